This is an optimization exercise on Yosys and OpenROAD, whose aim is small area, a short achievable clock period and few clock cycles per item, not a production implementation.
Only simulation tests tie the RTL to the original design; equivalence was not proved.
Runs are listed by start time; runs that overlapped did not see each other's results, and the first one shown may already differ from the original design.
Some runs may be left out. An edit can pass the tests and still lose a function that they never use.
Power and IR drop assume default switching activity.

$ cat run.sh
#!/bin/bash
# synth_recipe.tcl (not shown) runs the flow's synth.tcl, then flattens the netlist and writes it again
# the make line also repeats each setting of config.mk as NAME=value (left out here)
make -C /OpenROAD-flow-scripts/flow DESIGN_CONFIG=/design/flow/config.mk WORK_HOME=/design/flow/orfs CLKGATE_MAP_FILE= SYNTH_SCRIPT=/design/flow/synth_recipe.tcl finish
$ cat config.mk
export PLATFORM = sky130hd
export DESIGN_NAME = clip_os4
export DESIGN_NICKNAME = clip_os4
export VERILOG_FILES = /design/flow/design.v
export SDC_FILE = /design/flow/constraint.sdc
export NUM_CORES = 4
export LEC_CHECK = 0
export CAP_MARGIN = 20
export CORE_MARGIN = 2
export CORE_UTILIZATION = 40
export SLEW_MARGIN = 20
$ cat constraint.sdc
create_clock -name core_clock -period 50.0 [get_ports {clk}]
set_input_delay 10.0000 -clock core_clock [delete_from_list [all_inputs] [get_ports {clk}]]
set_output_delay 10.0000 -clock core_clock [all_outputs]
set_load 0.01 [all_outputs]
$ cat design.v
module fp_round #(
    parameter W = 28
) (
    input  wire              sign,
    input  wire signed [10:0] etop,
    input  wire [W-1:0]      m,
    output reg  [31:0]       result
);
    integer lz;
    integer i;
    integer shr;
    reg signed [11:0] eres;
    reg [W-1:0] nm;
    reg         ext_sticky;
    reg [23:0]  frac;
    reg         guard;
    reg         sticky;
    reg         inc;
    reg [33:0]  packed_mag;
    always @(*) begin
        lz = W;
        for (i = 0; i < W; i = i + 1)
            if (m[i]) lz = W - 1 - i;
        ext_sticky = 1'b0;
        if (etop - lz >= 1) begin
            nm   = m << lz;
            eres = etop - lz;
        end else if (etop >= 1) begin
            nm   = m << (etop - 1);
            eres = 12'sd1;
        end else begin
            shr  = 1 - etop;
            if (shr > W) shr = W;
            nm   = m >> shr;
            eres = 12'sd1;
            for (i = 0; i < W; i = i + 1)
                if (i < shr && m[i]) ext_sticky = 1'b1;
        end
        frac   = nm[W-1 -: 24];
        guard  = nm[W-25];
        sticky = ext_sticky | (|nm[W-26:0]);
        inc    = guard & (sticky | frac[0]);
        packed_mag = (({22'd0, eres} - 34'd1) << 23) + {10'd0, frac} + {33'd0, inc};
        if (m == {W{1'b0}})
            result = {sign, 31'd0};
        else if (packed_mag >= 34'h07F800000)
            result = {sign, 31'h7F800000};
        else
            result = {sign, packed_mag[30:0]};
    end
endmodule
module fp_mul (
    input  wire [31:0] a,
    input  wire [31:0] b,
    output reg  [31:0] y
);
    wire       sa = a[31];
    wire       sb = b[31];
    wire [7:0] ea = a[30:23];
    wire [7:0] eb = b[30:23];
    wire [22:0] fa = a[22:0];
    wire [22:0] fb = b[22:0];
    wire a_nan  = (ea == 8'hFF) && (fa != 0);
    wire b_nan  = (eb == 8'hFF) && (fb != 0);
    wire a_inf  = (ea == 8'hFF) && (fa == 0);
    wire b_inf  = (eb == 8'hFF) && (fb == 0);
    wire a_zero = (ea == 8'h00) && (fa == 0);
    wire b_zero = (eb == 8'h00) && (fb == 0);
    wire        sy = sa ^ sb;
    wire [23:0] ma = {ea != 8'h00, fa};
    wire [23:0] mb = {eb != 8'h00, fb};
    wire [7:0]  ea1 = (ea == 8'h00) ? 8'd1 : ea;
    wire [7:0]  eb1 = (eb == 8'h00) ? 8'd1 : eb;
    wire [47:0] prod = ma * mb;
    wire signed [10:0] etop = $signed({3'b000, ea1}) + $signed({3'b000, eb1}) - 11'sd126;
    wire [31:0] rounded;
    fp_round #(.W(48)) u_round (
        .sign   (sy),
        .etop   (etop),
        .m      (prod),
        .result (rounded)
    );
    always @(*) begin
        if (a_nan || b_nan || (a_inf && b_zero) || (a_zero && b_inf))
            y = 32'h7FC00000;
        else if (a_inf || b_inf)
            y = {sy, 31'h7F800000};
        else
            y = rounded;
    end
endmodule
module fp_add (
    input  wire [31:0] a,
    input  wire [31:0] b,
    output reg  [31:0] y
);
    wire a_nan = (a[30:23] == 8'hFF) && (a[22:0] != 0);
    wire b_nan = (b[30:23] == 8'hFF) && (b[22:0] != 0);
    wire a_inf = (a[30:23] == 8'hFF) && (a[22:0] == 0);
    wire b_inf = (b[30:23] == 8'hFF) && (b[22:0] == 0);
    wire        swap = b[30:0] > a[30:0];
    wire [31:0] big  = swap ? b : a;
    wire [31:0] sml  = swap ? a : b;
    wire [7:0]  eb = (big[30:23] == 8'h00) ? 8'd1 : big[30:23];
    wire [7:0]  es = (sml[30:23] == 8'h00) ? 8'd1 : sml[30:23];
    wire [23:0] mb = {big[30:23] != 8'h00, big[22:0]};
    wire [23:0] ms = {sml[30:23] != 8'h00, sml[22:0]};
    wire [7:0]  d  = eb - es;
    reg  [26:0] ms_al;
    reg         st;
    always @(*) begin
        if (d >= 8'd27) begin
            ms_al = 27'd0;
            st    = (ms != 0);
        end else begin
            ms_al = {ms, 3'b000} >> d;
            st    = |({ms, 3'b000} & ((27'd1 << d) - 27'd1));
        end
    end
    wire        sub = big[31] ^ sml[31];
    wire [27:0] ms_st = {1'b0, ms_al[26:1], ms_al[0] | st};
    wire [27:0] sum = sub ? ({1'b0, mb, 3'b000} - ms_st)
                          : ({1'b0, mb, 3'b000} + ms_st);
    wire signed [10:0] etop = $signed({3'b000, eb}) + 11'sd1;
    wire [31:0] rounded;
    fp_round #(.W(28)) u_round (
        .sign   (big[31]),
        .etop   (etop),
        .m      (sum),
        .result (rounded)
    );
    always @(*) begin
        if (a_nan || b_nan || (a_inf && b_inf && (a[31] != b[31])))
            y = 32'h7FC00000;
        else if (a_inf)
            y = a;
        else if (b_inf)
            y = b;
        else if (sum == 28'd0)
            y = {a[31] & b[31], 31'd0};
        else
            y = rounded;
    end
endmodule
module clip_os4 (
    input  wire        clk,
    input  wire        rst,
    input  wire        in_valid,
    output wire        in_ready,
    input  wire [31:0] in_data,
    input  wire        in_dcb,
    output reg         out_valid,
    output reg  [31:0] out_data
);
    localparam L2   = 12;
    localparam L4   = 8;
    localparam CAP0 = L2 / 2 + 1;    
    localparam CAP1 = L4 / 2 + 1;    
    localparam CAP2 = L4 + 1;        
    localparam CAP3 = L2 + 1;        
    localparam [31:0] F_ZERO  = 32'h00000000;
    localparam [31:0] F_NZERO = 32'h80000000;
    localparam [31:0] F_ONE   = 32'h3F800000;
    localparam [31:0] F_TWO   = 32'h40000000;
    localparam [31:0] DC_COEF = 32'h3F7F5C29;
    function [31:0] h2;
        input [3:0] i;
        case (i)
            4'd0:    h2 = 32'h3B55B602;
            4'd1:    h2 = 32'h3BF9D017;
            4'd2:    h2 = 32'hBCB715DF;
            4'd3:    h2 = 32'hBD5E6592;
            4'd4:    h2 = 32'h3E00BFEA;
            4'd5:    h2 = 32'h3EE14B6F;
            4'd6:    h2 = 32'h3EE14B6F;
            4'd7:    h2 = 32'h3E00BFEA;
            4'd8:    h2 = 32'hBD5E6592;
            4'd9:    h2 = 32'hBCB715DF;
            4'd10:   h2 = 32'h3BF9D017;
            4'd11:   h2 = 32'h3B55B602;
            default: h2 = 32'h00000000;
        endcase
    endfunction
    function [31:0] h4;
        input [3:0] i;
        case (i)
            4'd0:    h4 = 32'hBBA93946;
            4'd1:    h4 = 32'hBCBB7422;
            4'd2:    h4 = 32'h3DC627D4;
            4'd3:    h4 = 32'h3EDCD232;
            4'd4:    h4 = 32'h3EDCD232;
            4'd5:    h4 = 32'h3DC627D4;
            4'd6:    h4 = 32'hBCBB7422;
            4'd7:    h4 = 32'hBBA93946;
            default: h4 = 32'h00000000;
        endcase
    endfunction
    localparam [2:0] S_IDLE = 3'd0;
    localparam [2:0] S_DC1  = 3'd1;    
    localparam [2:0] S_DC2  = 3'd2;    
    localparam [2:0] S_DC3  = 3'd3;    
    localparam [2:0] S_RUN  = 3'd4;    
    localparam [2:0] S_DBL  = 3'd5;    
    localparam [1:0] K_PUSH = 2'd0;
    localparam [1:0] K_FIRE = 2'd1;    
    localparam [1:0] K_FIRO = 2'd2;    
    localparam [1:0] K_FIR  = 2'd3;    
    localparam [4:0] LAST_STAGE = 5'd17;
    reg [2:0]  state;
    reg [4:0]  stage;
    reg [3:0]  k;
    reg        dcb;
    reg [31:0] x;
    reg [31:0] t;
    reg [31:0] acc;
    reg [31:0] e, o, y0, y1, y2, y3, d0, d1;
    reg [31:0] x_z1, y_z1;
    reg [32*CAP0-1:0] buf0;
    reg [32*CAP1-1:0] buf1;
    reg [32*CAP2-1:0] buf2;
    reg [32*CAP3-1:0] buf3;
    reg [3:0] head0, head1, head2, head3;
    reg [1:0]  st_kind;
    reg [1:0]  st_buf;
    reg [31:0] st_push;    
    reg [3:0]  st_n;       
    always @(*) begin
        st_kind = K_PUSH;
        st_buf  = 2'd0;
        st_push = x;
        st_n    = 4'd0;
        case (stage)
            5'd0:  begin st_kind = K_PUSH; st_buf = 2'd0; st_push = x;  end
            5'd1:  begin st_kind = K_FIRE; st_buf = 2'd0; st_n = L2 / 2; end
            5'd2:  begin st_kind = K_FIRO; st_buf = 2'd0; st_n = L2 / 2; end
            5'd3:  begin st_kind = K_PUSH; st_buf = 2'd1; st_push = e;  end
            5'd4:  begin st_kind = K_FIRE; st_buf = 2'd1; st_n = L4 / 2; end
            5'd5:  begin st_kind = K_FIRO; st_buf = 2'd1; st_n = L4 / 2; end
            5'd6:  begin st_kind = K_PUSH; st_buf = 2'd1; st_push = o;  end
            5'd7:  begin st_kind = K_FIRE; st_buf = 2'd1; st_n = L4 / 2; end
            5'd8:  begin st_kind = K_FIRO; st_buf = 2'd1; st_n = L4 / 2; end
            5'd9:  begin st_kind = K_PUSH; st_buf = 2'd2; st_push = y0; end
            5'd10: begin st_kind = K_PUSH; st_buf = 2'd2; st_push = y1; end
            5'd11: begin st_kind = K_FIR;  st_buf = 2'd2; st_n = L4;     end
            5'd12: begin st_kind = K_PUSH; st_buf = 2'd2; st_push = y2; end
            5'd13: begin st_kind = K_PUSH; st_buf = 2'd2; st_push = y3; end
            5'd14: begin st_kind = K_FIR;  st_buf = 2'd2; st_n = L4;     end
            5'd15: begin st_kind = K_PUSH; st_buf = 2'd3; st_push = d0; end
            5'd16: begin st_kind = K_PUSH; st_buf = 2'd3; st_push = d1; end
            5'd17: begin st_kind = K_FIR;  st_buf = 2'd3; st_n = L2;     end
            default: ;
        endcase
    end
    function [3:0] tap_index;
        input [3:0] head;
        input [3:0] delay;
        input [3:0] cap;
        begin
            if (head >= delay) tap_index = head - delay;
            else               tap_index = head + cap - delay;
        end
    endfunction
    reg [31:0] tap;
    reg [31:0] coef;
    reg [3:0]  cidx;
    always @(*) begin
        case (st_buf)
            2'd0:    tap = buf0[32*tap_index(head0, k, CAP0) +: 32];
            2'd1:    tap = buf1[32*tap_index(head1, k, CAP1) +: 32];
            2'd2:    tap = buf2[32*tap_index(head2, k, CAP2) +: 32];
            default: tap = buf3[32*tap_index(head3, k, CAP3) +: 32];
        endcase
        case (st_kind)
            K_FIRE:  cidx = {k[2:0], 1'b0};
            K_FIRO:  cidx = {k[2:0], 1'b1};
            default: cidx = k;
        endcase
        coef = (st_buf == 2'd0 || st_buf == 2'd3) ? h2(cidx) : h4(cidx);
    end
    reg  [31:0] mac_a, mac_b, mac_c;
    wire [31:0] prod;
    wire [31:0] mac_y;
    always @(*) begin
        mac_a = coef;
        mac_b = tap;
        mac_c = acc;
        case (state)
            S_DC1: begin mac_a = F_ONE;   mac_b = x;    mac_c = {~x_z1[31], x_z1[30:0]}; end
            S_DC2: begin mac_a = DC_COEF; mac_b = y_z1; mac_c = F_NZERO; end
            S_DC3: begin mac_a = F_ONE;   mac_b = t;    mac_c = acc; end
            S_DBL: begin mac_a = F_TWO;   mac_b = acc;  mac_c = F_NZERO; end
            default: ;
        endcase
    end
    fp_mul u_mul (.a(mac_a), .b(mac_b), .y(prod));
    fp_add u_add (.a(prod), .b(mac_c), .y(mac_y));
    assign in_ready = (state == S_IDLE);
    wire fir_last = (k == st_n - 4'd1);
    always @(posedge clk) begin
        if (rst) begin
            state     <= S_IDLE;
            stage     <= 5'd0;
            k         <= 4'd0;
            dcb       <= 1'b0;
            x         <= F_ZERO;
            t         <= F_ZERO;
            acc       <= F_ZERO;
            e         <= F_ZERO;
            o         <= F_ZERO;
            y0        <= F_ZERO;
            y1        <= F_ZERO;
            y2        <= F_ZERO;
            y3        <= F_ZERO;
            d0        <= F_ZERO;
            d1        <= F_ZERO;
            x_z1      <= F_ZERO;
            y_z1      <= F_ZERO;
            buf0      <= {32*CAP0{1'b0}};
            buf1      <= {32*CAP1{1'b0}};
            buf2      <= {32*CAP2{1'b0}};
            buf3      <= {32*CAP3{1'b0}};
            head0     <= 4'd0;
            head1     <= 4'd0;
            head2     <= 4'd0;
            head3     <= 4'd0;
            out_valid <= 1'b0;
            out_data  <= F_ZERO;
        end else begin
            out_valid <= 1'b0;
            case (state)
                S_IDLE: begin
                    if (in_valid) begin
                        x     <= in_data;
                        dcb   <= in_dcb;
                        stage <= 5'd0;
                        k     <= 4'd0;
                        acc   <= F_ZERO;
                        state <= in_dcb ? S_DC1 : S_RUN;
                    end
                end
                S_DC1: begin
                    t     <= mac_y;
                    state <= S_DC2;
                end
                S_DC2: begin
                    acc   <= mac_y;
                    state <= S_DC3;
                end
                S_DC3: begin
                    x_z1  <= x;
                    y_z1  <= mac_y;
                    x     <= mac_y;
                    acc   <= F_ZERO;
                    state <= S_RUN;
                end
                S_RUN: begin
                    if (st_kind == K_PUSH) begin
                        case (st_buf)
                            2'd0: begin
                                head0 <= (head0 == CAP0 - 1) ? 4'd0 : head0 + 4'd1;
                                buf0[32*((head0 == CAP0 - 1) ? 0 : head0 + 1) +: 32] <= st_push;
                            end
                            2'd1: begin
                                head1 <= (head1 == CAP1 - 1) ? 4'd0 : head1 + 4'd1;
                                buf1[32*((head1 == CAP1 - 1) ? 0 : head1 + 1) +: 32] <= st_push;
                            end
                            2'd2: begin
                                head2 <= (head2 == CAP2 - 1) ? 4'd0 : head2 + 4'd1;
                                buf2[32*((head2 == CAP2 - 1) ? 0 : head2 + 1) +: 32] <= st_push;
                            end
                            default: begin
                                head3 <= (head3 == CAP3 - 1) ? 4'd0 : head3 + 4'd1;
                                buf3[32*((head3 == CAP3 - 1) ? 0 : head3 + 1) +: 32] <= st_push;
                            end
                        endcase
                        stage <= stage + 5'd1;
                        k     <= 4'd0;
                        acc   <= F_ZERO;
                    end else begin
                        acc <= mac_y;
                        k   <= k + 4'd1;
                        if (fir_last) begin
                            k <= 4'd0;
                            if (st_kind == K_FIR) begin
                                case (stage)
                                    5'd11: d0 <= mac_y;
                                    5'd14: d1 <= mac_y;
                                    default: begin
                                        out_data  <= mac_y;
                                        out_valid <= 1'b1;
                                    end
                                endcase
                                acc   <= F_ZERO;
                                if (stage == LAST_STAGE) begin
                                    stage <= 5'd0;
                                    state <= S_IDLE;
                                end else begin
                                    stage <= stage + 5'd1;
                                end
                            end else begin
                                state <= S_DBL;
                            end
                        end
                    end
                end
                S_DBL: begin
                    case (stage)
                        5'd1: e  <= mac_y;
                        5'd2: o  <= mac_y;
                        5'd4: y0 <= mac_y;
                        5'd5: y1 <= mac_y;
                        5'd7: y2 <= mac_y;
                        default: y3 <= mac_y;
                    endcase
                    acc   <= F_ZERO;
                    stage <= stage + 5'd1;
                    state <= S_RUN;
                end
                default: state <= S_IDLE;
            endcase
        end
    end
endmodule
==> results by group, run 1 <==
Worst setup path
  • Worst path slowest cell: a221oi_4
  • Worst Setup End Kind: flop
  • CP most frequent cell: a21oi_1
  • WP data required: 50740 ps
  • Crit path kind: flop to flop
  • Crit-path max FO: 42
  • CP max stage delay: 990 ps
  • CP arrival: 47680 ps
  • Startpoint Class: flop

Clocking
  • Max Root-Sink Buffers: 3
  • Root buffer cell: clkbuf_16
  • Cts bufs inserted: 163
  • Post-cts resize count: 0
  • Worst-skew pair later-pin latency: 840 ps
  • CTS H-tree lvls: 4
  • Clock transition at the registers of the reported paths: 60 ps
  • Clock Sinks: 1565
  • CTS tree: done
  • Number of buffers added for setup after CTS: 0
  • CTS Hold Bufs: 0

GRT
  • M2 GR Usage: 49.5%
  • Initial antenna violation count: 27
  • Largest net degree at the start of global routing: 192
  • Total GRT Usage: 33.8%
  • Remaining global-route overflow: 0
  • Vias in the first global route: 112000
  • Layer with the highest usage: met2
  • Global-route wire length before repair: 779000 um
  • Met1 Use GR: 47.0%
  • Met3 Use GR: 7.09%

Finish
  • Layout Nets: 16100
  • Post-Layout Cell Count: 19200
  • Share of post-route cells with drive strength above 1: 8.24%
  • Synth-to-layout area growth: 8.87%
  • Final core occ: 43.8%

Timing
  • Peak Freq: 0.0213 GHz
  • Final hold vios: 0
  • Final slew viol count: 0
  • Worst slew pin tran: 1350 ps
  • TNS Setup: 0 ps
  • Worst slew margin: 9.15%
  • Final setup viols: 0
  • Final Critical Period: 46950 ps
  • Post-Route Skew: 100 ps
  • RSZ-0062 raised after global routing: no
  • Final period util: 93.9%

Floorplanning
  • Core footprint: 0.298 sq mm
  • Die height: 551 um
  • Die ar.: 0.304 sq mm
  • Die Wd: 551 um
  • Initial Util: 40.3%
  • Num ports: 70
  • FP Rows: 200

Placement
  • Detailed Place HPWL: 373000 um
  • Placed cells: 18900
  • IO buf count: 69
  • GPL Wtd Cong: 1.03

Synthesis
  • Most frequent cell after synthesis: nand2_1
  • Post-synth EDFFs: 0
  • Ys flop type: dfxtp_1
  • Synth area leader: dfxtp_1
  • Distinct cells, synth: 135
  • Synth top area share: 26.2%
  • Synth Instances: 15800
  • Synth area leaders: dfxtp_1 26%, fa_1 8.3%, nand2_1 8.2%
  • Synthesized cell area: 0.120 sq mm
  • Register bit count reported by yosys: 1565
  • Share of synthesized registers carrying an async set or reset: 0%
  • Seq/Total Area, Yosys: 26.2%
  • Synth Warn #: 5
  • Synthesized net count: 16800
  • Synth top cells by count: 2604 x nand2_1, 1654 x nor2_1, 1565 x dfxtp_1, 1403 x a21oi_1, 1145 x clkbuf_1
  • Avg Synthesized Cell Area: 7.56 sq um

Routing
  • Residual DRC: 0
  • Via-per-instance ratio: 6.33
  • Via Count: 122000
  • TritonRoute pass-1 iters: 7
  • Wire per inst: 27.6 um
  • Detailed Route Iter0 Violations: 15400
  • Remaining antenna violation count: 0
  • Routed WL: 532000 um

Outcome
  • Run status: no timing/DRC/antenna violations

Run
  • # Max-Cap Violations: 0

Min path
  • HP Class: flop to flop
[registers in the layout (all words and copies together), names as in the netlist, 160 cells and up]
signal,cells
buf2,288
buf1,160
buf3,416
buf0,224
[layer usage]
metal	up-vias	wire, um
met5	-	177
met3	1202	51400
met2	6428	224000
met1	59700	227000
li1	54500	-
met4	28	29100
[critical path, delay by kind of cell, from the launching register on]
| kind | cells | cell delay (ps) |
|---|---|---|
| buf+inv | 24 | 6390 |
| xor+xnor | 2 | 1350 |
| flops | 1 | 620 |
| simple gates | 60 | 13380 |
| compound gates | 65 | 17070 |
| fa+ha+maj | 18 | 7680 |
[area by class of cell]
class | count | area [sq um]
inverter | 810 | 3040
antenna | 19 | 47.5
fill | 30300 | 167000
sequential | 1565 | 31300
clock inverter | 49 | 702
timing repair buffer | 528 | 4210
multi-input combinational | 12100 | 81300
tap | 3939 | 4930
clock buffer | 249 | 4830
[through the flow]
step	cell area, sq um	hold slack, ps	worst slack (ps)
floorplan	120000	423	9550
global route	130000	458	242
finish	130000	448	3050
global placement	125000	435	4920
CTS	130000	448	4410
detailed placement	125000	436	4570
[placed cells by master, fill, tap and decap left out, types with 67 or more instances in the layout]
cell	count
a211oi_1	136
a21o_1	86
a21oi_1	1358
a22o_1	93
a22oi_1	818
a31oi_1	104
and2_1	204
and3_1	133
buf_4	451
clkbuf_16	164
clkdlybuf4s50_1	68
dfxtp_1	1562
fa_1	498
ha_1	373
inv_1	792
mux2_2	79
mux2i_1	462
mux4_2	110
nand2_1	2596
nand2b_1	67
nand3_1	588
nand4_1	86
nor2_1	1613
nor3_1	218
o211ai_1	130
o21a_1	68
o21ai_0	528
o22ai_1	129
xnor2_1	116
[path summary, 6_finish.rpt]
path / startpoint / to / slack (ps) / depth (start not counted)
setup / recovery: k[3]$_SDFFE_PP0P_ / y0[18]$_SDFFE_PP0P_ / 3050 / 169
hold / removal: buf1[90]$_SDFFE_PP0P_ / buf1[90]$_SDFFE_PP0P_ / 450 / 2
setup reg to reg: k[3]$_SDFFE_PP0P_ / y0[18]$_SDFFE_PP0P_ / 3050 / 169
hold reg to reg: buf1[90]$_SDFFE_PP0P_ / buf1[90]$_SDFFE_PP0P_ / 450 / 2
[cell families after synthesis]
group,after synthesis,synth area share [%]
compound gates,4408,24.6
xor+xnor,207,1.54
fa+ha+maj,872,12.2
buf+inv,2190,7.10
flops,1565,26.2
mux,660,6.75
simple gates,5942,21.6
Testbench counts, summed over its fixed seeds: cycles 235,196, items 3,200.
Power of run 1 is not shown: default switching activity piles up to over one toggle a cycle in this logic, so the estimate is an artifact.
==> run 2, diff against run 1 <==
==> design.v (replaced) <==
module fp_dbl (
    input  wire [31:0] v,
    output reg  [31:0] y
);
    always @(*) begin
        if ((&v[30:23]) && (|v[22:0]))
            y = 32'h7FC00000;
        else if (&v[30:23])
            y = v;
        else if (v[30:23] == 8'd0)
            y = {v[31], v[29:0], 1'b0};
        else if (v[30:23] == 8'd254)
            y = {v[31], 31'h7F800000};
        else
            y = {v[31], v[30:23] + 8'd1, v[22:0]};
    end
endmodule
module fp_mul (
    input  wire [31:0] x,
    input  wire [31:0] h,
    output reg  [31:0] y
);
    wire        hx   = |x[30:23];
    wire        x_nan = (&x[30:23]) & (|x[22:0]);
    wire        x_inf = (&x[30:23]) & ~(|x[22:0]);
    wire        x_zero = ~hx & ~(|x[22:0]);
    wire        sy   = x[31] ^ h[31];
    wire [23:0] mx   = {hx, x[22:0]};
    wire [23:0] mh   = {1'b1, h[22:0]};
    wire [47:0] p    = mx * mh;
    wire [7:0]  ex   = {x[30:24], x[23] | ~hx};
    wire signed [9:0] etop = $signed({2'b00, ex}) + $signed({2'b00, h[30:23]}) - 10'sd126;
    wire        rsh  = (etop <= 10'sd0);
    wire [3:0]  ramt = 4'd1 - etop[3:0];              
    wire        lsh  = ~p[47] & (etop >= 10'sd2);
    reg  [47:0] n;
    reg         xst;
    reg  [8:0]  eres;
    always @(*) begin
        xst = 1'b0;
        if (rsh) begin
            n    = p >> ramt;
            xst  = |(p & ~(48'hFFFFFFFFFFFF << ramt));
            eres = 9'd1;
        end else if (lsh) begin
            n    = p << 1;
            eres = etop[8:0] - 9'd1;
        end else begin
            n    = p;
            eres = etop[8:0];
        end
    end
    wire [23:0] frac  = n[47:24];
    wire        guard = n[23];
    wire        stk   = xst | (|n[22:0]);
    wire        inc   = guard & (stk | frac[0]);
    wire [30:0] pm    = {eres[7:0] - 8'd1, 23'd0} + {7'd0, frac} + {30'd0, inc};
    always @(*) begin
        if (x_nan)
            y = 32'h7FC00000;
        else if (x_inf)
            y = {sy, 31'h7F800000};
        else if (x_zero)
            y = {sy, 31'd0};
        else
            y = {sy, pm};
    end
endmodule
module fp_add1 (
    input  wire [31:0] a,
    input  wire [31:0] b,
    output wire [40:0] s
);
    wire a_max = &a[30:23];
    wire b_max = &b[30:23];
    wire a_nan = a_max & (|a[22:0]);
    wire b_nan = b_max & (|b[22:0]);
    wire a_inf = a_max & ~(|a[22:0]);
    wire b_inf = b_max & ~(|b[22:0]);
    wire nan = a_nan | b_nan | (a_inf & b_inf & (a[31] ^ b[31]));
    wire inf = a_inf | b_inf;
    wire inf_sign = a_inf ? a[31] : b[31];
    wire        swap = b[30:0] > a[30:0];
    wire [31:0] big  = swap ? b : a;
    wire [31:0] sml  = swap ? a : b;
    wire        hb = |big[30:23];
    wire        hs = |sml[30:23];
    wire [7:0]  eb = {big[30:24], big[23] | ~hb};
    wire [7:0]  es = {sml[30:24], sml[23] | ~hs};
    wire [23:0] mb = {hb, big[22:0]};
    wire [23:0] ms = {hs, sml[22:0]};
    wire [7:0]  d  = eb - es;
    wire [4:0]  dd    = (d > 8'd26) ? 5'd27 : d[4:0];
    wire [26:0] msx   = {ms, 3'b000};
    wire [26:0] ms_al = msx >> dd;
    wire [26:0] mask  = ~(27'h7FFFFFF << dd);
    wire        st    = |(msx & mask);
    wire        sub   = big[31] ^ sml[31];
    wire [27:0] ms_st = {1'b0, ms_al[26:1], ms_al[0] | st};
    wire [27:0] mbx   = {1'b0, mb, 3'b000};
    wire [27:0] sum   = sub ? (mbx - ms_st) : (mbx + ms_st);
    assign s = {nan, inf, inf_sign, a[31] & b[31], big[31], eb, sum};
endmodule
module fp_add2 (
    input  wire [40:0] s,
    output reg  [31:0] y
);
    wire        nan      = s[40];
    wire        inf      = s[39];
    wire        inf_sign = s[38];
    wire        zsign    = s[37];
    wire        sign     = s[36];
    wire [7:0]  eb       = s[35:28];
    wire [27:0] sum      = s[27:0];
    reg  [4:0]  lz;
    integer i;
    always @(*) begin
        lz = 5'd28;
        for (i = 0; i < 28; i = i + 1)
            if (sum[i]) lz = 27 - i;
    end
    wire [8:0]  etop = {1'b0, eb} + 9'd1;
    wire        lim  = {4'd0, lz} >= etop;           
    wire [4:0]  sh   = lim ? eb[4:0] : lz;           
    wire [8:0]  eres = lim ? 9'd1 : etop - {4'd0, lz};
    wire [27:0] nm   = sum << sh;
    wire [23:0] frac  = nm[27:4];
    wire        guard = nm[3];
    wire        stk   = |nm[2:0];
    wire        inc   = guard & (stk | frac[0]);
    wire [31:0] pm    = {eres - 9'd1, 23'd0} + {8'd0, frac} + {31'd0, inc};
    always @(*) begin
        if (nan)
            y = 32'h7FC00000;
        else if (inf)
            y = {inf_sign, 31'h7F800000};
        else if (sum == 28'd0)
            y = {zsign, 31'd0};
        else if (pm[31] || (&pm[30:23]))
            y = {sign, 31'h7F800000};
        else
            y = {sign, pm[30:0]};
    end
endmodule
module fp_add (
    input  wire [31:0] a,
    input  wire [31:0] b,
    output wire [31:0] y
);
    wire [40:0] s;
    fp_add1 u1 (.a(a), .b(b), .s(s));
    fp_add2 u2 (.s(s), .y(y));
endmodule
module clip_os4 (
    input  wire        clk,
    input  wire        rst,
    input  wire        in_valid,
    output wire        in_ready,
    input  wire [31:0] in_data,
    input  wire        in_dcb,
    output reg         out_valid,
    output wire [31:0] out_data
);
    localparam [31:0] DC_COEF = 32'h3F7F5C29;
    function [31:0] h2;
        input [3:0] i;
        case (i)
            4'd0:    h2 = 32'h3B55B602;
            4'd1:    h2 = 32'h3BF9D017;
            4'd2:    h2 = 32'hBCB715DF;
            4'd3:    h2 = 32'hBD5E6592;
            4'd4:    h2 = 32'h3E00BFEA;
            4'd5:    h2 = 32'h3EE14B6F;
            4'd6:    h2 = 32'h3EE14B6F;
            4'd7:    h2 = 32'h3E00BFEA;
            4'd8:    h2 = 32'hBD5E6592;
            4'd9:    h2 = 32'hBCB715DF;
            4'd10:   h2 = 32'h3BF9D017;
            default: h2 = 32'h3B55B602;
        endcase
    endfunction
    function [31:0] h4;
        input [2:0] i;
        case (i)
            3'd0:    h4 = 32'hBBA93946;
            3'd1:    h4 = 32'hBCBB7422;
            3'd2:    h4 = 32'h3DC627D4;
            3'd3:    h4 = 32'h3EDCD232;
            3'd4:    h4 = 32'h3EDCD232;
            3'd5:    h4 = 32'h3DC627D4;
            3'd6:    h4 = 32'hBCBB7422;
            default: h4 = 32'hBBA93946;
        endcase
    endfunction
    localparam [1:0] AS_ZERO = 2'd0;    
    localparam [1:0] AS_R    = 2'd1;    
    localparam [1:0] AS_ALT  = 2'd2;    
    localparam [2:0] T_NONE = 3'd0;
    localparam [2:0] T_1    = 3'd1;
    localparam [2:0] T_2    = 3'd2;
    localparam [2:0] T_3    = 3'd3;
    localparam [2:0] T_4    = 3'd4;
    reg  [3:0] g;
    wire [3:0] kA = g;
    wire [3:0] kB = g - 4'd4;
    wire [3:0] kC = g - 4'd8;
    wire [3:0] kD = g - 4'd12;
    always @(posedge clk) begin
        if (rst) g <= 4'd0;
        else     g <= g + 4'd1;
    end
    reg [31:0] mxA, mhA, mxB, mhB, mxC, mhC, mxD, mhD;
    reg [5:0]  c1A, c2A, c1B, c2B, c1C, c2C, c1D, c2D;    
    reg [2:0]  t3A, t4A, t3B, t4B, t3C, t4C, t3D, t4D;    
    wire [31:0] rA, rB, rC, rD;
    reg [31:0] x_in;       
    reg        x_dcb;
    reg [31:0] x_z1, y_z1;
    fp_eng eA (.clk(clk), .mx(mxA), .mh(mhA), .asel(c2A[1:0]), .bsel(c2A[2]),
               .alt_a({~x_z1[31], x_z1[30:0]}), .alt_b(x_in), .r(rA));
    fp_eng eB (.clk(clk), .mx(mxB), .mh(mhB), .asel(c2B[1:0]), .bsel(1'b0),
               .alt_a(32'd0), .alt_b(32'd0), .r(rB));
    fp_eng eC (.clk(clk), .mx(mxC), .mh(mhC), .asel(c2C[1:0]), .bsel(1'b0),
               .alt_a(32'd0), .alt_b(32'd0), .r(rC));
    fp_eng eD (.clk(clk), .mx(mxD), .mh(mhD), .asel(c2D[1:0]), .bsel(1'b0),
               .alt_a(32'd0), .alt_b(32'd0), .r(rD));
    wire [31:0] rA2, rB2;
    fp_dbl dA (.v(rA), .y(rA2));
    fp_dbl dB (.v(rB), .y(rB2));
    reg [31:0] s0 [0:5];     
    reg [5:0]  v0;
    reg [31:0] s1 [0:4];     
    reg [4:0]  v1;
    reg [31:0] s2 [0:9];     
    reg [9:0]  v2;
    reg [31:0] s3 [0:13];    
    reg [13:0] v3;
    reg [31:0] e_sv;                  
    reg [31:0] y0_sv, y1_sv, y2_sv;   
    reg [31:0] d0_sv;
    reg        x_full;      
    reg        x_go;        
    reg [31:0] x_nx;        
    reg        x_nx_v;
    reg        a_v;         
    reg        b_v, c_v;
    reg [1:0]  ph0, ph1;    
    reg        sh0, sh1;    
    assign in_ready = ~x_full;
    assign out_data = rD;
    wire push_b = (t4A == T_2);    
    wire push_c = (t4B == T_4);    
    wire push_d = (t4C == T_2);    
    reg [31:0] tapA, cofA, tapB, cofB, tapC, cofC, tapD, cofD;
    reg [5:0]  ctlA, ctlB, ctlC, ctlD;
    reg [2:0]  jA, jB, jC, jD;
    reg [3:0]  iD;
    reg [1:0]  phL;
    reg        shL;
    integer    q;
    always @(*) begin
        jA   = kA[3:1];
        tapA = 32'd0;
        cofA = h2({jA, 1'b0});
        ctlA = {T_NONE, 1'b0, AS_R};
        if (!kA[0]) begin
            if (a_v && jA < 3'd6) begin
                tapA = v0[jA] ? s0[jA] : 32'd0;
                cofA = h2({jA, 1'b0});
                ctlA = {(jA == 3'd5) ? T_1 : T_NONE, 1'b0, (jA == 3'd0) ? AS_ZERO : AS_R};
            end
        end else begin
            if (jA == 3'd0) begin
                ctlA = {T_NONE, 1'b1, AS_ALT};
            end else if (jA == 3'd1) begin
                tapA = y_z1;
                cofA = DC_COEF;
                ctlA = {x_go ? T_3 : T_NONE, 1'b0, AS_R};
            end else if (a_v) begin
                tapA = v0[jA - 3'd2] ? s0[jA - 3'd2] : 32'd0;
                cofA = h2({jA - 3'd2, 1'b1});
                ctlA = {(jA == 3'd7) ? T_2 : T_NONE, 1'b0, (jA == 3'd2) ? AS_ZERO : AS_R};
            end
        end
        jB   = kB[3:1];
        tapB = 32'd0;
        cofB = h4({jB[1:0], kB[0]});
        ctlB = {T_NONE, 1'b0, AS_R};
        if (b_v) begin
            if (jB[2]) tapB = v1[jB[1:0]] ? s1[jB[1:0]] : 32'd0;
            else       tapB = v1[jB[1:0] + 3'd1] ? s1[jB[1:0] + 3'd1] : 32'd0;
            ctlB = {(jB[1:0] == 2'd3) ? (jB[2] ? (kB[0] ? T_4 : T_3) : (kB[0] ? T_2 : T_1)) : T_NONE,
                    1'b0, (jB[1:0] == 2'd0) ? AS_ZERO : AS_R};
        end
        jC   = kC[3:1];
        tapC = 32'd0;
        cofC = h4(jC);
        ctlC = {T_NONE, 1'b0, AS_R};
        if (c_v) begin
            if (kC[0]) tapC = v2[jC] ? s2[jC] : 32'd0;
            else       tapC = v2[jC + 4'd2] ? s2[jC + 4'd2] : 32'd0;
            ctlC = {(jC == 3'd7) ? (kC[0] ? T_2 : T_1) : T_NONE, 1'b0,
                    (jC == 3'd0) ? AS_ZERO : AS_R};
        end
        jD   = kD[3:1];
        phL  = kD[0] ? ph1 : ph0;
        shL  = kD[0] ? sh1 : sh0;
        iD   = {1'b0, jD};
        tapD = 32'd0;
        ctlD = {T_NONE, 1'b0, AS_R};
        if (phL == 2'd1) begin
            iD   = {1'b0, jD};
            tapD = v3[jD] ? s3[jD] : 32'd0;
            ctlD = {T_NONE, 1'b0, (jD == 3'd0) ? AS_ZERO : AS_R};
        end else if (phL == 2'd2 && !jD[2]) begin
            iD   = 4'd8 + {2'b00, jD[1:0]};
            tapD = v3[iD + {2'b00, shL, 1'b0}] ? s3[iD + {2'b00, shL, 1'b0}] : 32'd0;
            ctlD = {(jD[1:0] == 2'd3) ? T_1 : T_NONE, 1'b0, AS_R};
        end
        cofD = h2(iD);
    end
    always @(posedge clk) begin
        mxA <= tapA; mhA <= cofA; c1A <= ctlA; c2A <= c1A; t3A <= c2A[5:3]; t4A <= t3A;
        mxB <= tapB; mhB <= cofB; c1B <= ctlB; c2B <= c1B; t3B <= c2B[5:3]; t4B <= t3B;
        mxC <= tapC; mhC <= cofC; c1C <= ctlC; c2C <= c1C; t3C <= c2C[5:3]; t4C <= t3C;
        mxD <= tapD; mhD <= cofD; c1D <= ctlD; c2D <= c1D; t3D <= c2D[5:3]; t4D <= t3D;
        out_valid <= (t3D == T_1) && !rst;
        if (rst) begin
            c1A <= 6'd0; c2A <= 6'd0; t3A <= 3'd0; t4A <= 3'd0;
            c1B <= 6'd0; c2B <= 6'd0; t3B <= 3'd0; t4B <= 3'd0;
            c1C <= 6'd0; c2C <= 6'd0; t3C <= 3'd0; t4C <= 3'd0;
            c1D <= 6'd0; c2D <= 6'd0; t3D <= 3'd0; t4D <= 3'd0;
        end
    end
    always @(posedge clk) begin
        if (rst) begin
            x_full <= 1'b0;
            x_go   <= 1'b0;
            x_nx_v <= 1'b0;
            a_v    <= 1'b0;
            v0     <= 6'd0;
            x_z1   <= 32'd0;
            y_z1   <= 32'd0;
        end else begin
            if (in_valid && !x_full) begin
                x_in   <= in_data;
                x_dcb  <= in_dcb;
                x_full <= 1'b1;
            end
            if (kA == 4'd1) x_go <= x_full;
            if (t4A == T_3) begin
                x_full <= 1'b0;
                x_nx_v <= 1'b1;
                if (x_dcb) begin
                    x_nx <= rA;
                    x_z1 <= x_in;
                    y_z1 <= rA;
                end else begin
                    x_nx <= x_in;
                end
            end
            if (kA == 4'd15) begin
                a_v    <= x_nx_v;
                x_nx_v <= 1'b0;
                if (x_nx_v) begin
                    for (q = 5; q > 0; q = q - 1) s0[q] <= s0[q - 1];
                    s0[0] <= x_nx;
                    v0    <= {v0[4:0], 1'b1};
                end
            end
        end
    end
    always @(posedge clk) begin
        if (rst) begin
            b_v <= 1'b0;
            c_v <= 1'b0;
            v1  <= 5'd0;
            v2  <= 10'd0;
            v3  <= 14'd0;
            ph0 <= 2'd0;
            ph1 <= 2'd0;
            sh0 <= 1'b0;
            sh1 <= 1'b0;
        end else begin
            if (t4A == T_1) e_sv <= rA2;
            if (kB == 4'd15) begin
                b_v <= push_b;
                if (push_b) begin
                    s1[0] <= rA2;
                    s1[1] <= e_sv;
                    s1[2] <= s1[0];
                    s1[3] <= s1[1];
                    s1[4] <= s1[2];
                    v1    <= {v1[2:0], 2'b11};
                end
            end
            if (t4B == T_1) y0_sv <= rB2;
            if (t4B == T_2) y1_sv <= rB2;
            if (t4B == T_3) y2_sv <= rB2;
            if (kC == 4'd15) begin
                c_v <= push_c;
                if (push_c) begin
                    s2[0] <= rB2;
                    s2[1] <= y2_sv;
                    s2[2] <= y1_sv;
                    s2[3] <= y0_sv;
                    for (q = 9; q > 3; q = q - 1) s2[q] <= s2[q - 4];
                    v2    <= {v2[5:0], 4'b1111};
                end
            end
            if (t4C == T_1) d0_sv <= rC;
            if (kD == 4'd15) begin
                if (push_d) begin
                    s3[0] <= rC;
                    s3[1] <= d0_sv;
                    for (q = 13; q > 1; q = q - 1) s3[q] <= s3[q - 2];
                    v3    <= {v3[11:0], 2'b11};
                end
                ph0 <= (ph0 == 2'd1) ? 2'd2 : 2'd0;
                ph1 <= (ph1 == 2'd1) ? 2'd2 : 2'd0;
                sh0 <= push_d;
                sh1 <= push_d;
                if (push_d) begin
                    if (ph0 != 2'd1) ph0 <= 2'd1;
                    else             ph1 <= 2'd1;
                end
            end
        end
    end
endmodule
module fp_eng (
    input  wire        clk,
    input  wire [31:0] mx,
    input  wire [31:0] mh,
    input  wire [1:0]  asel,
    input  wire        bsel,
    input  wire [31:0] alt_a,
    input  wire [31:0] alt_b,
    output reg  [31:0] r
);
    wire [31:0] p_w;
    reg  [31:0] p;
    fp_mul u_mul (.x(mx), .h(mh), .y(p_w));
    wire [31:0] a = (asel == 2'd0) ? 32'd0 : (asel == 2'd1) ? r : alt_a;
    wire [31:0] b = bsel ? alt_b : p;
    wire [40:0] s_w;
    reg  [40:0] s;
    fp_add1 u_add1 (.a(a), .b(b), .s(s_w));
    wire [31:0] r_w;
    fp_add2 u_add2 (.s(s), .y(r_w));
    always @(posedge clk) begin
        p <= p_w;
        s <= s_w;
        r <= r_w;
    end
endmodule
==> run 2 against run 1 <==
Still clean on timing, DRC and antenna. Non-clock buffer count fell by 95. First-iteration DRC count rose by 18%. Utilization is 0.79 points lower. Critical path depth down 120. Critical endpoint is now eA.s[27]$_DFF_P_.
==> results by group, run 2 <==
Synthesis
  • Post-synth EDFFs: 1345 (was 0)
  • Avg Synthesized Cell Area: 9.19 sq um (was 7.56 sq um)
  • Synthesized net count: 25400 (was 16800)
  • Synth Instances: 22200 (was 15800)
  • Distinct cells, synth: 137 (was 135)
  • Synth area leaders: edfxtp_1 20%, fa_1 18%, ha_1 7.8% (was dfxtp_1 26%, fa_1 8.3%, nand2_1 8.2%)
  • Ys flop type: edfxtp_1 (was dfxtp_1)
  • Seq/Total Area, Yosys: 27.2% (was 26.2%)
  • Synth top cells by count: 2862 x inv_1, 2336 x nand2_1, 1852 x fa_1, 1345 x edfxtp_1, 1268 x ha_1 (was 2604 x nand2_1, 1654 x nor2_1, 1565 x dfxtp_1, 1403 x a21oi_1, 1145 x clkbuf_1)
  • Synth area leader: edfxtp_1 (was dfxtp_1)
  • Most frequent cell after synthesis: inv_1 (was nand2_1)
  • Register bit count reported by yosys: 2102 (was 1565)
  • Share of synthesized registers carrying an async set or reset: 0% (unchanged)
  • Synthesized cell area: 0.204 sq mm (was 0.120 sq mm)
  • Synth top area share: 19.8% (was 26.2%)
  • Synth Warn #: 9 (was 5)

GRT
  • Vias in the first global route: 165000 (was 112000)
  • Total GRT Usage: 25.2% (was 33.8%)
  • Initial antenna violation count: 40 (was 27)
  • Largest net degree at the start of global routing: 166 (was 192)
  • Global-route wire length before repair: 1020000 um (was 779000 um)
  • Remaining global-route overflow: 0 (unchanged)

Worst setup path
  • Reg-to-reg slack, setup: 36850 ps (was 3050 ps)
  • WP data required: 50780 ps (was 50740 ps)
  • CP arrival: 13930 ps (was 47680 ps)
  • Crit-path max FO: 57 (was 42)
  • Startpoint Class: flop (unchanged)
  • Worst path slowest cell: dfxtp_4 (was a221oi_4)
  • Crit path kind: flop to flop (unchanged)
  • CP max stage delay: 680 ps (was 990 ps)
  • Worst Setup End Kind: flop (unchanged)
  • CP most frequent cell: a21oi_1 (unchanged)

Power
  • Gate power share: 58.5%
  • Sequential Power Share: 23.8%
  • Leakage power: 0.0918 uW
  • Worst VDD drop: 0.0546 mV
  • Switch Pwr: 4530 uW
  • Switching share of power: 48.4%
  • Int Power: 4830 uW
  • Clk pwr share: 17.7%
  • Cell area power density: 42.8 mW/mm^2

Floorplanning
  • Die height: 718 um (was 551 um)
  • FP Rows: 262 (was 200)
  • Core footprint: 0.508 sq mm (was 0.298 sq mm)
  • Initial Util: 40.1% (was 40.3%)
  • Die ar.: 0.516 sq mm (was 0.304 sq mm)
  • Num ports: 70 (unchanged)
  • Die Wd: 718 um (was 551 um)

Clocking
  • Max Root-Sink Buffers: 4 (was 3)
  • Clock transition at the registers of the reported paths: 60 ps (about the same)
  • CTS tree: done (unchanged)
  • Worst-skew pair later-pin latency: 980 ps (was 840 ps)
  • CTS Hold Bufs: 0 (unchanged)
  • Number of buffers added for setup after CTS: 0 (unchanged)
  • Post-cts resize count: 0 (unchanged)
  • Clock Sinks: 2102 (was 1565)
  • CTS H-tree lvls: 4 (unchanged)
  • Root buffer cell: clkbuf_16 (unchanged)
  • Cts bufs inserted: 219 (was 163)

Routing
  • Routed WL: 668000 um (was 532000 um)
  • Via Count: 167000 (was 122000)
  • Remaining antenna violation count: 0 (unchanged)
  • Wire length on met1: 286000 um (was 227000 um)
  • TritonRoute pass-1 iters: 7 (unchanged)
  • Routed wire length on met2: 303000 um (was 224000 um)
  • Via-per-instance ratio: 5.85 (was 6.33)
  • Wire per inst: 23.4 um (was 27.6 um)
  • Top sig layer: met5 (unchanged)
  • Residual DRC: 0 (unchanged)
  • Detailed Route Iter0 Violations: 18100 (was 15400)
  • Metal3 WL: 51400 um (about the same)

Timing
  • Final period util: 26.3% (was 93.9%)
  • TNS Setup: 0 ps (unchanged)
  • Post-Route Skew: 103 ps (was 100 ps)
  • Final Critical Period: 13150 ps (was 46950 ps)
  • Final hold vios: 0 (unchanged)
  • Final slew viol count: 0 (unchanged)
  • RSZ-0062 raised after global routing: no (unchanged)
  • Final setup viols: 0 (unchanged)
  • Peak Freq: 0.0760 GHz (was 0.0213 GHz)
  • Worst slew margin: 17.9% (was 9.15%)
  • Worst slew pin tran: 1220 ps (was 1350 ps)

Finish
  • Layout Nets: 24800 (was 16100)
  • Commonest non-fill, non-tap cell in the layout: inv_1 (was nand2_1)
  • Synth-to-layout area growth: 7.32% (was 8.87%)
  • Biggest regs: s3: 448 flops, s2: 320 flops, s0: 192 flops (was buf3: 416 flops, buf2: 288 flops, buf0: 224 flops)
  • Design area: 0.219 sq mm (was 0.130 sq mm)
  • Share of post-route cells with drive strength above 1: 6.43% (was 8.24%)
  • Register with the most flip-flops: s3 (was buf3)
  • Commonest non-fill, non-tap cells in the layout: 2861 x inv_1, 2334 x nand2_1, 1852 x fa_1 (was 2596 x nand2_1, 1613 x nor2_1, 1562 x dfxtp_1)
  • Largest register FFs: 448 (was 416)

Run
  • # Max-Cap Violations: 0 (unchanged)

Outcome
  • Run status: no timing/DRC/antenna violations (unchanged)

Placement
  • IO buf count: 69 (unchanged)
  • GPL Wtd Cong: 0.956 (was 1.03)
  • Detailed Place HPWL: 499000 um (was 373000 um)
  • Post-place instance area: 0.211 sq mm (was 0.125 sq mm)

Min path
  • HP Class: flop to flop (unchanged)
==> run 2: cell types whose count changed after synthesis, sizes merged, moves of 181 or more <==
cell    change
and2      +733
nor2      -373
xnor2     +222
mux2      +181
inv      +2065
nand3     -205
edfxtp   +1345
ha        +894
dfxtp     -808
nand2     -267
o21ai     +320
fa       +1354
a22oi     -533
a21o      +208
==> run 2: path summary, 6_finish.rpt <==
path	start	endpoint	cells past startpoint
max	c2A[2]$_SDFF_PP0_	eA.s[27]$_DFF_P_	49
min	y1_sv[30]$_DFFE_PP_	s2[2][30]$_DFFE_PP_	0
max reg2reg	c2A[2]$_SDFF_PP0_	eA.s[27]$_DFF_P_	49
min reg2reg	y1_sv[30]$_DFFE_PP_	s2[2][30]$_DFFE_PP_	0
==> run 2: metrics by stage <==
| step | utilization [%] | setup slack [ps] | total power [uW] | hold slack (ps) | cells |
|---|---|---|---|---|---|
| floorplan | - | 19750 | 6020 | 400 | 22200 |
| global placement | 41.6 | 36550 | 7590 | 400 | 28100 |
| detailed placement | 41.6 | 36510 | 7580 | 405 | 28100 |
| CTS | 43.0 | 37060 | 9270 | 354 | 28500 |
| global route | 43.0 | 35860 | 9900 | 365 | 28500 |
| finish | 43.0 | 36850 | 9360 | 357 | 28500 |
==> run 2: power by group through the flow <==
| stage | clock [uW] | sequential [uW] | combinational, uW |
|---|---|---|---|
| after floorplan | 0 | 2120 | 3900 |
| after global placement | 0 | 2250 | 5340 |
| after CTS | 1690 | 2220 | 5360 |
| final | 1660 | 2220 | 5480 |
| after detailed placement | 0 | 2250 | 5330 |
| after global routing | 1750 | 2230 | 5920 |
==> run 2: area by class of cell <==
class                           count  area [sq um]
Antenna cell                        7          17.5
Clock buffer                      279          6020
Clock inverter                    131          1260
Fill cell                       49500        290000
Inverter                         2873         10800
Multi-Input combinational cell  16000        133000
Sequential cell                  2102         55600
Tap cell                         6732          8420
Timing Repair Buffer              433          3510
==> run 2: critical path: cells and delay by family (launching register included) <==
family	cells	cell delay, ps
AO/OA/AOI/OAI	32	6790
AND/OR/NAND/NOR	6	1170
adder cells (fa/ha/maj)	5	1850
buffers and inverters	5	1910
flip-flops	1	680
multiplexers	1	500
==> run 2: cells by family after synthesis <==
logic type,count (synthesis),share of synthesized area [%]
simple gates,6516,15.5
compound gates,4942,16.4
fa+ha+maj,3123,26.0
xor+xnor,602,2.60
mux,795,4.66
flops,2102,27.2
buf+inv,4114,7.68
==> run 2: layer usage <==
layer,GRT usage (%),vias up
met5,0,-
met4,8.98,8
met2,40.4,7113
met1,34.8,82800
met3,3.47,1194
li1,-,75800
Testbench counts for the RTL of run 2, summed over its fixed seeds: cycles 52,024, items 3,200.
==> run 3, diff against run 2 <==
==> design.v (replaced) <==
module fp_dbl (
    input  wire [31:0] v,
    output reg  [31:0] y
);
    always @(*) begin
        if ((&v[30:23]) && (|v[22:0]))
            y = 32'h7FC00000;
        else if (&v[30:23])
            y = v;
        else if (v[30:23] == 8'd0)
            y = {v[31], v[29:0], 1'b0};
        else if (v[30:23] == 8'd254)
            y = {v[31], 31'h7F800000};
        else
            y = {v[31], v[30:23] + 8'd1, v[22:0]};
    end
endmodule
module fp_coef (
    input  wire [31:0] h,
    output reg  [44:0] c
);
    wire [25:0] m = {2'b00, 1'b1, h[22:0]};
    integer i;
    reg b2, b1, b0;
    always @(*) begin
        c[44:36] = h[31:23];
        for (i = 0; i < 12; i = i + 1) begin
            b2 = m[2*i+1];
            b1 = m[2*i];
            b0 = (i == 0) ? 1'b0 : m[2*i-1];
            c[3*i+2] = b2 & ~(b1 & b0);                           
            c[3*i+1] = (b2 & ~b1 & ~b0) | (~b2 & b1 & b0);        
            c[3*i]   = b1 ^ b0;                                   
        end
    end
endmodule
module fp_mul1 (
    input  wire [31:0]  x,
    input  wire [44:0]  hc,
    output wire [67:0]  m
);
    wire        hx     = |x[30:23];
    wire        x_nan  = (&x[30:23]) & (|x[22:0]);
    wire        x_inf  = (&x[30:23]) & ~(|x[22:0]);
    wire        x_zero = ~hx & ~(|x[22:0]);
    wire        sy     = x[31] ^ hc[44];
    wire [23:0] mx     = {hx, x[22:0]};
    wire [7:0]  ex     = {x[30:24], x[23] | ~hx};
    wire [9:0]  etop   = {2'b00, ex} + {2'b00, hc[43:36]} - 10'd126;
    reg  [47:0] r [0:13];
    reg  [24:0] sel;
    integer i;
    always @(*) begin
        for (i = 0; i < 12; i = i + 1) begin
            sel  = ({25{hc[3*i]}} & {1'b0, mx}) | ({25{hc[3*i+1]}} & {mx, 1'b0});
            r[i] = {22'd0, ~hc[3*i+2], sel ^ {25{hc[3*i+2]}}} << (2*i);
            if (i > 0) r[i][2*i-2] = hc[3*i-1];
        end
        r[12] = {mx, 24'd0};
        r[12][22] = hc[35];
        r[13] = 48'h555556000000;
    end
    function [95:0] csa;
        input [47:0] a, b, c;
        csa = {a ^ b ^ c, ((a & b) | (a & c) | (b & c)) << 1};
    endfunction
    wire [95:0] l1a = csa(r[0], r[1], r[2]);
    wire [95:0] l1b = csa(r[3], r[4], r[5]);
    wire [95:0] l1c = csa(r[6], r[7], r[8]);
    wire [95:0] l1d = csa(r[9], r[10], r[11]);
    wire [95:0] l2a = csa(l1a[95:48], l1a[47:0], l1b[95:48]);
    wire [95:0] l2b = csa(l1b[47:0], l1c[95:48], l1c[47:0]);
    wire [95:0] l2c = csa(l1d[95:48], l1d[47:0], r[12]);
    wire [95:0] l3a = csa(l2a[95:48], l2a[47:0], l2b[95:48]);
    wire [95:0] l3b = csa(l2b[47:0], l2c[95:48], l2c[47:0]);
    wire [95:0] l4a = csa(l3a[95:48], l3a[47:0], l3b[95:48]);
    wire [95:0] l5a = csa(l4a[95:48], l4a[47:0], l3b[47:0]);
    wire [95:0] l6a = csa(l5a[95:48], l5a[47:0], r[13]);
    wire [47:0] ps   = l6a[95:48];
    wire [47:0] pc   = l6a[47:0];
    wire [22:0] lo   = {1'b0, ps[21:0]} + {1'b0, pc[21:0]};
    wire [21:0] zx   = ps[21:0] ^ pc[21:0];
    wire [21:0] zo   = {ps[20:0] | pc[20:0], 1'b0};
    wire        lonz = |(zx ^ zo);
    assign m = {x_nan, x_inf, x_zero, sy, etop, ps[47:22], pc[47:22], lo[22], lonz};
endmodule
module fp_mul2 (
    input  wire [67:0]  m,
    output reg  [31:0]  y
);
    wire        x_nan  = m[67];
    wire        x_inf  = m[66];
    wire        x_zero = m[65];
    wire        sy     = m[64];
    wire [9:0]  etop   = m[63:54];
    wire [25:0] hi     = m[53:28] + m[27:2] + {25'd0, m[1]};
    wire        lonz   = m[0];
    wire        rsh  = etop[9] | (etop == 10'd0);
    wire [3:0]  ramt = 4'd1 - etop[3:0];              
    wire        lsh  = ~hi[25] & ~rsh & (etop != 10'd1);
    reg  [32:0] n;
    reg         xst;
    reg  [8:0]  eres;
    always @(*) begin
        xst = 1'b0;
        if (rsh) begin
            n    = {hi, 7'd0} >> ramt;
            xst  = |({hi, 7'd0} & ~(33'h1FFFFFFFF << ramt));
            eres = 9'd1;
        end else if (lsh) begin
            n    = {hi[24:0], 8'd0};
            eres = etop[8:0] - 9'd1;
        end else begin
            n    = {hi, 7'd0};
            eres = etop[8:0];
        end
    end
    wire [23:0] frac  = n[32:9];
    wire        guard = n[8];
    wire        stk   = xst | (|n[7:0]) | lonz;
    wire        inc   = guard & (stk | frac[0]);
    wire [30:0] pm    = {eres[7:0] - 8'd1, 23'd0} + {7'd0, frac} + {30'd0, inc};
    always @(*) begin
        if (x_nan)
            y = 32'h7FC00000;
        else if (x_inf)
            y = {sy, 31'h7F800000};
        else if (x_zero)
            y = {sy, 31'd0};
        else
            y = {sy, pm};
    end
endmodule
module fp_mul (
    input  wire [31:0] x,
    input  wire [44:0] hc,
    output wire [31:0] y
);
    wire [67:0] m;
    fp_mul1 u1 (.x(x), .hc(hc), .m(m));
    fp_mul2 u2 (.m(m), .y(y));
endmodule
module fp_add1 (
    input  wire [31:0] a,
    input  wire [31:0] b,
    output wire [40:0] s
);
    wire a_max = &a[30:23];
    wire b_max = &b[30:23];
    wire a_nan = a_max & (|a[22:0]);
    wire b_nan = b_max & (|b[22:0]);
    wire a_inf = a_max & ~(|a[22:0]);
    wire b_inf = b_max & ~(|b[22:0]);
    wire nan = a_nan | b_nan | (a_inf & b_inf & (a[31] ^ b[31]));
    wire inf = a_inf | b_inf;
    wire inf_sign = a_inf ? a[31] : b[31];
    wire        swap = b[30:0] > a[30:0];
    wire [31:0] big  = swap ? b : a;
    wire [31:0] sml  = swap ? a : b;
    wire        hb = |big[30:23];
    wire        hs = |sml[30:23];
    wire [7:0]  eb = {big[30:24], big[23] | ~hb};
    wire [7:0]  es = {sml[30:24], sml[23] | ~hs};
    wire [23:0] mb = {hb, big[22:0]};
    wire [23:0] ms = {hs, sml[22:0]};
    wire [7:0]  ea1 = {a[30:24], a[23] | ~(|a[30:23])};
    wire [7:0]  eb1 = {b[30:24], b[23] | ~(|b[30:23])};
    wire [7:0]  dab = ea1 - eb1;
    wire [7:0]  dba = eb1 - ea1;
    wire [7:0]  d   = swap ? dba : dab;
    wire [4:0]  dd    = (d > 8'd26) ? 5'd27 : d[4:0];
    wire [26:0] msx   = {ms, 3'b000};
    wire [26:0] ms_al = msx >> dd;
    wire [26:0] mask  = ~(27'h7FFFFFF << dd);
    wire        st    = |(msx & mask);
    wire        sub   = big[31] ^ sml[31];
    wire [27:0] ms_st = {1'b0, ms_al[26:1], ms_al[0] | st};
    wire [27:0] mbx   = {1'b0, mb, 3'b000};
    wire [27:0] sum   = mbx + (ms_st ^ {28{sub}}) + {27'd0, sub};
    assign s = {nan, inf, inf_sign, a[31] & b[31], big[31], eb, sum};
endmodule
module fp_add2 (
    input  wire [40:0] s,
    output reg  [31:0] y
);
    wire        nan      = s[40];
    wire        inf      = s[39];
    wire        inf_sign = s[38];
    wire        zsign    = s[37];
    wire        sign     = s[36];
    wire [7:0]  eb       = s[35:28];
    wire [27:0] sum      = s[27:0];
    reg  [4:0]  lz;
    integer i;
    always @(*) begin
        lz = 5'd28;
        for (i = 0; i < 28; i = i + 1)
            if (sum[i]) lz = 27 - i;
    end
    wire [8:0]  etop = {1'b0, eb} + 9'd1;
    wire        lim  = {4'd0, lz} >= etop;           
    wire [4:0]  sh   = lim ? eb[4:0] : lz;           
    wire [8:0]  eres = lim ? 9'd1 : etop - {4'd0, lz};
    wire [27:0] nm   = sum << sh;
    wire [23:0] frac  = nm[27:4];
    wire        guard = nm[3];
    wire        stk   = |nm[2:0];
    wire        inc   = guard & (stk | frac[0]);
    wire [31:0] pm    = {eres - 9'd1, 23'd0} + {8'd0, frac} + {31'd0, inc};
    always @(*) begin
        if (nan)
            y = 32'h7FC00000;
        else if (inf)
            y = {inf_sign, 31'h7F800000};
        else if (sum == 28'd0)
            y = {zsign, 31'd0};
        else if (pm[31] || (&pm[30:23]))
            y = {sign, 31'h7F800000};
        else
            y = {sign, pm[30:0]};
    end
endmodule
module fp_add (
    input  wire [31:0] a,
    input  wire [31:0] b,
    output wire [31:0] y
);
    wire [40:0] s;
    fp_add1 u1 (.a(a), .b(b), .s(s));
    fp_add2 u2 (.s(s), .y(y));
endmodule
module clip_os4 (
    input  wire        clk,
    input  wire        rst,
    input  wire        in_valid,
    output wire        in_ready,
    input  wire [31:0] in_data,
    input  wire        in_dcb,
    output reg         out_valid,
    output reg  [31:0] out_data
);
    localparam [31:0] DC_COEF = 32'h3F7F5C29;
    function [31:0] h2;
        input [3:0] i;
        case (i)
            4'd0:    h2 = 32'h3B55B602;
            4'd1:    h2 = 32'h3BF9D017;
            4'd2:    h2 = 32'hBCB715DF;
            4'd3:    h2 = 32'hBD5E6592;
            4'd4:    h2 = 32'h3E00BFEA;
            4'd5:    h2 = 32'h3EE14B6F;
            4'd6:    h2 = 32'h3EE14B6F;
            4'd7:    h2 = 32'h3E00BFEA;
            4'd8:    h2 = 32'hBD5E6592;
            4'd9:    h2 = 32'hBCB715DF;
            4'd10:   h2 = 32'h3BF9D017;
            default: h2 = 32'h3B55B602;
        endcase
    endfunction
    function [31:0] h4;
        input [2:0] i;
        case (i)
            3'd0:    h4 = 32'hBBA93946;
            3'd1:    h4 = 32'hBCBB7422;
            3'd2:    h4 = 32'h3DC627D4;
            3'd3:    h4 = 32'h3EDCD232;
            3'd4:    h4 = 32'h3EDCD232;
            3'd5:    h4 = 32'h3DC627D4;
            3'd6:    h4 = 32'hBCBB7422;
            default: h4 = 32'hBBA93946;
        endcase
    endfunction
    localparam [1:0] AS_ZERO = 2'd0;    
    localparam [1:0] AS_R    = 2'd1;    
    localparam [1:0] AS_ALT  = 2'd2;    
    localparam [1:0] T_NONE = 2'd0;
    localparam [1:0] T_1    = 2'd1;
    localparam [1:0] T_2    = 2'd2;
    reg        rst_q;
    reg  [2:0] g;
    wire [2:0] kA = g;            
    wire [2:0] kB = g - 3'd1;     
    wire [2:0] kC = g - 3'd5;     
    wire [2:0] kD = g - 3'd2;     
    always @(posedge clk) begin
        rst_q <= rst;
        if (rst_q) g <= 3'd0;
        else       g <= g + 3'd1;
    end
    reg bA, bB, bC, bD;
    wire [2:0] g_n = rst_q ? 3'd0 : g + 3'd1;
    always @(posedge clk) begin
        bA <= (g_n == 3'd7);     
        bB <= (g_n == 3'd0);     
        bC <= (g_n == 3'd4);     
        bD <= (g_n == 3'd1);     
    end
    reg  [31:0] tA1, hA1, tA2, hA2, tB1, hB1, tB2, hB2;
    reg  [31:0] tC1, hC1, tC2, hC2, tD1, hD1, tD2, hD2;
    reg  [4:0]  cA1, cA2, cB1, cB2, cC1, cC2, cD1, cD2;    
    wire [31:0] rA1, rA2, rB1, rB2, rC1, rC2, rD1, rD2, nD1, nD2;
    wire [1:0]  qA1, qA2, qB1, qB2, qC1, qC2, qD1, qD2;    
    wire [1:0]  pD1, pD2;                                  
    reg  [31:0] x_dc;      
    reg  [31:0] x_z1, y_z1;
    fp_eng eA1 (.clk(clk), .rst(rst_q), .x(tA1), .h(hA1), .ctl(cA1), .alt_b(x_dc),
                .alt_a({~x_z1[31], x_z1[30:0]}), .r_next(), .r(rA1), .t3(), .t4(qA1));
    fp_eng eA2 (.clk(clk), .rst(rst_q), .x(tA2), .h(hA2), .ctl(cA2), .alt_b(32'd0),
                .alt_a(32'd0), .r_next(), .r(rA2), .t3(), .t4(qA2));
    fp_eng eB1 (.clk(clk), .rst(rst_q), .x(tB1), .h(hB1), .ctl(cB1), .alt_b(32'd0),
                .alt_a(32'd0), .r_next(), .r(rB1), .t3(), .t4(qB1));
    fp_eng eB2 (.clk(clk), .rst(rst_q), .x(tB2), .h(hB2), .ctl(cB2), .alt_b(32'd0),
                .alt_a(32'd0), .r_next(), .r(rB2), .t3(), .t4(qB2));
    fp_eng eC1 (.clk(clk), .rst(rst_q), .x(tC1), .h(hC1), .ctl(cC1), .alt_b(32'd0),
                .alt_a(32'd0), .r_next(), .r(rC1), .t3(), .t4(qC1));
    fp_eng eC2 (.clk(clk), .rst(rst_q), .x(tC2), .h(hC2), .ctl(cC2), .alt_b(32'd0),
                .alt_a(32'd0), .r_next(), .r(rC2), .t3(), .t4(qC2));
    fp_eng eD1 (.clk(clk), .rst(rst_q), .x(tD1), .h(hD1), .ctl(cD1), .alt_b(32'd0),
                .alt_a(32'd0), .r_next(nD1), .r(rD1), .t3(pD1), .t4(qD1));
    fp_eng eD2 (.clk(clk), .rst(rst_q), .x(tD2), .h(hD2), .ctl(cD2), .alt_b(32'd0),
                .alt_a(32'd0), .r_next(nD2), .r(rD2), .t3(pD2), .t4(qD2));
    wire [31:0] dA1, dA2, dB1, dB2;
    fp_dbl uA1 (.v(rA1), .y(dA1));
    fp_dbl uA2 (.v(rA2), .y(dA2));
    fp_dbl uB1 (.v(rB1), .y(dB1));
    fp_dbl uB2 (.v(rB2), .y(dB2));
    reg [31:0] s0 [0:6];     
    reg [6:0]  v0;
    reg [31:0] s1 [0:4];     
    reg [4:0]  v1;
    reg [31:0] s2 [0:13];    
    reg [13:0] v2;
    reg [31:0] s3 [0:15];    
    reg [15:0] v3;
    reg [31:0] e_sv, o_sv;    
    reg        eo_v;
    reg [31:0] y0_sv, y2_sv;  
    reg [31:0] d0_sv, d1_sv;
    reg        d_v;
    reg        rdy;           
    reg [31:0] in_q;          
    reg        in_dcb_q;
    reg        acc_q;         
    reg        x_full;        
    reg [31:0] x_in;
    reg        x_dcb;
    reg        dc_v, dc_dcb;      
    reg [31:0] x_dc2;             
    reg        dc2_dcb;
    reg [31:0] x_nx;              
    reg        x_nx_v;
    reg        b_v;               
    reg [1:0]  stA0, stA1, stC0, stC1;
    reg        shA, shC;
    reg [1:0]  stD [0:3];
    reg [1:0]  cnD [0:3];
    assign in_ready = rdy;
    reg [1:0]  stA0_b, stA1_b, stC0_b, stC1_b;
    reg [1:0]  stD_b [0:3];
    reg [1:0]  cnD_b [0:3];
    reg        fr;
    wire       push_c = (qB2 == T_2);    
    integer    qq;
    always @(*) begin
        stA0_b = (stA0 == 2'd1) ? 2'd2 : 2'd0;
        stA1_b = (stA1 == 2'd1) ? 2'd2 : 2'd0;
        if (x_nx_v) begin
            if (stA0 != 2'd1) stA0_b = 2'd1;
            else              stA1_b = 2'd1;
        end
        stC0_b = (stC0 == 2'd1) ? 2'd2 : 2'd0;
        stC1_b = (stC1 == 2'd1) ? 2'd2 : 2'd0;
        if (push_c) begin
            if (stC0 != 2'd1) stC0_b = 2'd1;
            else              stC1_b = 2'd1;
        end
        fr = d_v;
        for (qq = 0; qq < 4; qq = qq + 1) begin
            if (stD[qq] == 2'd0 || stD[qq] == 2'd3) begin
                stD_b[qq] = 2'd0;
                cnD_b[qq] = cnD[qq];
                if (fr) begin
                    stD_b[qq] = 2'd1;
                    cnD_b[qq] = 2'd0;
                    fr = 1'b0;
                end
            end else begin
                stD_b[qq] = stD[qq] + 2'd1;
                cnD_b[qq] = cnD[qq] + {1'b0, d_v};
            end
        end
    end
    reg [2:0]  kAn, kBn, kCn, kDn;
    reg        L, Ld;
    reg [1:0]  j;
    reg [1:0]  sa0, sa1, sc0, sc1, stL;
    reg        sha, shc, dcv, bv;
    reg [1:0]  sd [0:3];
    reg [1:0]  cd [0:3];
    reg [3:0]  i3;
    reg [2:0]  nposA;  reg nactA, nyzA, ndcA;  reg [3:0] nhA1, nhA2;
    reg [2:0]  nposB;  reg nactB;              reg [2:0] nhB;
    reg [3:0]  nposC;  reg nactC;              reg [2:0] nhC;
    reg [3:0]  nposD1, nposD2; reg nactD1, nactD2; reg [3:0] nhD1, nhD2;
    reg [4:0]  ncA1, ncA2, ncB1, ncB2, ncC, ncD1, ncD2;
    reg [2:0]  posA;   reg actA, yzA, dcA;     reg [3:0] hiA1, hiA2;
    reg [2:0]  posB;   reg actB;               reg [2:0] hiB;
    reg [3:0]  posC;   reg actC;               reg [2:0] hiC;
    reg [3:0]  posD1, posD2; reg actD1, actD2; reg [3:0] hiD1, hiD2;
    reg [4:0]  ciA1, ciA2, ciB1, ciB2, ciC, ciD1, ciD2;
    always @(*) begin
        kAn = kA + 3'd1;
        kBn = kB + 3'd1;
        kCn = kC + 3'd1;
        kDn = kD + 3'd1;
        sa0 = bA ? stA0_b : stA0;
        sa1 = bA ? stA1_b : stA1;
        sha = bA ? x_nx_v : shA;
        dcv = bA ? x_full : dc_v;
        bv  = bB ? eo_v : b_v;
        sc0 = bC ? stC0_b : stC0;
        sc1 = bC ? stC1_b : stC1;
        shc = bC ? push_c : shC;
        for (qq = 0; qq < 4; qq = qq + 1) begin
            sd[qq] = bD ? stD_b[qq] : stD[qq];
            cd[qq] = bD ? cnD_b[qq] : cnD[qq];
        end
        L     = kAn[0];
        j     = kAn[2:1];
        stL   = L ? sa1 : sa0;
        Ld    = (sa0 == 2'd1);
        nposA = {1'b0, j};
        nactA = 1'b0;
        nyzA  = 1'b0;
        ndcA  = 1'b0;
        nhA1  = {j, 2'b00};
        nhA2  = {j, 2'b01};
        ncA1  = {T_NONE, 1'b0, AS_R};
        ncA2  = {T_NONE, 1'b0, AS_R};
        if (stL == 2'd1) begin
            nactA = 1'b1;
            nposA = {1'b0, j};
            nhA1  = {1'b0, j, 1'b0};
            nhA2  = {1'b0, j, 1'b1};
            ncA1  = {T_NONE, 1'b0, (j == 2'd0) ? AS_ZERO : AS_R};
            ncA2  = ncA1;
        end else if (stL == 2'd2 && !j[1]) begin
            nactA = 1'b1;
            nposA = {2'b10, j[0]} + {2'd0, sha};
            nhA1  = {2'b10, j[0], 1'b0};
            nhA2  = {2'b10, j[0], 1'b1};
            ncA1  = {j[0] ? T_1 : T_NONE, 1'b0, AS_R};
            ncA2  = ncA1;
        end
        if (L == Ld && j == 2'd2) begin
            ncA1 = {T_NONE, 1'b1, AS_ALT};
        end else if (L == Ld && j == 2'd3) begin
            nyzA = 1'b1;
            ndcA = 1'b1;
            ncA1 = {dcv ? T_2 : T_NONE, 1'b0, AS_R};
        end
        L     = kBn[0];
        j     = kBn[2:1];
        nposB = {1'b0, j};
        nactB = bv;
        nhB   = {j, L};
        ncB1  = {T_NONE, 1'b0, AS_R};
        if (bv)
            ncB1 = {(j == 2'd3) ? (L ? T_2 : T_1) : T_NONE, 1'b0, (j == 2'd0) ? AS_ZERO : AS_R};
        ncB2 = ncB1;
        L     = kCn[0];
        j     = kCn[2:1];
        stL   = L ? sc1 : sc0;
        nposC = {2'b00, j};
        nactC = 1'b0;
        nhC   = {1'b0, j};
        ncC   = {T_NONE, 1'b0, AS_R};
        if (stL == 2'd1) begin
            nactC = 1'b1;
            ncC   = {T_NONE, 1'b0, (j == 2'd0) ? AS_ZERO : AS_R};
        end else if (stL == 2'd2) begin
            nactC = 1'b1;
            nposC = {2'b01, j} + {1'b0, shc, 2'b00};
            nhC   = {1'b1, j};
            ncC   = {(j == 2'd3) ? T_1 : T_NONE, 1'b0, AS_R};
        end
        L      = kDn[0];
        j      = kDn[2:1];
        stL    = sd[{1'b0, L}];
        i3     = {stL - 2'd1, j};
        nactD1 = (stL != 2'd0);
        nposD1 = i3 + {2'b00, cd[{1'b0, L}], 1'b0};
        nhD1   = i3;
        ncD1   = {T_NONE, 1'b0, AS_R};
        if (stL != 2'd0)
            ncD1 = {(i3 == 4'd11) ? T_1 : T_NONE, 1'b0, (i3 == 4'd0) ? AS_ZERO : AS_R};
        stL    = sd[{1'b1, L}];
        i3     = {stL - 2'd1, j};
        nactD2 = (stL != 2'd0);
        nposD2 = i3 + {2'b00, cd[{1'b1, L}], 1'b0};
        nhD2   = i3;
        ncD2   = {T_NONE, 1'b0, AS_R};
        if (stL != 2'd0)
            ncD2 = {(i3 == 4'd11) ? T_1 : T_NONE, 1'b0, (i3 == 4'd0) ? AS_ZERO : AS_R};
    end
    always @(posedge clk) begin
        posA <= nposA; yzA <= nyzA; dcA <= ndcA; hiA1 <= nhA1; hiA2 <= nhA2;
        posB <= nposB; hiB <= nhB;
        posC <= nposC; hiC <= nhC;
        posD1 <= nposD1; posD2 <= nposD2; hiD1 <= nhD1; hiD2 <= nhD2;
        if (rst_q) begin
            actA <= 1'b0; actB <= 1'b0; actC <= 1'b0; actD1 <= 1'b0; actD2 <= 1'b0;
            ciA1 <= 5'd0; ciA2 <= 5'd0; ciB1 <= 5'd0; ciB2 <= 5'd0;
            ciC  <= 5'd0; ciD1 <= 5'd0; ciD2 <= 5'd0;
        end else begin
            actA <= nactA; actB <= nactB; actC <= nactC; actD1 <= nactD1; actD2 <= nactD2;
            ciA1 <= ncA1; ciA2 <= ncA2; ciB1 <= ncB1; ciB2 <= ncB2;
            ciC  <= ncC;  ciD1 <= ncD1; ciD2 <= ncD2;
        end
    end
    wire [3:0] posC1 = posC + 4'd2;
    always @(*) begin
        tA1 = yzA ? y_z1 : ((actA && v0[posA]) ? s0[posA] : 32'd0);
        tA2 = tA1;
        hA1 = dcA ? DC_COEF : h2(hiA1);
        hA2 = h2(hiA2);
        cA1 = ciA1;
        cA2 = ciA2;
        tB1 = (actB && v1[posB + 3'd1]) ? s1[posB + 3'd1] : 32'd0;
        tB2 = (actB && v1[posB]) ? s1[posB] : 32'd0;
        hB1 = h4(hiB);
        hB2 = h4(hiB);
        cB1 = ciB1;
        cB2 = ciB2;
        tC1 = (actC && v2[posC1]) ? s2[posC1] : 32'd0;
        tC2 = (actC && v2[posC]) ? s2[posC] : 32'd0;
        hC1 = h4(hiC);
        hC2 = h4(hiC);
        cC1 = ciC;
        cC2 = ciC;
        tD1 = (actD1 && v3[posD1]) ? s3[posD1] : 32'd0;
        tD2 = (actD2 && v3[posD2]) ? s3[posD2] : 32'd0;
        hD1 = h2(hiD1);
        hD2 = h2(hiD2);
        cD1 = ciD1;
        cD2 = ciD2;
    end
    wire busy_n = (in_valid && rdy) || acc_q || (x_full && !bA);
    always @(posedge clk) begin
        rdy      <= !rst && !(busy_n && !rst_q);
        in_q     <= in_data;
        in_dcb_q <= in_dcb;
        acc_q    <= in_valid && rdy && !rst_q;
    end
    integer q;
    always @(posedge clk) begin
        if (rst_q) begin
            x_full <= 1'b0;
            dc_v   <= 1'b0;
            x_nx_v <= 1'b0;
            v0     <= 7'd0;
            stA0   <= 2'd0;
            stA1   <= 2'd0;
            shA    <= 1'b0;
            x_z1   <= 32'd0;
            y_z1   <= 32'd0;
        end else begin
            if (acc_q) begin
                x_in   <= in_q;
                x_dcb  <= in_dcb_q;
                x_full <= 1'b1;
            end
            if (qA1 == T_2) begin
                x_nx_v <= 1'b1;
                if (dc2_dcb) begin
                    x_nx <= rA1;
                    y_z1 <= rA1;
                end else begin
                    x_nx <= x_dc2;
                end
            end
            if (bA) begin
                if (dc_v && dc_dcb) x_z1 <= x_dc;
                x_dc2   <= x_dc;
                dc2_dcb <= dc_dcb;
                dc_v    <= x_full;
                x_dc    <= x_in;
                dc_dcb  <= x_dcb;
                x_full  <= acc_q;
                x_nx_v  <= 1'b0;
                if (x_nx_v) begin
                    for (q = 6; q > 0; q = q - 1) s0[q] <= s0[q - 1];
                    s0[0] <= x_nx;
                    v0    <= {v0[5:0], 1'b1};
                end
                stA0 <= stA0_b;
                stA1 <= stA1_b;
                shA  <= x_nx_v;
            end
        end
    end
    always @(posedge clk) begin
        if (rst_q) begin
            eo_v <= 1'b0;
            b_v  <= 1'b0;
            d_v  <= 1'b0;
            v1   <= 5'd0;
            v2   <= 14'd0;
            v3   <= 16'd0;
            stC0 <= 2'd0;
            stC1 <= 2'd0;
            shC  <= 1'b0;
            for (q = 0; q < 4; q = q + 1) begin
                stD[q] <= 2'd0;
                cnD[q] <= 2'd0;
            end
        end else begin
            if (qA1 == T_1) begin
                e_sv <= dA1;
                o_sv <= dA2;
                eo_v <= 1'b1;
            end
            if (bB) begin
                b_v  <= eo_v;
                eo_v <= 1'b0;
                if (eo_v) begin
                    s1[0] <= o_sv;
                    s1[1] <= e_sv;
                    s1[2] <= s1[0];
                    s1[3] <= s1[1];
                    s1[4] <= s1[2];
                    v1    <= {v1[2:0], 2'b11};
                end
            end
            if (qB1 == T_1) begin
                y0_sv <= dB1;
                y2_sv <= dB2;
            end
            if (bC) begin
                if (push_c) begin
                    s2[0] <= dB2;
                    s2[1] <= y2_sv;
                    s2[2] <= dB1;
                    s2[3] <= y0_sv;
                    for (q = 13; q > 3; q = q - 1) s2[q] <= s2[q - 4];
                    v2    <= {v2[9:0], 4'b1111};
                end
                stC0 <= stC0_b;
                stC1 <= stC1_b;
                shC  <= push_c;
            end
            if (qC1 == T_1) begin
                d0_sv <= rC1;
                d1_sv <= rC2;
                d_v   <= 1'b1;
            end
            if (bD) begin
                d_v <= 1'b0;
                if (d_v) begin
                    s3[0] <= d1_sv;
                    s3[1] <= d0_sv;
                    for (q = 15; q > 1; q = q - 1) s3[q] <= s3[q - 2];
                    v3    <= {v3[13:0], 2'b11};
                end
                for (q = 0; q < 4; q = q + 1) begin
                    stD[q] <= stD_b[q];
                    cnD[q] <= cnD_b[q];
                end
            end
        end
    end
    always @(posedge clk) begin
        out_valid <= ((pD1 == T_1) || (pD2 == T_1)) && !rst && !rst_q;
        if (pD1 == T_1) out_data <= nD1;
        if (pD2 == T_1) out_data <= nD2;
    end
endmodule
module fp_eng (
    input  wire        clk,
    input  wire        rst,
    input  wire [31:0] x,
    input  wire [31:0] h,
    input  wire [4:0]  ctl,
    input  wire [31:0] alt_b,
    input  wire [31:0] alt_a,
    output wire [31:0] r_next,
    output reg  [31:0] r,
    output reg  [1:0]  t3,
    output reg  [1:0]  t4
);
    reg  [4:0]   c1, c2;
    wire [44:0]  hc;
    wire [67:0]  m_w;
    reg  [67:0]  m;
    fp_coef u_coef (.h(h), .c(hc));
    fp_mul1 u_mul1 (.x(x), .hc(hc), .m(m_w));
    wire [31:0]  p_w;
    reg  [31:0]  p;
    fp_mul2 u_mul2 (.m(m), .y(p_w));
    wire [1:0]  asel = c2[1:0];
    wire [31:0] a = (asel == 2'd0) ? 32'd0 : (asel == 2'd1) ? r : alt_a;
    wire [40:0] s_w;
    reg  [40:0] s;
    fp_add1 u_add1 (.a(a), .b(p), .s(s_w));
    wire [31:0] r_w;
    fp_add2 u_add2 (.s(s), .y(r_w));
    assign r_next = r_w;
    always @(posedge clk) begin
        m <= m_w;
        p <= c1[2] ? alt_b : p_w;
        s <= s_w;
        r <= r_w;
        if (rst) begin
            c1 <= 5'd0;
            c2 <= 5'd0;
            t3 <= 2'd0;
            t4 <= 2'd0;
        end else begin
            c1 <= ctl;
            c2 <= c1;
            t3 <= c2[4:3];
            t4 <= t3;
        end
    end
endmodule
==> run 3 against run 2 <==
Still clean on timing, DRC and antenna. Synthesized area rose by 64%. Critical path depth fell by 48. Final area up 64%. Synthesized cell count grew 73%. Critical endpoint is now out_data[5].
==> results by group, run 3 <==
Timing
  • Final setup viols: 0 (unchanged)
  • RSZ-0062 raised after global routing: no (unchanged)
  • Worst slew pin tran: 1220 ps (about the same)
  • Final period util: 24.0% (was 26.3%)
  • Peak Freq: 0.0835 GHz (was 0.0760 GHz)
  • Worst slew margin: 18.6% (was 17.9%)
  • Final Critical Period: 11980 ps (was 13150 ps)
  • TNS Setup: 0 ps (unchanged)
  • Post-Route Skew: 152 ps (was 103 ps)
  • Final slew viol count: 0 (unchanged)
  • Final hold vios: 0 (unchanged)

Floorplanning
  • Die height: 917 um (was 718 um)
  • Die ar.: 0.841 sq mm (was 0.516 sq mm)
  • Num ports: 70 (unchanged)
  • Core footprint: 0.832 sq mm (was 0.508 sq mm)
  • Initial Util: 40.1% (about the same)
  • FP Rows: 335 (was 262)
  • Die Wd: 917 um (was 718 um)

Worst setup path
  • CP arrival: 1980 ps (was 13930 ps)
  • Startpoint Class: flop (unchanged)
  • CP Buf/Inv Count: 1 (was 5)
  • R2R depth: 37 (was 49)
  • Top Family by Delay on Critical Path: buffers and inverters (was compound AO/OA/AOI/OAI gates)
  • WP data required: 40000 ps (was 50780 ps)
  • Worst path slowest cell: clkdlybuf4s50_1 (was dfxtp_4)
  • Worst R2R Start: hiB[1]$_DFF_P_ (was c2A[2]$_SDFF_PP0_)
  • Crit-path max FO: 1 (was 57)
  • Reg-to-reg slack, setup: 39790 ps (was 36850 ps)
  • CP max stage delay: 560 ps (was 680 ps)
  • Critical-path cell list: clkdlybuf4s50_1
  • Worst Setup End Kind: output port (was flop)
  • FF-to-FF End: eC1.m[1]$_DFF_P_ (was eA.s[27]$_DFF_P_)
  • Crit path kind: flop to output port (was flop to flop)

Synthesis
  • Synth area leaders: edfxtp_1 15%, fa_1 12%, dfxtp_1 10% (was edfxtp_1 20%, fa_1 18%, ha_1 7.8%)
  • Ys flop type: edfxtp_1 (unchanged)
  • Distinct cells, synth: 125 (was 137)
  • Synth Warn #: 18 (was 9)
  • Synth area leader: edfxtp_1 (unchanged)
  • Synthesized net count: 42900 (was 25400)
  • Synthesized cell area: 0.334 sq mm (was 0.204 sq mm)
  • Avg Synthesized Cell Area: 8.67 sq um (was 9.19 sq um)
  • Share of synthesized registers carrying an async set or reset: 0% (unchanged)
  • Synth Instances: 38500 (was 22200)
  • Most frequent cell after synthesis: inv_1 (unchanged)
  • Register bit count reported by yosys: 3361 (was 2102)
  • Seq/Total Area, Yosys: 25.3% (was 27.2%)
  • Synth top area share: 15.3% (was 19.8%)
  • Post-synth EDFFs: 1699 (was 1345)
  • Synth top cells by count: 3544 x inv_1, 3519 x nand2_1, 2851 x nor2_1, 2395 x xnor2_1, 2280 x ha_1 (was 2862 x inv_1, 2336 x nand2_1, 1852 x fa_1, 1345 x edfxtp_1, 1268 x ha_1)

Finish
  • Largest register FFs: 512 (was 448)
  • Final core occ: 43.3% (was 43.0%)
  • Commonest non-fill, non-tap cell in the layout: inv_1 (unchanged)
  • Commonest non-fill, non-tap cells in the layout: 3534 x inv_1, 3511 x nand2_1, 2787 x nor2_1 (was 2861 x inv_1, 2334 x nand2_1, 1852 x fa_1)
  • Share of post-route cells with drive strength above 1: 6.77% (was 6.43%)
  • Layout Nets: 41600 (was 24800)
  • Design area: 0.360 sq mm (was 0.219 sq mm)
  • # fillers: 81500 (was 49500)
  • Register with the most flip-flops: s3 (unchanged)
  • Biggest regs: s3: 512 flops, s2: 448 flops, s0: 224 flops (was s3: 448 flops, s2: 320 flops, s0: 192 flops)
  • Synth-to-layout area growth: 7.88% (was 7.32%)

GRT
  • Total GRT Usage: 27.6% (was 25.2%)
  • Vias in the first global route: 291000 (was 165000)
  • Global-route wire length before repair: 1830000 um (was 1020000 um)
  • Remaining global-route overflow: 0 (unchanged)
  • Initial antenna violation count: 38 (was 40)
  • Largest net degree at the start of global routing: 210 (was 166)

Routing
  • Detailed Route Iter0 Violations: 35800 (was 18100)
  • TritonRoute pass-1 iters: 10 (was 7)
  • Residual DRC: 0 (unchanged)
  • Remaining antenna violation count: 0 (unchanged)
  • Via-per-instance ratio: 6.11 (was 5.85)
  • Routed WL: 1210000 um (was 668000 um)
  • Via Count: 298000 (was 167000)
  • Wire per inst: 24.9 um (was 23.4 um)

Min path
  • Hold Crit Endpoint: s2[3][12]$_DFFE_PP_ (was s2[2][30]$_DFFE_PP_)
  • HP Start: y0_sv[12]$_DFFE_PP_ (was y1_sv[30]$_DFFE_PP_)
  • HP Class: flop to flop (unchanged)
  • WHS Path Cells: 0 (unchanged)

Clocking
  • Cts bufs inserted: 383 (was 219)
  • Worst-skew pair later-pin latency: 1110 ps (was 980 ps)
  • Max Root-Sink Buffers: 4 (unchanged)
  • Number of buffers added for setup after CTS: 0 (unchanged)
  • CTS tree: done (unchanged)
  • Clock Sinks: 3361 (was 2102)
  • Clock transition at the registers of the reported paths: 60 ps (about the same)
  • Root buffer cell: clkbuf_16 (unchanged)
  • CTS Hold Bufs: 0 (unchanged)
  • CTS H-tree lvls: 5 (was 4)
  • Post-cts resize count: 0 (unchanged)

Placement
  • GPL Wtd Cong: 0.970 (was 0.956)
  • Post-place instance area: 0.346 sq mm (was 0.211 sq mm)
  • Detailed Place HPWL: 885000 um (was 499000 um)
  • IO buf count: 69 (unchanged)

Run
  • # Max-Cap Violations: 0 (unchanged)

Outcome
  • Run status: no timing/DRC/antenna violations (unchanged)
## run 3: area by class of cell
type,instances,area [sq um],area share (%)
sequential,3361,84300,23.4
clock inverter,238,2810,0.782
timing repair buffer,890,6900,1.92
multi-input combinational,29000,228000,63.3
inverter,3629,13600,3.79
tap,11100,13900,3.87
clock buffer,477,10500,2.92
antenna,20,50.0,0.0139
## run 3: routing by layer
metal  vias up  share of wire (%)  GRT usage, %
met5         -              0.012       0.00561
met3      3185                9.6          5.48
met4        22                5.2          12.3
met2     15800                 44          43.2
met1    145000                 41          37.1
li1     134000                  -             -
## run 3: cells by family after synthesis
| kind of cell | Yosys count | share of synthesized area, % |
|---|---|---|
| compound gates | 10100 | 20.3 |
| xor+xnor | 3083 | 8.09 |
| fa+ha+maj | 4337 | 20.9 |
| buf+inv | 6146 | 6.99 |
| flops | 3361 | 25.3 |
| mux | 1161 | 4.19 |
| simple gates | 10300 | 14.3 |
## run 3: metrics by stage
| step | cells | setup slack (ps) | hold slack [ps] |
|---|---|---|---|
| after floorplan | 38500 | 26040 | 329 |
| after global placement | 48000 | 39060 | 389 |
| after global routing | 48700 | 37960 | 391 |
| after detailed placement | 48000 | 39120 | 389 |
| after CTS | 48700 | 37940 | 378 |
| final | 48700 | 38020 | 358 |
## run 3: worst max path at each step
stage | startpoint | endpoint | cells past startpoint
floorplan | bD$_DFF_P_ | s3[0][0]$_DFFE_PP_ | 5
global route | out_data[8]$_DFFE_PN_ | out_data[8] | 1
CTS | out_data[5]$_DFFE_PN_ | out_data[5] | 1
detailed placement | out_data[5]$_DFFE_PN_ | out_data[5] | 1
global placement | in_valid | rdy$_DFF_P_ | 4
finish | out_data[5]$_DFFE_PN_ | out_data[5] | 1
Testbench counts for the RTL of run 3, summed over its fixed seeds: cycles 26,344, items 3,200.
Power of run 3 is not shown: the default activity estimate is doubtful for this run.
==> run 4, diff against run 3 <==
==> flow/run.sh (new file) <==
#!/bin/bash
# The standard layout (standard.sh: standard synthesis, floorplan,
# placement, CTS, routing, finish) with one change: the buffer that global
# placement puts on every input and output port is sky130_fd_sc_hd__buf_4
# instead of the resizer's own pick (a slow clkdlybuf4s50_1), which sits
# on the paths from the inputs and to the outputs.
set -e
export BUFFER_PORTS_ARGS="-buffer_cell sky130_fd_sc_hd__buf_4"
bash standard.sh > standard.log 2>&1
==> standard.sh (new file) <==
#!/bin/bash
# synth_recipe.tcl (not shown) runs the flow's synth.tcl, then flattens the netlist and writes it again
# the make line also repeats each setting of config.mk as NAME=value (left out here)
make -C /OpenROAD-flow-scripts/flow DESIGN_CONFIG=/design/flow/config.mk WORK_HOME=/design/flow/orfs CLKGATE_MAP_FILE= SYNTH_SCRIPT=/design/flow/synth_recipe.tcl "${@:-finish}"
removed: run.sh
==> run 4 against run 3 <==
Still clean on timing, DRC and antenna. Synthesized cell count stayed put. Clock-buffer cell count is 1 lower. Critical path depth stayed put. Routed wire length is 0.62% higher. Die area stayed put. Global-route usage is 0.14 points higher. Final area hardly changed. First-iteration DRC count is 2.4% higher. Largest cell class unchanged. Highest routed layer unchanged.
==> results by group, run 4 <==
Outcome
  • Run status: no timing/DRC/antenna violations (unchanged)

Synthesis
  • Post-synthesis compound-gate area fraction: 20.3% (unchanged)
  • Main combinational cell family by area after synthesis: adder cells (unchanged)
  • Most frequent cell after synthesis: inv_1 (unchanged)
  • XOR/XNOR share of the synthesized area: 8.09% (unchanged)
  • Register bit count reported by yosys: 3361 (unchanged)
  • Ys flop type: edfxtp_1 (unchanged)
  • Multiplexer share of the synthesized area: 4.19% (unchanged)
  • Synth area leaders: edfxtp_1 15%, fa_1 12%, dfxtp_1 10% (unchanged)
  • Synth Warn #: 18 (unchanged)
  • Synthesized net count: 42900 (unchanged)
  • Adder-Cell Fraction of Synth Area: 20.9% (unchanged)
  • Synthesized cell area: 0.334 sq mm (unchanged)
  • Synth top area share: 15.3% (unchanged)
  • Distinct cells, synth: 125 (unchanged)
  • Post-synthesis simple-gate area fraction: 14.3% (unchanged)
  • Synth Instances: 38500 (unchanged)
  • Avg Synthesized Cell Area: 8.67 sq um (unchanged)
  • Synth top cells by count: 3544 x inv_1, 3519 x nand2_1, 2851 x nor2_1, 2395 x xnor2_1, 2280 x ha_1 (unchanged)
  • Post-synth EDFFs: 1699 (unchanged)
  • Synth area leader: edfxtp_1 (unchanged)
  • Seq/Total Area, Yosys: 25.3% (unchanged)
  • Share of synthesized registers carrying an async set or reset: 0% (unchanged)

Finish
  • Biggest regs: s3: 512 flops, s2: 448 flops, s0: 224 flops (unchanged)
  • Commonest non-fill, non-tap cells in the layout: 3536 x inv_1, 3512 x nand2_1, 2788 x nor2_1 (was 3534 x inv_1, 3511 x nand2_1, 2787 x nor2_1)
  • Storage cell area: 0.0843 sq mm (unchanged)
  • Largest register FFs: 512 (unchanged)
  • Commonest non-fill, non-tap cell in the layout: inv_1 (unchanged)
  • # fillers: 81400 (was 81500)
  • Layout Nets: 41600 (about the same)
  • Register with the most flip-flops: s3 (unchanged)
  • Synth-to-layout area growth: 7.88% (about the same)
  • Share of post-route cells with drive strength above 1: 6.96% (was 6.77%)
  • Multi-input gate area: 0.228 sq mm (about the same)

Worst setup path
  • Critical-path cell list: buf_4 (was clkdlybuf4s50_1)
  • WP data required: 40000 ps (about the same)
  • Top Family by Delay on Critical Path: flip-flops (was buffers and inverters)
  • Worst Setup End Kind: output port (unchanged)
  • Worst path slowest cell: edfxtp_1 (was clkdlybuf4s50_1)
  • CP max stage delay: 380 ps (was 560 ps)
  • Crit-path max FO: 1 (unchanged)
  • CP arrival: 1570 ps (was 1980 ps)
  • CP Buf/Inv Count: 1 (unchanged)
  • Startpoint Class: flop (unchanged)
  • Crit path kind: flop to output port (unchanged)

GRT
  • Total GRT Usage: 27.8% (was 27.6%)
  • Largest net degree at the start of global routing: 183 (was 210)
  • Global-route wire length before repair: 1840000 um (was 1830000 um)
  • Initial antenna violation count: 36 (was 38)
  • Remaining global-route overflow: 0 (unchanged)
  • Vias in the first global route: 290000 (was 291000)

Placement
  • IO buf count: 69 (unchanged)
  • Detailed Place HPWL: 890000 um (was 885000 um)
  • Pre-CTS WS: 39470 ps (was 39120 ps)
  • GPL Wtd Cong: 0.957 (was 0.970)

Routing
  • Residual DRC: 0 (unchanged)
  • Routed wire length on met2: 537000 um (was 534000 um)
  • Detailed Route Iter0 Violations: 36600 (was 35800)
  • Via-per-instance ratio: 6.13 (was 6.11)
  • TritonRoute pass-1 iters: 9 (was 10)
  • Wire per inst: 25.1 um (was 24.9 um)
  • Top sig layer: met5 (unchanged)
  • Remaining antenna violation count: 0 (unchanged)
  • Via Count: 299000 (was 298000)
  • Routed WL: 1220000 um (was 1210000 um)
  • Wire length on met1: 507000 um (was 500000 um)
  • Metal3 WL: 118000 um (was 117000 um)

Clocking
  • Post-cts resize count: 0 (unchanged)
  • CTS tree: done (unchanged)
  • CTS Hold Bufs: 0 (unchanged)
  • Root buffer cell: clkbuf_16 (unchanged)
  • CTS H-tree lvls: 5 (unchanged)
  • Worst-skew pair later-pin latency: 1110 ps (about the same)
  • Number of buffers added for setup after CTS: 0 (unchanged)
  • Max Root-Sink Buffers: 4 (unchanged)
  • Cts bufs inserted: 387 (was 383)
  • Clock Sinks: 3361 (unchanged)
  • Clock transition at the registers of the reported paths: 60 ps (about the same)

Timing
  • Final period util: 23.1% (was 24.0%)
  • TNS Setup: 0 ps (unchanged)
  • Worst slew margin: 16.5% (was 18.6%)
  • Final Critical Period: 11570 ps (was 11980 ps)
  • RSZ-0062 raised after global routing: no (unchanged)
  • Peak Freq: 0.0864 GHz (was 0.0835 GHz)
  • Final slew viol count: 0 (unchanged)
  • PnR worst setup slack: 38430 ps (was 38020 ps)
  • Post-Route Skew: 127 ps (was 152 ps)
  • Worst slew pin tran: 1240 ps (was 1220 ps)
  • Final setup viols: 0 (unchanged)
  • Final hold vios: 0 (unchanged)

Floorplanning
  • Initial Util: 40.1% (unchanged)
  • Die Wd: 917 um (unchanged)
  • Core footprint: 0.832 sq mm (unchanged)
  • Die height: 917 um (unchanged)
  • Num ports: 70 (unchanged)
  • FP Rows: 335 (unchanged)
  • Die ar.: 0.841 sq mm (unchanged)

Run
  • # Max-Cap Violations: 0 (unchanged)

Min path
  • HP Class: flop to flop (unchanged)
-- run 4: cell counts after synthesis --
No cell type changed its count.
-- run 4: area by class of cell --
| class | instances | area share (%) |
|---|---|---|
| Multi-Input combinational cell | 29000 | 63.3 |
| Tap cell | 11100 | 3.87 |
| Clock inverter | 250 | 0.831 |
| Antenna cell | 28 | 0.0195 |
| Sequential cell | 3361 | 23.4 |
| Timing Repair Buffer | 889 | 1.87 |
| Inverter | 3629 | 3.79 |
| Clock buffer | 476 | 2.91 |
-- run 4: logic make-up (layout without fill, tap and decap cells) --
group	after synthesis	after routing
compound gates	10100	10100
xor+xnor	3083	3083
fa+ha+maj	4337	4337
buf+inv	6146	5244
flops	3361	3361
mux	1161	1161
other cells	0	28
simple gates	10300	10300
-- run 4: per-layer routing --
metal / global-route usage (%) / up-vias
met5: 0 / -
met4: 11.5 / 34
met3: 5.41 / 3162
met2: 43.4 / 16200
met1: 37.7 / 146000
li1: - / 134000
-- run 4: worst paths after layout --
| path | start | endpoint | slack, ps | cells after the start |
|---|---|---|---|---|
| worst max-delay path | out_data[6]$_DFFE_PN_ | out_data[6] | 38430 | 1 |
| worst min-delay path | d0_sv[19]$_DFFE_PP_ | s3[1][19]$_DFFE_PP_ | 350 | 0 |
| worst max register to register | eD2.s[1]$_DFF_P_ | out_data[0]$_DFFE_PN_ | 39680 | 33 |
| worst min register to register | d0_sv[19]$_DFFE_PP_ | s3[1][19]$_DFFE_PP_ | 350 | 0 |
-- run 4: stage by stage --
step	cell area (sq um)	util [%]	hold WS, ps	instances
after global placement	346000	41.6	388	48000
after CTS	360000	43.3	365	48700
after floorplan	334000	-	329	38500
after detailed placement	346000	41.6	389	48000
final	360000	43.3	351	48700
after global routing	360000	43.3	349	48700
Power of run 4 is not shown: the default activity estimate is doubtful for this run.

port drivers added, routing unchanged:
How much do the figures lean on ideal ports? The routed layouts below were timed once more, with nothing changed but the port constraints. Step 1: set_driving_cell puts a clkbuf_16 on clk and a buf_2 on each other input, an assumption about the parent block. Step 2 times the ports against the registers' clock, not the clock port: input delays grow and output delays shrink by t, the midpoint of the rising clock arrivals with the driver on. a / b / c = ideal ports / drivers / drivers and shift; a / b = the first two.
run	shift t [ns]	slack for setup (ns)	worst setup path after step 2	clock arrival spread, ns	worst data-port slew with drivers (ns)
run 1	0.877	3.055 / 3.055 / 3.055	register to register	0.100 / 0.100	0.12
run 2	1.036	36.845 / 36.845 / 36.589	input to register	0.121 / 0.120	0.24
run 3	1.187	38.024 / 37.877 / 39.064	register to output	0.156 / 0.156	0.03
run 4	1.192	38.430 / 38.287 / 39.479	register to output	0.137 / 0.137	0.03
After both steps setup and hold are still met in every run listed. The setup slack of run 2, which loses most, moves by 0.000 ns with the drivers and by -0.256 ns with both steps.
